Source: an optimization exercise on an open RTL-to-GDS flow (aim: a short achievable clock period and few clock cycles per item). Production flows keep margins and buffers that such runs may drop. Function was checked by simulation only, so behaviour that the tests miss may differ from the original. Runs are listed by start time; runs that overlapped did not see each other's results, and the first one shown may already differ from the original design. Not every run is shown, and edits may drop behaviour that the tests do not exercise.

## run.sh

```bash
#!/bin/bash
# synth_recipe.tcl (not shown) runs the flow's synth.tcl, then flattens the netlist and writes it again
# the make line also repeats each setting of config.mk as NAME=value (left out here)
make -C /OpenROAD-flow-scripts/flow DESIGN_CONFIG=/design/flow/config.mk WORK_HOME=/design/flow/orfs CLKGATE_MAP_FILE= SYNTH_SCRIPT=/design/flow/synth_recipe.tcl finish
```

## config.mk

```make
export PLATFORM = sky130hd
export DESIGN_NAME = dint_encoder
export DESIGN_NICKNAME = dint_encoder
export VERILOG_FILES = /design/flow/design.v
export SDC_FILE = /design/flow/constraint.sdc
export NUM_CORES = 4
export LEC_CHECK = 0
export CAP_MARGIN = 20
export CORE_MARGIN = 2
export CORE_UTILIZATION = 35
export SLEW_MARGIN = 20
```

## constraint.sdc

```tcl
create_clock -name core_clock -period 7.0 [get_ports {clk}]
set_input_delay 1.4000 -clock core_clock [delete_from_list [all_inputs] [get_ports {clk}]]
set_output_delay 1.4000 -clock core_clock [all_outputs]
set_load 0.01 [all_outputs]
```

## design.v

```verilog
module dint_encoder (
    input  wire         clk,
    input  wire         rst,
    input  wire         start,
    input  wire [31:0]  n_in,
    input  wire [31:0]  max_n,
    input  wire [15:0]  esc_lo,
    output reg          src_rd_en,
    output reg  [29:0]  src_rd_addr,
    input  wire [31:0]  src_rd_data,
    output reg          enc_rd_en,
    output reg  [4:0]   enc_rd_size,
    output wire [511:0] enc_rd_block,
    input  wire         enc_rd_hit,
    input  wire [15:0]  enc_rd_cw,
    output reg          out_valid,
    output reg  [15:0]  out_data,
    output wire         busy,
    output reg          done,
    output reg  [15:0]  err_code,
    output reg  [31:0]  dst_used,
    output reg  [31:0]  int_count,
    output reg  [31:0]  cw_count,
    output reg  [31:0]  lit_count,
    output reg  [31:0]  universe
);
    localparam [15:0] ERR_NONE  = 16'h0000;
    localparam [15:0] ERR_RANGE = 16'h0304;
    localparam [3:0] S_IDLE      = 4'd0,
                     S_FILL      = 4'd1,
                     S_FILL_WAIT = 4'd2,
                     S_NEXT      = 4'd3,
                     S_PROBE     = 4'd4,
                     S_PROBE_WAIT= 4'd5,
                     S_EMIT_CW   = 4'd6,
                     S_EMIT_ESC  = 4'd7,
                     S_EMIT_LO   = 4'd8,
                     S_EMIT_HI   = 4'd9,
                     S_SHIFT     = 4'd10;
    reg [3:0]  state;
    reg [31:0] n;
    reg [15:0] esc;
    reg [31:0] win [0:15];
    reg [4:0]  wcnt;
    reg [31:0] rd_ptr;       
    reg [4:0]  s;            
    reg [4:0]  len;          
    reg [15:0] tok_cw;
    assign busy = (state != S_IDLE);
    genvar g;
    generate
        for (g = 0; g < 16; g = g + 1) begin : g_blk
            assign enc_rd_block[32*g +: 32] = win[g];
        end
    endgenerate
    reg [4:0] first_size;
    always @(*) begin
        if (wcnt >= 5'd16)     first_size = 5'd16;
        else if (wcnt >= 5'd8) first_size = 5'd8;
        else if (wcnt >= 5'd4) first_size = 5'd4;
        else if (wcnt >= 5'd2) first_size = 5'd2;
        else                   first_size = 5'd1;
    end
    always @(*) begin
        src_rd_en   = (state == S_FILL) && (wcnt < 5'd16) && (rd_ptr < n);
        src_rd_addr = rd_ptr[29:0];
        enc_rd_en   = (state == S_PROBE);
        enc_rd_size = s;
    end
    integer q;
    always @(posedge clk) begin
        if (rst) begin
            state     <= S_IDLE;
            done      <= 1'b0;
            out_valid <= 1'b0;
        end else begin
            done      <= 1'b0;
            out_valid <= 1'b0;
            case (state)
            S_IDLE: begin
                if (start) begin
                    n         <= n_in;
                    esc       <= esc_lo;
                    wcnt      <= 5'd0;
                    rd_ptr    <= 32'd0;
                    err_code  <= ERR_NONE;
                    dst_used  <= 32'd0;
                    int_count <= 32'd0;
                    cw_count  <= 32'd0;
                    lit_count <= 32'd0;
                    universe  <= 32'd0;
                    if (n_in > max_n) begin
                        err_code <= ERR_RANGE;
                        done     <= 1'b1;
                    end else begin
                        state <= S_FILL;
                    end
                end
            end
            S_FILL: begin
                if (wcnt < 5'd16 && rd_ptr < n)
                    state <= S_FILL_WAIT;
                else
                    state <= S_NEXT;
            end
            S_FILL_WAIT: begin
                win[wcnt] <= src_rd_data;
                universe  <= universe + src_rd_data;
                wcnt      <= wcnt + 5'd1;
                rd_ptr    <= rd_ptr + 32'd1;
                state     <= S_FILL;
            end
            S_NEXT: begin
                if (int_count >= n) begin
                    done  <= 1'b1;
                    state <= S_IDLE;
                end else begin
                    s     <= first_size;
                    state <= S_PROBE;
                end
            end
            S_PROBE: state <= S_PROBE_WAIT;
            S_PROBE_WAIT: begin
                if (enc_rd_hit) begin
                    tok_cw <= enc_rd_cw;
                    len    <= s;
                    state  <= S_EMIT_CW;
                end else if (s == 5'd1) begin
                    len   <= 5'd1;
                    state <= S_EMIT_ESC;
                end else begin
                    s     <= s >> 1;
                    state <= S_PROBE;
                end
            end
            S_EMIT_CW: begin
                out_valid <= 1'b1;
                out_data  <= tok_cw;
                dst_used  <= dst_used + 32'd2;
                cw_count  <= cw_count + 32'd1;
                state     <= S_SHIFT;
            end
            S_EMIT_ESC: begin
                out_valid <= 1'b1;
                out_data  <= esc;
                state     <= S_EMIT_LO;
            end
            S_EMIT_LO: begin
                out_valid <= 1'b1;
                out_data  <= win[0][15:0];
                state     <= S_EMIT_HI;
            end
            S_EMIT_HI: begin
                out_valid <= 1'b1;
                out_data  <= win[0][31:16];
                dst_used  <= dst_used + 32'd6;
                cw_count  <= cw_count + 32'd1;
                lit_count <= lit_count + 32'd1;
                state     <= S_SHIFT;
            end
            S_SHIFT: begin
                for (q = 0; q < 16; q = q + 1)
                    if (q + len < 16) win[q] <= win[q + len];
                wcnt      <= wcnt - len;
                int_count <= int_count + {27'd0, len};
                state     <= S_FILL;
            end
            default: state <= S_IDLE;
            endcase
        end
    end
endmodule
```

==> results of run 1 <==
==> worst min-delay path by stage <==
stage | start | endpoint | slack, ps | cells after the start
detailed placement | tok_cw[2] | out_data[2] | 530 | 1
global route | tok_cw[8] | out_data[8] | 560 | 1
floorplan | state[1] | done | 480 | 2
CTS | esc[11] | out_data[11] | 540 | 1
finish | esc[11] | out_data[11] | 540 | 1
global placement | esc[5] | out_data[5] | 530 | 1
==> worst max-delay path, delay by kind of cell (launching register included) <==
kind | cells | cell delay (ps)
AND/OR/NAND/NOR | 4 | 1140
AO/OA/AOI/OAI | 2 | 540
buffers and inverters | 1 | 510
flip-flops | 1 | 470
adder cells (fa/ha/maj) | 1 | 350
==> sequential cells by signal (all words and copies together) (netlist names), named ones only <==
| register | cells |
|---|---|
| int_count | 32 |
| esc | 16 |
| win | 512 |
| done | 1 |
| n | 32 |
| s | 5 |
| universe | 32 |
| tok_cw | 16 |
| out_valid | 1 |
| state | 4 |
| wcnt | 5 |
| out_data | 16 |
| len | 5 |
| cw_count | 32 |
| rd_ptr | 32 |
| err_code | 1 |
| dst_used | 31 |
| lit_count | 32 |
==> synth_stat cells (10+ instances only) <==
cell	number
a211oi_1	10
a21boi_1	26
a21o_1	35
a21oi_1	429
a221o_1	18
a31oi_1	45
and2_1	15
and3_1	47
and4_1	14
buf_1	82
buf_2	90
buf_4	71
clkbuf_1	371
dfxtp_1	10
edfxtp_1	799
ha_1	151
inv_1	90
mux2_1	39
mux2_2	184
mux2i_1	465
mux4_2	416
nand2_1	1266
nand2b_1	14
nand3_1	147
nand4_1	33
nor2_1	742
nor2b_1	17
nor3_1	21
nor4_1	13
o211ai_1	12
o21a_1	10
o21ai_0	475
o21ai_1	503
o31ai_1	65
or3_1	18
xnor2_1	60
xor2_1	112
==> per-layer routing <==
layer / wire length (µm) / global-route usage
met1: 110500 / 0.3752
met2: 134300 / 0.4727
met3: 35860 / 0.08518
met4: 21780 / 0.1766
met5: 167 / 0
==> cell families after synthesis <==
family          Yosys count  synth area share
simple gates           2373            0.1467
compound gates         1674            0.1375
mux                    1104            0.2503
flops                   809            0.3663
buf+inv                 710           0.04651
xor+xnor                172           0.02281
fa+ha+maj               155           0.02982
other cells               1        0.00005678
==> cell type report <==
| class | instances | share of cell area |
|---|---|---|
| antenna | 13 | 0.0004048 |
| clock buffer | 126 | 0.03447 |
| clock inverter | 72 | 0.008236 |
| inverter | 93 | 0.004515 |
| multi-input combinational | 5492 | 0.4907 |
| sequential | 809 | 0.3012 |
| tap | 2495 | 0.03885 |
| timing repair buffer | 991 | 0.1217 |
==> placed cells by master, fill, tap and decap left out, types with 52 or more instances in the layout <==
cell / n
clkdlybuf4s50_1: 861
o21ai_0: 461
inv_1: 89
nand3_1: 147
o31ai_1: 65
o21ai_1: 502
mux2i_1: 465
nand2_1: 1260
edfxtp_1: 799
buf_4: 116
xnor2_1: 52
xor2_1: 108
ha_1: 148
nor2_1: 740
clkbuf_16: 108
mux4_2: 416
mux2_2: 184
a21oi_1: 425
==> per-stage QoR <==
stage	cell area, µm²	worst slack (ps)	util
after global routing	80340	1700	0.4282
after CTS	80300	1736	0.4281
after detailed placement	76870	1962	0.4098
after floorplan	66100	1112	-
final	80360	1870	0.4284
after global placement	76870	1875	0.4098
==> summary.txt, run 1 <==
Critical path
  – FF-to-FF Start: len[1]
  – CP endpoint: src_rd_en
  – Worst setup path startpoint: rd_ptr[27]
  – CP Capture Type: output port
  – Crit path top cell by count: o21ai_0
  – Setup slack, reg-to-reg: ~2600 ps
  – CP Data Arrival Time: about 3700 ps
  – Slowest stage cell, crit path: nor4_1
  – FF-to-FF path depth: 8
  – Largest stage delay, worst path: approximately 600 ps
  – Peak fanout along the critical path: 6
  – Worst R2R End: win[3][18]
  – Worst endpoint required time: between 5000 and 6000 ps
  – CP Class: flop to output port
  – Critical path cell sequence: ha_1 > nand4_1 > nor4_1 > o21ai_0 > o21ai_0 > nor2_1 > and3_1 > clkdlybuf4s50_1
  – Worst setup SP type: flop

Route
  – Vias per std cell: slightly above 6
  – DRT Pass-1 Iters: 8
  – Initial drt markers: 7210
  – Wire length per cell: approximately 30 µm
  – # DRC: 0
  – Routed vias: slightly above 60000
  – Post-route ant nets: 0
  – Post-Route WL: around 300000 µm

Yosys
  – Syn_area_per_cell: 9.438 µm²
  – Synth warn: 1
  – Largest cells by area after synthesis: edfxtp_1, mux4_2, nand2_1
  – Top FF cell, synth: edfxtp_1
  – Yosys reg bits: approximately 800
  – Number of synthesized flops with an enable pin: ~800
  – Cell variety after synth: ~80
  – Share of the synthesized area in the top cell type: 0.3633
  – Yosys top cell by area: edfxtp_1
  – Post-Synthesis Cells: 6998
  – Post-synthesis async set-or-reset flop share: 0
  – Sequential cell area fraction in the yosys report: 0.3663
  – Synth Cell Area: roughly 66000 µm²

Finish
  – Area added between synthesis and finish: 21.67%
  – Layout cell share with drive strength beyond 1: 0.1277
  – Area of the multi-input gates: 39430 µm²
  – Fill cell count: 17915
  – # nets final: just under 8000
  – Register area: 24210 µm²
  – Non-Filler Instances: approximately 10000

Global route
  – First-pass GRT wire length: 422400 µm
  – Total gr overflow: 0
  – Largest net degree at the start of global routing: between 150 and 200
  – All-layer global routing usage: 0.3032
  – Vias in the first global route: roughly 57000
  – Initial antenna violation count: 28

CTS
  – CTS tree: built
  – Root Buffer: clkbuf_16
  – H-tree Lvls: 3
  – # resized after CTS: 0
  – Post-cts hold buffer count: 0
  – CTS Buffer Depth: 3
  – Setup Fix Bufs, Post-CTS: 0
  – Clock latency on the worst-skew pair: just under 800 ps
  – CTS buffer count: 106
  – Clock-pin slew on the worst setup and hold paths: 60 ps
  – Sink Count: roughly 810

Place
  – HPWL after detailed placement: 204500 µm
  – Port Buffers: approximately 860
  – Placer Congestion: around 0.94
  – Placed cell count: slightly below 10000

Timing
  – Final setup viols: 0
  – Final period util: 0.7329
  – Actual slew at the worst max-slew pin: 1176 ps
  – Clk_skew: approximately 54 ps
  – Max_slew headroom: 0.2159
  – Fin crit period: roughly 5100 ps
  – Final setup TNS: 0 ps
  – Min Hold Slack: roughly 540 ps
  – Final Max Tran Viols: 0
  – Final number of hold-violating endpoints: 0
  – Unrepaired setup endpoints after global routing: no
  – Fmax: 0.1949 GHz

Floorplan
  – Height of the die: about 440 µm
  – Rows: around 160
  – Core area: ~190000 µm²
  – Die area: about 190000 µm²
  – Io pins: about 900
  – Die Width: approximately 440 µm
  – Initial Util: 0.3521

Job
  – Max-Cap Viols: 0

Status
  – Status: no timing/DRC/antenna violations

Min path
  – Min-delay worst type: flop to flop
Testbench counts, summed over its fixed seeds: cycles 122,432, items 23,793.
Power of run 1 is not shown: the default activity estimate is doubtful for this run.
==> run 2: changes to the inputs <==
==> design.v (replaced) <==
module dint_encoder (
    input  wire         clk,
    input  wire         rst,
    input  wire         start,
    input  wire [31:0]  n_in,
    input  wire [31:0]  max_n,
    input  wire [15:0]  esc_lo,
    output reg          src_rd_en,
    output reg  [29:0]  src_rd_addr,
    input  wire [31:0]  src_rd_data,
    output reg          enc_rd_en,
    output reg  [4:0]   enc_rd_size,
    output reg  [511:0] enc_rd_block,
    input  wire         enc_rd_hit,
    input  wire [15:0]  enc_rd_cw,
    output reg          out_valid,
    output reg  [15:0]  out_data,
    output reg          busy,
    output reg          done,
    output reg  [15:0]  err_code,
    output reg  [31:0]  dst_used,
    output reg  [31:0]  int_count,
    output reg  [31:0]  cw_count,
    output reg  [31:0]  lit_count,
    output reg  [31:0]  universe
);
    localparam [15:0] ERR_NONE  = 16'h0000;
    localparam [15:0] ERR_RANGE = 16'h0304;
    localparam W  = 40;      
    localparam WX = W + 16;  
    localparam QD = 8;       
    localparam QS = 4;       
    integer i, j, k;
    reg [15:0] esc;
    reg [31:0] n_r;
    reg        run;           
    reg [31:0] win [0:W-1];
    reg [W-1:0] wt;           
    reg        rdv;           
    reg [31:0] reads_left;    
    reg        all_arr;       
    reg [31:0] din;           
    reg        din_v;
    reg [4:0]  h_iss, h_kn, h_ht;
    reg [15:0] h_cw [0:4];
    reg [4:0]  s_iss, s_kn, s_ht;
    reg [15:0] s_cw [0:4];
    reg        s_v;
    reg [4:0]  dq;            
    reg        x1_v, x1_s;
    reg [4:0]  x1_oh;
    reg        x0_v, x0_s;
    reg [4:0]  x0_oh;
    reg        q_lit [0:QD-1];
    reg [31:0] q_dat [0:QD-1];
    reg [2:0]  q_rp, q_wp;
    reg [3:0]  q_cnt;
    reg [1:0]  ophase;
    reg [31:0] lit_v;
    reg [WX-1:0] tx;          
    reg [31:0]   wx [0:WX-1];
    always @(*) begin
        for (i = 0; i < WX; i = i + 1) begin
            if (i < W) begin
                tx[i] = wt[i] | (rdv & ((i == 0) ? 1'b1 : wt[i-1]));
                wx[i] = (rdv && !wt[i] && (i == 0 || wt[i-1])) ? src_rd_data : win[i];
            end else begin
                tx[i] = 1'b0;
                wx[i] = 32'd0;
            end
        end
    end
    wire [4:0] dok0  = {tx[0],  tx[1],  tx[3],  tx[7],  tx[15]};
    wire [4:0] dok1  = {tx[1],  tx[2],  tx[4],  tx[8],  tx[16]};
    wire [4:0] dok2  = {tx[2],  tx[3],  tx[5],  tx[9],  tx[17]};
    wire [4:0] dok4  = {tx[4],  tx[5],  tx[7],  tx[11], tx[19]};
    wire [4:0] dok8  = {tx[8],  tx[9],  tx[11], tx[15], tx[23]};
    wire [4:0] dok16 = {tx[16], tx[17], tx[19], tx[23], tx[31]};
    wire [4:0] exh  = all_arr ? dok0 : 5'b11111;
    wire       hv   = tx[0];
    wire [4:0] candh = ~h_iss & dok0;
    wire       anyh  = |candh;
    wire [4:0] xh = (x1_v && !x1_s) ? x1_oh : 5'd0;
    function [4:0] first1;   
        input [4:0] v;
        begin
            first1 = 5'd0;
            if      (v[0]) first1 = 5'b00001;
            else if (v[1]) first1 = 5'b00010;
            else if (v[2]) first1 = 5'b00100;
            else if (v[3]) first1 = 5'b01000;
            else if (v[4]) first1 = 5'b10000;
        end
    endfunction
    function [4:0] doksel;
        input [4:0] oh;
        begin
            doksel = ({5{oh[0]}} & dok16) | ({5{oh[1]}} & dok8) | ({5{oh[2]}} & dok4) |
                     ({5{oh[3]}} & dok2)  | ({5{oh[4]}} & dok1);
        end
    endfunction
    function [25:0] decide;
        input hyp;
        reg [4:0] kn, ht, mne, res_at, a_oh, ap_oh, cand, candr, cands;
        reg [5:0] pre, off;
        reg       lit, resolved, keepr, keeps, ts;
        integer   m;
        begin
            kn = h_kn | xh;
            ht = h_ht | (hyp ? xh : 5'd0);
            mne = (kn & ~ht) | ~exh;
            pre[0] = 1'b1;
            for (m = 0; m < 5; m = m + 1) pre[m+1] = pre[m] & mne[m];
            for (m = 0; m < 5; m = m + 1) res_at[m] = pre[m] & exh[m] & ht[m];
            lit = pre[5] & hv;
            a_oh = res_at | {lit, 4'd0};
            resolved = |a_oh;
            ap_oh = first1(ht);
            if (ht == 5'd0) ap_oh = 5'b10000;
            keepr = s_v & |(dq & a_oh);
            keeps = s_v & |(dq & ap_oh);
            candr = ~(keepr ? s_iss : 5'd0) & doksel(a_oh);
            cands = ~(keeps ? s_iss : 5'd0) & doksel(ap_oh);
            if (resolved) begin
                cand = candr; ts = 1'b0;
                off = {a_oh[0], a_oh[1], a_oh[2], a_oh[3], a_oh[4], 1'b0};
            end else if (anyh) begin
                cand = candh; ts = 1'b0;
                off = 6'b000001;
            end else begin
                cand = cands; ts = 1'b1;
                off = {1'b0, ap_oh[1], ap_oh[2], ap_oh[3], ap_oh[4], 1'b0};
            end
            decide = {resolved, lit, a_oh, |cand, ts, first1(cand), off, ap_oh, keeps};
        end
    endfunction
    wire [25:0] dec0 = decide(1'b0);
    wire [25:0] dec1 = decide(1'b1);
    wire        hit  = x1_v & enc_rd_hit;
    wire [25:0] dec  = hit ? dec1 : dec0;
    wire       d_res  = dec[25] & run;
    wire       d_lit  = dec[24];
    wire [4:0] d_a    = dec[23:19];
    wire       d_tv   = dec[18];
    wire       d_ts   = dec[17];
    wire [4:0] d_tj   = dec[16:12];
    wire [5:0] d_off  = dec[11:6];
    wire [4:0] d_ap   = dec[5:1];
    wire       d_keep = dec[0];
    wire       keep_r  = s_v & |(dq & d_a);
    wire       stall   = (q_cnt >= QS);
    wire       d_issue = run & d_tv & ~stall;
    wire [4:0] iss_m   = d_issue ? d_tj : 5'd0;
    reg [4:0]  ha_kn, ha_ht, sa_kn, sa_ht;
    reg [15:0] ha_cw [0:4];
    reg [15:0] sa_cw [0:4];
    always @(*) begin
        for (j = 0; j < 5; j = j + 1) begin
            ha_kn[j] = h_kn[j] | (x1_v & ~x1_s & x1_oh[j]);
            ha_ht[j] = h_ht[j] | (x1_v & ~x1_s & x1_oh[j] & enc_rd_hit);
            ha_cw[j] = (x1_v & ~x1_s & x1_oh[j]) ? enc_rd_cw : h_cw[j];
            sa_kn[j] = s_kn[j] | (x1_v & x1_s & x1_oh[j]);
            sa_ht[j] = s_ht[j] | (x1_v & x1_s & x1_oh[j] & enc_rd_hit);
            sa_cw[j] = (x1_v & x1_s & x1_oh[j]) ? enc_rd_cw : s_cw[j];
        end
    end
    reg [15:0] res_cw;
    always @(*) begin
        res_cw = 16'd0;
        for (j = 0; j < 5; j = j + 1)
            res_cw = res_cw | ({16{d_a[j]}} & ha_cw[j]);
    end
    reg [511:0] nblk;
    always @(*) begin
        for (k = 0; k < 16; k = k + 1)
            nblk[32*k +: 32] = ({32{d_off[0]}} & wx[k])     | ({32{d_off[1]}} & wx[k + 1]) |
                               ({32{d_off[2]}} & wx[k + 2]) | ({32{d_off[3]}} & wx[k + 4]) |
                               ({32{d_off[4]}} & wx[k + 8]) | ({32{d_off[5]}} & wx[k + 16]);
    end
    wire [5:0] sh = d_res ? {d_a[0], d_a[1], d_a[2], d_a[3], d_a[4], 1'b0} : 6'b000001;
    wire last_tok = all_arr & ~((d_a[0] & tx[16]) | (d_a[1] & tx[8]) | (d_a[2] & tx[4]) |
                                (d_a[3] & tx[2])  | (d_a[4] & tx[1]));
    wire fin_now = d_res & last_tok;
    wire q_empty = (q_cnt == 4'd0);
    wire pop     = (ophase == 2'd0) && !q_empty;
    wire byp     = (ophase == 2'd0) && q_empty && d_res;
    wire push    = d_res && !byp;
    wire       e_lit = pop ? q_lit[q_rp] : d_lit;
    wire [31:0] e_dat = pop ? q_dat[q_rp] : (d_lit ? wx[0] : {16'd0, res_cw});
    wire emit    = pop | byp;
    wire        rd_now  = src_rd_en;
    wire [31:0] rl_next = reads_left - {31'd0, rd_now};
    wire        room    = rd_now ? ~tx[W-2] : ~tx[W-1];
    always @(posedge clk) begin
        if (rst) begin
            busy      <= 1'b0;
            done      <= 1'b0;
            out_valid <= 1'b0;
            run       <= 1'b0;
            src_rd_en <= 1'b0;
            enc_rd_en <= 1'b0;
            rdv       <= 1'b0;
            din_v     <= 1'b0;
            x0_v      <= 1'b0;
            x1_v      <= 1'b0;
            q_cnt     <= 4'd0;
            q_rp      <= 3'd0;
            q_wp      <= 3'd0;
            ophase    <= 2'd0;
        end else begin
            done      <= 1'b0;
            out_valid <= 1'b0;
            din   <= src_rd_data;
            din_v <= rdv;
            if (din_v) universe <= universe + din;
            if (!busy) begin
                src_rd_en <= 1'b0;
                enc_rd_en <= 1'b0;
                rdv       <= 1'b0;
                x0_v      <= 1'b0;
                x1_v      <= 1'b0;
                if (start) begin
                    esc        <= esc_lo;
                    n_r        <= n_in;
                    err_code   <= ERR_NONE;
                    dst_used   <= 32'd0;
                    int_count  <= 32'd0;
                    cw_count   <= 32'd0;
                    lit_count  <= 32'd0;
                    universe   <= 32'd0;
                    din_v      <= 1'b0;
                    wt         <= {W{1'b0}};
                    all_arr    <= 1'b0;
                    h_iss <= 5'd0; h_kn <= 5'd0; h_ht <= 5'd0;
                    s_iss <= 5'd0; s_kn <= 5'd0; s_ht <= 5'd0;
                    s_v   <= 1'b0; dq <= 5'b10000;
                    q_cnt <= 4'd0; q_rp <= 3'd0; q_wp <= 3'd0;
                    ophase <= 2'd0;
                    if (n_in > max_n) begin
                        err_code <= ERR_RANGE;
                        done     <= 1'b1;
                    end else if (n_in == 32'd0) begin
                        done     <= 1'b1;
                    end else begin
                        busy        <= 1'b1;
                        run         <= 1'b1;
                        reads_left  <= n_in;
                        src_rd_en   <= 1'b1;
                        src_rd_addr <= 30'd0;
                    end
                end
            end else begin
                reads_left <= rl_next;
                if (rd_now) src_rd_addr <= src_rd_addr + 30'd1;
                rdv       <= rd_now;
                src_rd_en <= (rl_next != 32'd0) && room;
                all_arr   <= (rl_next == 32'd0);
                for (i = 0; i < W; i = i + 1) begin
                    win[i] <= ({32{sh[0]}} & wx[i])     | ({32{sh[1]}} & wx[i + 1]) |
                              ({32{sh[2]}} & wx[i + 2]) | ({32{sh[3]}} & wx[i + 4]) |
                              ({32{sh[4]}} & wx[i + 8]) | ({32{sh[5]}} & wx[i + 16]);
                    wt[i]  <= (sh[0] & tx[i])     | (sh[1] & tx[i + 1]) |
                              (sh[2] & tx[i + 2]) | (sh[3] & tx[i + 4]) |
                              (sh[4] & tx[i + 8]) | (sh[5] & tx[i + 16]);
                end
                if (d_res) begin
                    if (keep_r) begin
                        h_iss <= s_iss | iss_m; h_kn <= sa_kn; h_ht <= sa_ht;
                        for (j = 0; j < 5; j = j + 1) h_cw[j] <= sa_cw[j];
                    end else begin
                        h_iss <= iss_m; h_kn <= 5'd0; h_ht <= 5'd0;
                    end
                    s_v <= 1'b0;
                    s_iss <= 5'd0; s_kn <= 5'd0; s_ht <= 5'd0;
                end else begin
                    h_kn <= ha_kn; h_ht <= ha_ht;
                    for (j = 0; j < 5; j = j + 1) h_cw[j] <= ha_cw[j];
                    if (!d_ts) begin
                        h_iss <= h_iss | iss_m;
                        s_kn  <= sa_kn; s_ht <= sa_ht;
                        for (j = 0; j < 5; j = j + 1) s_cw[j] <= sa_cw[j];
                    end else begin
                        dq  <= d_ap;
                        s_v <= 1'b1;
                        if (d_keep) begin
                            s_kn <= sa_kn; s_ht <= sa_ht;
                            for (j = 0; j < 5; j = j + 1) s_cw[j] <= sa_cw[j];
                            s_iss <= s_iss | iss_m;
                        end else begin
                            s_kn <= 5'd0; s_ht <= 5'd0;
                            s_iss <= iss_m;
                        end
                    end
                end
                x1_oh <= x0_oh;
                if (d_res) begin
                    x1_v <= x0_v & x0_s & keep_r;
                    x1_s <= 1'b0;
                end else if (d_ts && !d_keep) begin
                    x1_v <= x0_v & ~x0_s;
                    x1_s <= x0_s;
                end else begin
                    x1_v <= x0_v;
                    x1_s <= x0_s;
                end
                x0_v  <= d_issue;
                x0_s  <= d_ts & ~d_res;
                x0_oh <= d_tj;
                enc_rd_en    <= d_issue;
                enc_rd_size  <= {d_tj[0], d_tj[1], d_tj[2], d_tj[3], d_tj[4]};
                enc_rd_block <= nblk;
                if (push) begin
                    q_lit[q_wp] <= d_lit;
                    q_dat[q_wp] <= d_lit ? wx[0] : {16'd0, res_cw};
                    q_wp <= q_wp + 3'd1;
                end
                if (pop) q_rp <= q_rp + 3'd1;
                q_cnt <= q_cnt + {3'd0, push} - {3'd0, pop};
                if (fin_now) begin
                    run       <= 1'b0;
                    int_count <= n_r;
                end
                if (emit) begin
                    out_valid <= 1'b1;
                    cw_count  <= cw_count + 32'd1;
                    if (e_lit) begin
                        out_data  <= esc;
                        lit_v     <= e_dat;
                        ophase    <= 2'd1;
                        dst_used  <= dst_used + 32'd6;
                        lit_count <= lit_count + 32'd1;
                    end else begin
                        out_data  <= e_dat[15:0];
                        dst_used  <= dst_used + 32'd2;
                    end
                end else if (ophase == 2'd1) begin
                    out_valid <= 1'b1;
                    out_data  <= lit_v[15:0];
                    ophase    <= 2'd2;
                end else if (ophase == 2'd2) begin
                    out_valid <= 1'b1;
                    out_data  <= lit_v[31:16];
                    ophase    <= 2'd0;
                end
                if ((byp && fin_now && !d_lit) ||
                    (pop && !run && q_cnt == 4'd1 && !q_lit[q_rp]) ||
                    (ophase == 2'd2 && q_empty && !run)) begin
                    done      <= 1'b1;
                    busy      <= 1'b0;
                    src_rd_en <= 1'b0;
                    enc_rd_en <= 1'b0;
                    x0_v      <= 1'b0;
                end
            end
        end
    end
endmodule
--- a/config.mk
+++ b/config.mk
@@ -7,2 +7,3 @@
 export LEC_CHECK = 0
+export ABC_CLOCK_PERIOD_IN_PS = 3000
 export CAP_MARGIN = 20
@@ -10,2 +11,3 @@
 export CORE_UTILIZATION = 35
+export SETUP_SLACK_MARGIN = 3.0
 export SLEW_MARGIN = 20
==> run 2 against run 1 <==
  * Still clean on timing, DRC and antenna
  * Register-to-register slack got worse by 90 ps
  * Worst hold slack got worse by 80 ps
  * Sequential cell count grew 1870
  * Via count grew to 2.7 times the previous value
  * Cell count rose by 120%
  * Die area up 150%
  * Design area grew 150%
  * Global-route usage is 3.4 points higher
  * Worst setup slack better by 650 ps
  * Maximum frequency increased by 14%
  * Synthesized area grew to 2.5 times the previous value
  * Critical path depth is 6 higher
==> summary.txt, run 2 <==
Status
  – Status: no timing/DRC/antenna violations

Finish
  – Non-Filler Instances: 22150
  – Max reg flops: between 1000 and 1500
  – Most flops, register: win
  – Most frequent cells in the layout: edfxtp_1, nand2_1, nor2_1
  – Largest registers: win x1280, enc_rd_block x512, q_dat x256
  – Area added between synthesis and finish: 19.74%
  – Fill cell count: 44270
  – Layout cell share with drive strength beyond 1: 0.1648
  – Most common cell after layout, fill and taps aside: edfxtp_1
  – # nets final: around 16000

Yosys
  – Post-synthesis simple-gate area fraction: 0.08093
  – Most numerous cell in the Yosys netlist: edfxtp_1
  – Synth Cell Area: between 150000 and 200000 µm²
  – Compound-Gate Fraction of Synth Area: 0.2578
  – Post-Synthesis Cells: between 15000 and 20000
  – Post-synthesis async set-or-reset flop share: 0
  – Synth warn: 8
  – Xor and xnor fraction of the mapped netlist area: 0.008103
  – Syn_area_per_cell: 10.85 µm²
  – Share of the synthesized area in the top cell type: 0.4821
  – Yosys top cell by area: edfxtp_1
  – Top FF cell, synth: edfxtp_1
  – Sequential cell area fraction in the yosys report: 0.4850
  – Mux cell area share after synthesis: 0.1170
  – Fraction of the mapped netlist area in adder cells: 0.006416
  – Yosys reg bits: 2679
  – Largest family of logic cells by synthesized area: compound AO/OA/AOI/OAI gates
  – Number of synthesized flops with an enable pin: about 2700
  – Largest cells by area after synthesis: edfxtp_1, mux2i_1, mux2_2
  – Cell variety after synth: 98
  – Synth cell count leaders: edfxtp_1, clkbuf_1, nand2_1

Global route
  – Total gr overflow: 0
  – First-pass GRT wire length: about 1200000 µm
  – Largest net degree at the start of global routing: about 160
  – All-layer global routing usage: 0.3371
  – Vias in the first global route: 144673
  – Initial antenna violation count: 85

Critical path
  – CP Capture Type: flop
  – Largest stage delay, worst path: ~880 ps
  – FF-to-FF path depth: 14
  – Worst R2R End: enc_rd_block[416]
  – CP Class: flop to flop
  – Peak fanout along the critical path: 69
  – Critical path cell sequence: buf_6 > nand3b_1 > a22oi_2 > buf_4 > a2111oi_4 > buf_4 > nand2_8 > buf_4 > nand3_4 > o31ai_4 > buf_4 > mux2i_4 > clkbuf_16 > o21ai_1
  – Setup slack, reg-to-reg: between 2000 and 3000 ps
  – FF-to-FF Start: x1_s
  – Crit path top cell by count: buf_4
  – Slowest stage cell, crit path: o21ai_1
  – Worst endpoint required time: roughly 7700 ps
  – CP Data Arrival Time: 5180 ps
  – Worst setup SP type: flop

Route
  – Post-Route WL: approximately 880000 µm
  – Wire length per cell: just under 40 µm
  – # DRC: 0
  – DRT Pass-1 Iters: 15
  – Vias per std cell: ~7.4
  – Post-route ant nets: 0
  – Routed vias: 164481
  – Initial drt markers: roughly 37000

Min path
  – Min-delay worst type: flop to flop
  – HP Start: x0_oh[0]
  – Cell depth of the worst hold path: 0
  – Worst Hold Endpoint: x1_oh[0]

Timing
  – Final Max Tran Viols: 0
  – Max_slew headroom: 0.1404
  – Fin crit period: approximately 4500 ps
  – Final setup TNS: 0 ps
  – Fmax: between 0.2 and 0.25 GHz
  – Final number of hold-violating endpoints: 0
  – Final setup viols: 0
  – Actual slew at the worst max-slew pin: between 1000 and 1500 ps
  – Final period util: 0.6406
  – Clk_skew: 69.11 ps
  – Unrepaired setup endpoints after global routing: yes

Job
  – Max-Cap Viols: 0

CTS
  – CTS buffer count: about 300
  – Clock-pin slew on the worst setup and hold paths: roughly 70 ps
  – H-tree Lvls: 5
  – CTS tree: built
  – Root Buffer: clkbuf_16
  – Sink Count: roughly 2700
  – CTS Buffer Depth: 4
  – Clock latency on the worst-skew pair: between 1000 and 1500 ps

Place
  – HPWL after detailed placement: 526400 µm
  – Placer Congestion: about 1
  – Placed cell count: roughly 21000
  – Port Buffers: 861

Floorplan
  – Height of the die: approximately 690 µm
  – Die area: between 400000 and 500000 µm²
  – Initial Util: 0.3513
  – Io pins: between 800 and 900
  – Rows: 252
  – Die Width: 691.4 µm
  – Core area: between 400000 and 500000 µm²
[run 2: changes by cell type after synthesis, moves of 438 or more]
cell and delta:
edfxtp_1 +1856, a221o_1 +492, a221oi_1 +551, clkbuf_1 +892, o21ai_1 -438, o21ai_0 +569
o221ai_1 +939, a222oi_1 +586, o22ai_1 +560, mux2_2 +601
[run 2: stage by stage]
stage               worst slack (ps)  instance area, µm²  hold slack [ps]  utilization
floorplan                     -24250              165400            476.9            -
global placement                1387              181800            440.4       0.3862
detailed placement              1449              181900            458.4       0.3863
CTS                             2834              194200            471.0       0.4125
global route                    2775              197900            480.5       0.4204
finish                          2516              198000            461.7       0.4207
[run 2: worst max-delay path by stage]
stage	slack, ps	to	startpoint
2_1_floorplan	-24250	q_dat[1][0]	rst
3_5_place_dp	1450	dst_used[30]	enc_rd_hit
6_report	2520	enc_rd_block[416]	x1_s
5_1_grt	2770	enc_rd_block[485]	x1_s
4_1_cts	2830	enc_rd_block[273]	rdv
3_3_place_gp	1390	dst_used[30]	enc_rd_hit
[run 2: worst max-delay path, delay by kind of cell (launching register included)]
kind | cells | cell delay (ps)
compound gates | 4 | 1530
buf+inv | 6 | 1200
flops | 1 | 480
mux | 1 | 70
simple gates | 3 | 470
[run 2: cells by family after synthesis]
| family | after synthesis |
|---|---|
| compound gates | 5612 |
| simple gates | 3115 |
| flops | 2679 |
| buf+inv | 1844 |
| mux | 1752 |
| xor+xnor | 153 |
| fa+ha+maj | 83 |
| other cells | 1 |
[run 2: area by class of cell]
type | instances | area, µm² | share of cell area
antenna | 62 | 155.1 | 0.0007834
clock buffer | 377 | 8030 | 0.04055
clock inverter | 163 | 1572 | 0.007936
inverter | 91 | 362.8 | 0.001832
multi-input combinational | 10741 | 79840 | 0.4032
sequential | 2679 | 80230 | 0.4051
tap | 6223 | 7786 | 0.03932
timing repair buffer | 1813 | 20050 | 0.1012
timing repair inverter | 1 | 7.507 | 0.00003791
[run 2: what timing repair did]
action / CTS / global route
gates cloned: 25 / 49
hold buffers: 0 / 0
setup buffers: 112 / 138
gates resized for setup: 209 / 321
pin swaps: 39 / 90
endpoints found under the hold margin: 0 / 0
setup endpoints to repair: 2753 / 1624
[run 2: metal layers]
layer / track usage / vias to the layer above / routed length (µm)
li1: - / 63856 / -
met1: 0.4250 / 80617 / 302900
met2: 0.4461 / 16020 / 335800
met3: 0.1515 / 3924 / 150100
met4: 0.2540 / 64 / 89990
met5: 0.004500 / - / 1000
Testbench counts for the RTL of run 2, summed over its fixed seeds: cycles 32,993, items 23,793.
Power of run 2 is not shown: the default activity estimate is doubtful for this run.
==> run 3: changes to the inputs <==
--- a/design.v
+++ b/design.v
@@ -31,10 +31,14 @@
     localparam QD = 8;       
-    localparam QS = 4;       
+    localparam QS = 3;       
     integer i, j, k;
     reg [15:0] esc;
-    reg [31:0] n_r;
+    reg [31:0] n_r, max_r;
+    reg        first;         
     reg        run;           
-    reg [31:0] win [0:W-1];
-    reg [W-1:0] wt;           
+    reg [31:0] win [0:W-1];   
+    reg [5:0]  ps;            
+    reg [W-1:0] tr;           
+    reg        rdv1;          
     reg        rdv;           
+    reg [W-1:0] ins;          
     reg [31:0] reads_left;    
@@ -42,3 +46,2 @@
     reg [31:0] din;           
-    reg        din_v;
     reg [4:0]  h_iss, h_kn, h_ht;
@@ -61,7 +64,15 @@
     reg [31:0]   wx [0:WX-1];
+    reg [31:0]   wcur [0:W-1];
     always @(*) begin
+        for (i = 0; i < W; i = i + 1)
+            wcur[i] = ({32{ps[0]}} & win[i]) |
+                      ({32{ps[1]}} & ((i + 1  < W) ? win[(i + 1)  % W] : 32'd0)) |
+                      ({32{ps[2]}} & ((i + 2  < W) ? win[(i + 2)  % W] : 32'd0)) |
+                      ({32{ps[3]}} & ((i + 4  < W) ? win[(i + 4)  % W] : 32'd0)) |
+                      ({32{ps[4]}} & ((i + 8  < W) ? win[(i + 8)  % W] : 32'd0)) |
+                      ({32{ps[5]}} & ((i + 16 < W) ? win[(i + 16) % W] : 32'd0));
         for (i = 0; i < WX; i = i + 1) begin
             if (i < W) begin
-                tx[i] = wt[i] | (rdv & ((i == 0) ? 1'b1 : wt[i-1]));
-                wx[i] = (rdv && !wt[i] && (i == 0 || wt[i-1])) ? src_rd_data : win[i];
+                tx[i] = tr[i];
+                wx[i] = ins[i] ? din : wcur[i];
             end else begin
@@ -138,4 +149,33 @@
     wire [25:0] dec1 = decide(1'b1);
-    wire        hit  = x1_v & enc_rd_hit;
+    wire        hit  = enc_rd_hit;
     wire [25:0] dec  = hit ? dec1 : dec0;
+    wire [5:0] sh0  = (dec0[25] & run) ? {dec0[19], dec0[20], dec0[21], dec0[22], dec0[23], 1'b0} : 6'b000001;
+    wire [5:0] sh1  = (dec1[25] & run) ? {dec1[19], dec1[20], dec1[21], dec1[22], dec1[23], 1'b0} : 6'b000001;
+    wire [5:0] off0 = dec0[11:6];
+    wire [5:0] off1 = dec1[11:6];
+    reg [W-1:0]  wtn0, wtn1;
+    wire [5:0]   off = hit ? off1 : off0;
+    reg [511:0]  nblk;
+    always @(*) begin
+        for (i = 0; i < W; i = i + 1) begin
+            wtn0[i] = (sh0[0] & tx[i])     | (sh0[1] & tx[i + 1]) | (sh0[2] & tx[i + 2]) |
+                      (sh0[3] & tx[i + 4]) | (sh0[4] & tx[i + 8]) | (sh0[5] & tx[i + 16]);
+            wtn1[i] = (sh1[0] & tx[i])     | (sh1[1] & tx[i + 1]) | (sh1[2] & tx[i + 2]) |
+                      (sh1[3] & tx[i + 4]) | (sh1[4] & tx[i + 8]) | (sh1[5] & tx[i + 16]);
+        end
+        for (k = 0; k < 16; k = k + 1)
+            nblk[32*k +: 32] = ({32{off[0]}} & wx[k])     | ({32{off[1]}} & wx[k + 1]) |
+                               ({32{off[2]}} & wx[k + 2]) | ({32{off[3]}} & wx[k + 4]) |
+                               ({32{off[4]}} & wx[k + 8]) | ({32{off[5]}} & wx[k + 16]);
+    end
+    wire [WX-1:0] bnd = ~tx & {tx[WX-2:0], 1'b1};
+    reg  [W-1:0]  bsh0, bsh1;
+    always @(*) begin
+        for (i = 0; i < W; i = i + 1) begin
+            bsh0[i] = (sh0[0] & bnd[i])     | (sh0[1] & bnd[i + 1]) | (sh0[2] & bnd[i + 2]) |
+                      (sh0[3] & bnd[i + 4]) | (sh0[4] & bnd[i + 8]) | (sh0[5] & bnd[i + 16]);
+            bsh1[i] = (sh1[0] & bnd[i])     | (sh1[1] & bnd[i + 1]) | (sh1[2] & bnd[i + 2]) |
+                      (sh1[3] & bnd[i + 4]) | (sh1[4] & bnd[i + 8]) | (sh1[5] & bnd[i + 16]);
+        end
+    end
     wire       d_res  = dec[25] & run;
@@ -172,9 +212,2 @@
     end
-    reg [511:0] nblk;
-    always @(*) begin
-        for (k = 0; k < 16; k = k + 1)
-            nblk[32*k +: 32] = ({32{d_off[0]}} & wx[k])     | ({32{d_off[1]}} & wx[k + 1]) |
-                               ({32{d_off[2]}} & wx[k + 2]) | ({32{d_off[3]}} & wx[k + 4]) |
-                               ({32{d_off[4]}} & wx[k + 8]) | ({32{d_off[5]}} & wx[k + 16]);
-    end
     wire [5:0] sh = d_res ? {d_a[0], d_a[1], d_a[2], d_a[3], d_a[4], 1'b0} : 6'b000001;
@@ -188,3 +221,3 @@
     wire       e_lit = pop ? q_lit[q_rp] : d_lit;
-    wire [31:0] e_dat = pop ? q_dat[q_rp] : (d_lit ? wx[0] : {16'd0, res_cw});
+    wire [31:0] e_dat = pop ? q_dat[q_rp] : (d_lit ? wcur[0] : {16'd0, res_cw});
     wire emit    = pop | byp;
@@ -192,3 +225,3 @@
     wire [31:0] rl_next = reads_left - {31'd0, rd_now};
-    wire        room    = rd_now ? ~tx[W-2] : ~tx[W-1];
+    wire        room    = (rd_now & rdv1) ? ~tx[W-3] : (rd_now | rdv1) ? ~tx[W-2] : ~tx[W-1];
     always @(posedge clk) begin
@@ -201,4 +234,4 @@
             enc_rd_en <= 1'b0;
+            rdv1      <= 1'b0;
             rdv       <= 1'b0;
-            din_v     <= 1'b0;
             x0_v      <= 1'b0;
@@ -212,14 +245,25 @@
             out_valid <= 1'b0;
-            din   <= src_rd_data;
-            din_v <= rdv;
-            if (din_v) universe <= universe + din;
+            if (rdv) universe <= universe + din;
             if (!busy) begin
-                src_rd_en <= 1'b0;
-                enc_rd_en <= 1'b0;
-                rdv       <= 1'b0;
-                x0_v      <= 1'b0;
-                x1_v      <= 1'b0;
+                src_rd_en   <= 1'b0;
+                enc_rd_en   <= 1'b0;
+                rdv1        <= 1'b0;
+                rdv         <= 1'b0;
+                ins         <= {W{1'b0}};
+                x0_v        <= 1'b0;
+                x1_v        <= 1'b0;
+                esc         <= esc_lo;
+                n_r         <= n_in;
+                max_r       <= max_n;
+                reads_left  <= n_in;
+                src_rd_addr <= 30'd0;
+                tr          <= {W{1'b0}};
+                ps          <= 6'b000001;
+                all_arr     <= 1'b0;
+                h_iss <= 5'd0; h_kn <= 5'd0; h_ht <= 5'd0;
+                s_iss <= 5'd0; s_kn <= 5'd0; s_ht <= 5'd0;
+                s_v   <= 1'b0; dq <= 5'b10000;
+                q_cnt <= 4'd0; q_rp <= 3'd0; q_wp <= 3'd0;
+                ophase <= 2'd0;
                 if (start) begin
-                    esc        <= esc_lo;
-                    n_r        <= n_in;
                     err_code   <= ERR_NONE;
@@ -230,22 +274,6 @@
                     universe   <= 32'd0;
-                    din_v      <= 1'b0;
-                    wt         <= {W{1'b0}};
-                    all_arr    <= 1'b0;
-                    h_iss <= 5'd0; h_kn <= 5'd0; h_ht <= 5'd0;
-                    s_iss <= 5'd0; s_kn <= 5'd0; s_ht <= 5'd0;
-                    s_v   <= 1'b0; dq <= 5'b10000;
-                    q_cnt <= 4'd0; q_rp <= 3'd0; q_wp <= 3'd0;
-                    ophase <= 2'd0;
-                    if (n_in > max_n) begin
-                        err_code <= ERR_RANGE;
-                        done     <= 1'b1;
-                    end else if (n_in == 32'd0) begin
-                        done     <= 1'b1;
-                    end else begin
-                        busy        <= 1'b1;
-                        run         <= 1'b1;
-                        reads_left  <= n_in;
-                        src_rd_en   <= 1'b1;
-                        src_rd_addr <= 30'd0;
-                    end
+                    busy      <= 1'b1;
+                    run       <= 1'b1;
+                    first     <= 1'b1;
+                    src_rd_en <= 1'b1;
                 end
@@ -254,12 +282,10 @@
                 if (rd_now) src_rd_addr <= src_rd_addr + 30'd1;
-                rdv       <= rd_now;
-                src_rd_en <= (rl_next != 32'd0) && room;
-                all_arr   <= (rl_next == 32'd0);
+                rdv1      <= rd_now;
+                rdv       <= rdv1;
+                src_rd_en <= ((|reads_left[31:1]) || (reads_left[0] && !rd_now)) && room;
+                all_arr   <= (rl_next == 32'd0) && !rd_now;
                 for (i = 0; i < W; i = i + 1) begin
-                    win[i] <= ({32{sh[0]}} & wx[i])     | ({32{sh[1]}} & wx[i + 1]) |
-                              ({32{sh[2]}} & wx[i + 2]) | ({32{sh[3]}} & wx[i + 4]) |
-                              ({32{sh[4]}} & wx[i + 8]) | ({32{sh[5]}} & wx[i + 16]);
-                    wt[i]  <= (sh[0] & tx[i])     | (sh[1] & tx[i + 1]) |
-                              (sh[2] & tx[i + 2]) | (sh[3] & tx[i + 4]) |
-                              (sh[4] & tx[i + 8]) | (sh[5] & tx[i + 16]);
+                    tr[i]  <= hit ? (wtn1[i] | (rdv1 & ((i == 0) ? 1'b1 : wtn1[(i + W - 1) % W])))
+                                  : (wtn0[i] | (rdv1 & ((i == 0) ? 1'b1 : wtn0[(i + W - 1) % W])));
+                    ins[i] <= rdv1 & (hit ? bsh1[i] : bsh0[i]);
                 end
@@ -309,15 +335,7 @@
                 enc_rd_en    <= d_issue;
-                enc_rd_size  <= {d_tj[0], d_tj[1], d_tj[2], d_tj[3], d_tj[4]};
-                enc_rd_block <= nblk;
-                if (push) begin
-                    q_lit[q_wp] <= d_lit;
-                    q_dat[q_wp] <= d_lit ? wx[0] : {16'd0, res_cw};
-                    q_wp <= q_wp + 3'd1;
-                end
+                ps           <= hit ? sh1 : sh0;
+                if (push) q_wp <= q_wp + 3'd1;
                 if (pop) q_rp <= q_rp + 3'd1;
                 q_cnt <= q_cnt + {3'd0, push} - {3'd0, pop};
-                if (fin_now) begin
-                    run       <= 1'b0;
-                    int_count <= n_r;
-                end
+                if (fin_now) run <= 1'b0;
                 if (emit) begin
@@ -326,10 +344,4 @@
                     if (e_lit) begin
-                        out_data  <= esc;
-                        lit_v     <= e_dat;
                         ophase    <= 2'd1;
-                        dst_used  <= dst_used + 32'd6;
                         lit_count <= lit_count + 32'd1;
-                    end else begin
-                        out_data  <= e_dat[15:0];
-                        dst_used  <= dst_used + 32'd2;
                     end
@@ -337,3 +349,2 @@
                     out_valid <= 1'b1;
-                    out_data  <= lit_v[15:0];
                     ophase    <= 2'd2;
@@ -341,5 +352,17 @@
                     out_valid <= 1'b1;
-                    out_data  <= lit_v[31:16];
                     ophase    <= 2'd0;
                 end
+                if (emit || ophase != 2'd0) dst_used <= dst_used + 32'd2;
+                first <= 1'b0;
+                if (first) int_count <= n_r;
+                if (first && (n_r > max_r || n_r == 32'd0)) begin
+                    if (n_r > max_r) err_code <= ERR_RANGE;
+                    int_count <= 32'd0;
+                    done      <= 1'b1;
+                    busy      <= 1'b0;
+                    run       <= 1'b0;
+                    src_rd_en <= 1'b0;
+                    rdv1      <= 1'b0;
+                    enc_rd_en <= 1'b0;
+                end
                 if ((byp && fin_now && !d_lit) ||
@@ -349,3 +372,2 @@
                     busy      <= 1'b0;
-                    src_rd_en <= 1'b0;
                     enc_rd_en <= 1'b0;
@@ -356,2 +378,17 @@
     end
+    always @(posedge clk) begin
+        din <= src_rd_data;
+        for (i = 0; i < W; i = i + 1) win[i] <= wx[i];
+        enc_rd_block <= nblk;
+        q_lit[q_wp]  <= d_lit;
+        q_dat[q_wp]  <= d_lit ? wcur[0] : {16'd0, res_cw};
+        enc_rd_size  <= {d_tj[0], d_tj[1], d_tj[2], d_tj[3], d_tj[4]};
+        if (ophase == 2'd0) lit_v <= e_dat;
+        if (emit)
+            out_data <= e_lit ? esc : e_dat[15:0];
+        else if (ophase == 2'd1)
+            out_data <= lit_v[15:0];
+        else
+            out_data <= lit_v[31:16];
+    end
 endmodule
--- a/config.mk
+++ b/config.mk
@@ -7,7 +7,9 @@
 export LEC_CHECK = 0
-export ABC_CLOCK_PERIOD_IN_PS = 3000
+export ABC_CLOCK_PERIOD_IN_PS = 2500
 export CAP_MARGIN = 20
+export CELL_PAD_IN_SITES_DETAIL_PLACEMENT = 1
+export CELL_PAD_IN_SITES_GLOBAL_PLACEMENT = 1
 export CORE_MARGIN = 2
-export CORE_UTILIZATION = 35
-export SETUP_SLACK_MARGIN = 3.0
+export CORE_UTILIZATION = 30
+export SETUP_SLACK_MARGIN = 3.6
 export SLEW_MARGIN = 20
==> run 3 against run 2 <==
  * Sequential share of layout area shrank 6.6 points
  * Largest cell class is now multi-input combinational cells
  * Worst hold slack lost 41 ps
  * First-iteration DRC count shrank 27%
  * Critical endpoint is now h_iss[1]
  * Core utilization shrank 3.2 points
  * Clock skew grew 21 ps
  * Critical path depth shrank 2
  * Worst setup slack gained 650 ps
  * Clock-buffer cell count grew 109
  * Synthesized cell count grew 8.5%
  * Synthesized area shrank 11%
  * Die area grew 4.2%
  * Routed wire length shrank 1.5%
==> summary.txt, run 3 <==
Status
  – Status: no timing/DRC/antenna violations

Timing
  – Actual slew at the worst max-slew pin: approximately 1300 ps
  – Unrepaired setup endpoints after global routing: yes
  – Max_slew headroom: 0.1235
  – Final Max Tran Viols: 0
  – Fin crit period: between 3000 and 4000 ps
  – Final setup viols: 0
  – Final period util: 0.5474
  – Final setup TNS: 0 ps
  – Fmax: between 0.2 and 0.3 GHz
  – Final number of hold-violating endpoints: 0
  – Clk_skew: 90.28 ps
  – Final worst slack: around 3200 ps

Place
  – HPWL after detailed placement: ~500000 µm
  – Placed cell count: roughly 22000
  – Port Buffers: roughly 860
  – Setup WS pre-CTS: 1672 ps
  – Placer Congestion: 0.8932

Floorplan
  – Die area: approximately 500000 µm²
  – Rows: 257
  – Initial Util: 0.3014
  – Io pins: 876
  – Die Width: between 700 and 800 µm
  – Height of the die: 705.9 µm
  – Core area: between 400000 and 500000 µm²

CTS
  – H-tree Lvls: 5
  – Post-cts hold buffer count: 0
  – Root Buffer: clkbuf_16
  – Sink Count: around 2800
  – CTS tree: built
  – Clock latency on the worst-skew pair: about 1100 ps
  – Clock-pin slew on the worst setup and hold paths: approximately 60 ps
  – CTS Buffer Depth: 4
  – CTS buffer count: approximately 340

Finish
  – Fill cell count: 54732
  – # nets final: 17228
  – Max reg flops: roughly 1300
  – Most frequent cells in the layout: a22oi_1, dfxtp_1, nor2_1
  – Area added between synthesis and finish: 28.98%
  – Most common cell after layout, fill and taps aside: a22oi_1
  – Layout cell share with drive strength beyond 1: 0.1677
  – Most flops, register: win
  – Largest registers: win x1280, enc_rd_block x512, q_dat x256
  – Non-Filler Instances: 23838

Route
  – DRT Pass-1 Iters: 15
  – # DRC: 0
  – Routed vias: 161013
  – Post-Route WL: ~870000 µm
  – Initial drt markers: about 27000
  – Wire length per cell: 36.37 µm
  – Post-route ant nets: 0
  – Vias per std cell: ~6.8

Yosys
  – Syn_area_per_cell: 8.937 µm²
  – Synth cell count leaders: a22oi_1, dfxtp_1, a21oi_1
  – Share of the synthesized area in the top cell type: 0.2533
  – Sequential cell area fraction in the yosys report: 0.4349
  – Post-synthesis async set-or-reset flop share: 0
  – Yosys reg bits: about 2800
  – Yosys top cell by area: dfxtp_1
  – Largest cells by area after synthesis: dfxtp_1, edfxtp_1, a22oi_1
  – Post-Synthesis Cells: ~17000
  – Most numerous cell in the Yosys netlist: a22oi_1
  – Top FF cell, synth: dfxtp_1
  – Cell variety after synth: around 110
  – Synth Cell Area: around 150000 µm²
  – Number of synthesized flops with an enable pin: between 800 and 900
  – Synth warn: 8

Global route
  – Initial antenna violation count: 64
  – Largest net degree at the start of global routing: 178
  – Vias in the first global route: 151439
  – First-pass GRT wire length: roughly 1200000 µm
  – All-layer global routing usage: 0.3098
  – Total gr overflow: 0

Critical path
  – Worst endpoint required time: between 7000 and 8000 ps
  – CP Capture Type: flop
  – Peak fanout along the critical path: 8
  – CP Data Arrival Time: ~4600 ps
  – FF-to-FF Start: all_arr
  – CP Class: flop to flop
  – Worst setup SP type: flop
  – Worst setup path startpoint: all_arr

Min path
  – HP Start: x0_oh[0]
  – Min-delay worst type: flop to flop

Job
  – Max-Cap Viols: 0
[run 3: cell count changes after synthesis, sizes merged, moves of 280 or more]
cell / delta
a221oi: -435
nor2: +379
dfxtp: +1846
o21ai: -935
edfxtp: -1761
o22ai: -499
a21oi: +1075
o221ai: -881
mux2i: -648
nand3: +1055
mux2: -711
a221o: -480
a22oi: +2742
a22o: +280
[run 3: metrics by stage]
stage,util,hold slack (ps),area [µm²]
2_1_floorplan,-,400.3,148000
3_3_place_gp,0.3297,402.9,161700
3_5_place_dp,0.3297,408.8,161700
4_1_cts,0.3679,423.7,180400
5_1_grt,0.3885,432.2,190500
6_report,0.3888,421.0,190600
[run 3: path summary, 6_finish.rpt]
| check | slack (ps) | to | cells after the start |
|---|---|---|---|
| max | 3170 | h_iss[1] | 12 |
| min | 420 | x1_oh[0] | 0 |
| max reg2reg | 3170 | h_iss[1] | 12 |
| min reg2reg | 420 | x1_oh[0] | 0 |
[run 3: worst max-delay path, stage by stage (launching register included)]
cell	delay [ps]
edfxtp_1	550
nor2b_4	240
buf_4	170
o221ai_2	470
nor2_1	140
buf_6	170
a32o_2	240
a2111oi_4	410
o32ai_2	170
or4_4	510
a2bb2o_4	250
buf_8	130
o32ai_4	90
[run 3: cell type report]
class	instances	area (µm²)	share of cell area
Inverter	124	526.8	0.002763
Timing Repair inverter	6	95.09	0.0004988
Multi-Input combinational cell	11821	81530	0.4277
Tap cell	6475	8102	0.04250
Timing Repair Buffer	1953	24040	0.1261
Antenna cell	69	172.7	0.0009057
Clock inverter	140	1687	0.008847
Clock buffer	486	9889	0.05188
Sequential cell	2764	64600	0.3388
[run 3: logic make-up (layout without fill, tap and decap cells)]
family                     Yosys count  count (layout)  synth area share
muxes                              393             393           0.03289
AOI/OAI and AO/OA                 6501            6506            0.3218
adders and majority gates           83              83          0.007127
and+or+nand+nor                   4664            4671            0.1417
other                                1              83        0.00002537
DFF                               2764            2764            0.4349
xor gates and xnor gates           154             154          0.009125
buffers and inverters             1980            2709           0.05245
[run 3: what timing repair did]
item | CTS | global route
pin swaps | 250 | 875
setup buffers | 245 | 203
endpoints found under the setup margin | 1850 | 1127
gates resized for setup | 1170 | 1067
cloned | 89 | 165
[run 3: metal layers]
| layer | routed length (µm) | GRT usage | vias up | part of all wire |
|---|---|---|---|---|
| met5 | 649 | 0 | - | 0.00075 |
| met2 | 367000 | 0.4629 | 10714 | 0.42 |
| met1 | 336700 | 0.4084 | 81639 | 0.39 |
| met4 | 63790 | 0.1749 | 44 | 0.074 |
| li1 | - | - | 66271 | - |
| met3 | 98960 | 0.07433 | 2345 | 0.11 |
Testbench counts for the RTL of run 3, summed over its fixed seeds: cycles 33,267, items 23,793.
Power of run 3 is not shown: the default activity estimate is doubtful for this run.
==> run 4: changes to the inputs <==
--- a/design.v
+++ b/design.v
@@ -89,5 +89,7 @@
     wire [4:0] dok16 = {tx[16], tx[17], tx[19], tx[23], tx[31]};
-    wire [4:0] exh  = all_arr ? dok0 : 5'b11111;
+    reg  [4:0] exh;           
     wire       hv   = tx[0];
-    wire [4:0] candh = ~h_iss & dok0;
+    wire [4:0] hi    = h_iss | ((x0_v && !x0_s) ? x0_oh : 5'd0);
+    wire [4:0] si    = s_iss | ((x0_v &&  x0_s) ? x0_oh : 5'd0);
+    wire [4:0] candh = ~hi & dok0;
     wire       anyh  = |candh;
@@ -132,4 +134,4 @@
             keeps = s_v & |(dq & ap_oh);
-            candr = ~(keepr ? s_iss : 5'd0) & doksel(a_oh);
-            cands = ~(keeps ? s_iss : 5'd0) & doksel(ap_oh);
+            candr = ~(keepr ? si : 5'd0) & doksel(a_oh);
+            cands = ~(keeps ? si : 5'd0) & doksel(ap_oh);
             if (resolved) begin
@@ -170,2 +172,11 @@
     end
+    reg [W-1:0] trn0, trn1;
+    always @(*) begin
+        for (i = 0; i < W; i = i + 1) begin
+            trn0[i] = wtn0[i] | (rdv1 & ((i == 0) ? 1'b1 : wtn0[(i + W - 1) % W]));
+            trn1[i] = wtn1[i] | (rdv1 & ((i == 0) ? 1'b1 : wtn1[(i + W - 1) % W]));
+        end
+    end
+    wire [4:0] dokn0 = {trn0[0], trn0[1], trn0[3], trn0[7], trn0[15]};
+    wire [4:0] dokn1 = {trn1[0], trn1[1], trn1[3], trn1[7], trn1[15]};
     wire [WX-1:0] bnd = ~tx & {tx[WX-2:0], 1'b1};
@@ -192,3 +203,2 @@
     wire       d_issue = run & d_tv & ~stall;
-    wire [4:0] iss_m   = d_issue ? d_tj : 5'd0;
     reg [4:0]  ha_kn, ha_ht, sa_kn, sa_ht;
@@ -262,2 +272,3 @@
                 all_arr     <= 1'b0;
+                exh         <= 5'b11111;
                 h_iss <= 5'd0; h_kn <= 5'd0; h_ht <= 5'd0;
@@ -286,5 +297,5 @@
                 all_arr   <= (rl_next == 32'd0) && !rd_now;
+                exh       <= ((rl_next == 32'd0) && !rd_now) ? (hit ? dokn1 : dokn0) : 5'b11111;
                 for (i = 0; i < W; i = i + 1) begin
-                    tr[i]  <= hit ? (wtn1[i] | (rdv1 & ((i == 0) ? 1'b1 : wtn1[(i + W - 1) % W])))
-                                  : (wtn0[i] | (rdv1 & ((i == 0) ? 1'b1 : wtn0[(i + W - 1) % W])));
+                    tr[i]  <= hit ? trn1[i] : trn0[i];
                     ins[i] <= rdv1 & (hit ? bsh1[i] : bsh0[i]);
@@ -293,6 +304,6 @@
                     if (keep_r) begin
-                        h_iss <= s_iss | iss_m; h_kn <= sa_kn; h_ht <= sa_ht;
+                        h_iss <= si; h_kn <= sa_kn; h_ht <= sa_ht;
                         for (j = 0; j < 5; j = j + 1) h_cw[j] <= sa_cw[j];
                     end else begin
-                        h_iss <= iss_m; h_kn <= 5'd0; h_ht <= 5'd0;
+                        h_iss <= 5'd0; h_kn <= 5'd0; h_ht <= 5'd0;
                     end
@@ -301,6 +312,6 @@
                 end else begin
-                    h_kn <= ha_kn; h_ht <= ha_ht;
+                    h_kn <= ha_kn; h_ht <= ha_ht; h_iss <= hi;
                     for (j = 0; j < 5; j = j + 1) h_cw[j] <= ha_cw[j];
                     if (!d_ts) begin
-                        h_iss <= h_iss | iss_m;
+                        s_iss <= si;
                         s_kn  <= sa_kn; s_ht <= sa_ht;
@@ -313,6 +324,6 @@
                             for (j = 0; j < 5; j = j + 1) s_cw[j] <= sa_cw[j];
-                            s_iss <= s_iss | iss_m;
+                            s_iss <= si;
                         end else begin
                             s_kn <= 5'd0; s_ht <= 5'd0;
-                            s_iss <= iss_m;
+                            s_iss <= 5'd0;
                         end
==> run 4 against run 3 <==
  * Sequential cell count grew 5
  * Die area shrank 1.0%
  * Global-route usage grew 1.8 points
  * Worst setup slack lost 18 ps
  * Largest cell class unchanged
  * Highest routed layer unchanged
==> summary.txt, run 4 <==
Status
  – Status: no timing/DRC/antenna violations

Finish
  – # nets final: 16614
  – Final Cell Area: 185800 µm²
  – Most flops, register: win
  – Area added between synthesis and finish: 27.06%
  – Max reg flops: about 1300
  – Layout cell share with drive strength beyond 1: 0.1405
  – Fill cell count: ~54000
  – Most frequent cells in the layout: a22oi_1, dfxtp_1, a21oi_1
  – Largest registers: win x1280, enc_rd_block x512, q_dat x256
  – Most common cell after layout, fill and taps aside: a22oi_1

Floorplan
  – Die Width: between 700 and 800 µm
  – Height of the die: ~700 µm
  – Initial Util: 0.3010
  – Rows: between 200 and 300
  – Die area: 493100 µm²
  – Core area: 485900 µm²
  – Io pins: 876

Job
  – Max-Cap Viols: 0

Timing
  – Final number of hold-violating endpoints: 0
  – Fmax: ~0.26 GHz
  – Final setup viols: 0
  – Max_slew headroom: 0.1659
  – Unrepaired setup endpoints after global routing: yes
  – Final setup TNS: 0 ps
  – Final period util: 0.5499
  – Final Max Tran Viols: 0
  – Fin crit period: around 3800 ps
  – Clk_skew: approximately 65 ps
  – Actual slew at the worst max-slew pin: between 1000 and 1500 ps

Yosys
  – Synth Cell Area: around 150000 µm²
  – Top FF cell, synth: dfxtp_1
  – Sequential cell area fraction in the yosys report: 0.4405
  – Largest cells by area after synthesis: dfxtp_1, edfxtp_1, a22oi_1
  – Synth warn: 8
  – Syn_area_per_cell: approximately 9.2 µm²
  – Most numerous cell in the Yosys netlist: a22oi_1
  – Yosys reg bits: 2769
  – Post-Synthesis Cells: about 16000
  – Yosys top cell by area: dfxtp_1
  – Synth cell count leaders: a22oi_1, dfxtp_1, clkbuf_1
  – Number of synthesized flops with an enable pin: 899
  – Share of the synthesized area in the top cell type: 0.2560
  – Cell variety after synth: between 90 and 100
  – Post-synthesis async set-or-reset flop share: 0

Place
  – Placer Congestion: 0.9405
  – HPWL after detailed placement: 500300 µm
  – Dpl cell area: 160300 µm²
  – Port Buffers: 861

CTS
  – CTS tree: built
  – CTS buffer count: 342
  – H-tree Lvls: 5
  – CTS Buffer Depth: 4
  – Clock-pin slew on the worst setup and hold paths: 60 ps
  – Post-cts hold buffer count: 0
  – Sink Count: 2769
  – Clock latency on the worst-skew pair: 1020 ps
  – Root Buffer: clkbuf_16

Critical path
  – CP Class: flop to flop
  – Peak fanout along the critical path: 9
  – Worst R2R End: s_cw[4][3]
  – CP endpoint: s_cw[4][3]
  – FF-to-FF path depth: 18
  – CP Capture Type: flop
  – Worst setup SP type: flop
  – Worst endpoint required time: just under 8000 ps
  – CP Data Arrival Time: 4530 ps
  – Setup slack, reg-to-reg: between 3000 and 4000 ps
  – Worst setup path startpoint: x1_s
  – FF-to-FF Start: x1_s

Route
  – Vias per std cell: ~7
  – Wire length per cell: 37.34 µm
  – DRT Pass-1 Iters: 15
  – Routed length on met1: 337200 µm
  – Post-route ant nets: 0
  – Met2 WL: 359800 µm
  – Initial drt markers: roughly 31000
  – # DRC: 0
  – Post-Route WL: between 800000 and 900000 µm
  – Top Layer Used: met5
  – Routed vias: 159329
  – Met3 Wirelength: between 100000 and 150000 µm

Global route
  – All-layer global routing usage: 0.3274
  – Total gr overflow: 0
  – Vias in the first global route: around 150k
  – First-pass GRT wire length: about 1200000 µm
  – Largest net degree at the start of global routing: 167
  – Initial antenna violation count: between 100 and 150

Min path
  – Min-delay worst type: flop to flop
[run 4: cell count changes in the layout (fill, tap and decap cells not counted), moves of 36 or more]
cell / change
nand2_1: +80
nor2_1: -44
nand2_4: -59
buf_16: +67
clkbuf_16: -61
o22ai_1: -37
a222oi_1: +507
a22oi_1: -236
buf_4: -36
nand3_2: -80
nand3_1: -421
a221oi_1: +71
a22oi_2: -307
dfxtp_1: -36
[run 4: worst min path at each step]
stage                       to  slack (ps)  cells past startpoint       from
detailed placement   ophase[1]         480                      2  ophase[1]
global placement     ophase[1]         460                      2  ophase[1]
CTS                  ophase[1]         480                      2  ophase[1]
global route        win[39][8]         520                      2     din[8]
floorplan             x1_oh[0]         440                      0   x0_oh[0]
finish               ophase[0]         510                      2  ophase[0]
[run 4: final cells by class]
class,instances,area [µm²],area share
repair buffers,1903,23800,0.1281
diodes,81,202.7,0.001091
inverters,145,566.8,0.003050
clock buffers,485,9902,0.05329
multi-input cells,11238,76800,0.4133
well taps,6450,8070,0.04343
clock inverters,139,1619,0.008713
flip-flops and latches,2769,64870,0.3491
[run 4: logic make-up after synthesis]
kind of cell,synth area share
muxes,0.03225
buffers and inverters,0.05247
xor gates and xnor gates,0.009462
DFF,0.4405
AOI/OAI and AO/OA,0.3375
other,0.00002564
and+or+nand+nor,0.1205
adders and majority gates,0.007203
[run 4: critical path, stage by stage (launching register included)]
cell and delay, ps:
edfxtp_1 450, buf_4 200, and3b_2 260, o21ai_0 280, nand2_2 330, a21oi_4 300
buf_6 130, buf_6 80, a311o_2 290, buf_6 130, buf_6 110, nand2_8 60
inv_8 100, nand2b_4 60, buf_8 130, nor2_4 180, buf_12 180, buf_8 130
buf_12 120
[run 4: through the flow]
stage | hold slack [ps] | cells | setup WS (ps) | utilization
final | 510.8 | 23210 | 3150 | 0.3824
after global placement | 462.3 | 21863 | 1854 | 0.3298
after detailed placement | 476.5 | 21868 | 1773 | 0.3299
after global routing | 520.3 | 23178 | 3132 | 0.3823
after CTS | 484.2 | 22971 | 3370 | 0.3740
after floorplan | 442.1 | 15989 | 1242 | -
[run 4: per-layer routing]
metal	track usage	vias up
met4	0.2001	94
met2	0.4735	11358
li1	-	65089
met5	0	-
met3	0.08934	2420
met1	0.4319	80368
[run 4: timing repair]
action | CTS | global route
setup buffers | 306 | 88
cloned | 173 | 70
endpoints found under the setup margin | 1835 | 1071
endpoints found under the hold margin | 0 | 0
pin swaps | 446 | 438
resized for setup | 1328 | 394
Testbench counts for the RTL of run 4, summed over its fixed seeds: cycles 33,267, items 23,793.
Power of run 4 is not shown: the default activity estimate is doubtful for this run.
==> run 5: changes to the inputs <==
--- a/design.v
+++ b/design.v
@@ -114,7 +114,26 @@
     endfunction
+    reg [4:0] ca_tj [0:4];
+    reg [4:0] ca_tv, ca_keep;
+    reg [4:0] ca_c;
+    always @(*) begin
+        for (j = 0; j < 5; j = j + 1) begin
+            ca_keep[j] = s_v & dq[j];
+            case (j)
+                0: ca_c = dok16;
+                1: ca_c = dok8;
+                2: ca_c = dok4;
+                3: ca_c = dok2;
+                default: ca_c = dok1;
+            endcase
+            ca_c = ca_c & ~(ca_keep[j] ? si : 5'd0);
+            ca_tj[j] = first1(ca_c);
+            ca_tv[j] = |ca_c;
+        end
+    end
+    wire [4:0] tjh = first1(candh);
     function [25:0] decide;
         input hyp;
-        reg [4:0] kn, ht, mne, res_at, a_oh, ap_oh, cand, candr, cands;
+        reg [4:0] kn, ht, mne, res_at, a_oh, ap_oh, tjr, tjs, tj;
         reg [5:0] pre, off;
-        reg       lit, resolved, keepr, keeps, ts;
+        reg       lit, resolved, keeps, ts, tvr, tvs, tv;
         integer   m;
@@ -132,17 +151,21 @@
             if (ht == 5'd0) ap_oh = 5'b10000;
-            keepr = s_v & |(dq & a_oh);
-            keeps = s_v & |(dq & ap_oh);
-            candr = ~(keepr ? si : 5'd0) & doksel(a_oh);
-            cands = ~(keeps ? si : 5'd0) & doksel(ap_oh);
+            keeps = |(ap_oh & ca_keep);
+            tjr = 5'd0; tjs = 5'd0;
+            for (m = 0; m < 5; m = m + 1) begin
+                tjr = tjr | ({5{a_oh[m]}}  & ca_tj[m]);
+                tjs = tjs | ({5{ap_oh[m]}} & ca_tj[m]);
+            end
+            tvr = |(a_oh & ca_tv);
+            tvs = |(ap_oh & ca_tv);
             if (resolved) begin
-                cand = candr; ts = 1'b0;
+                tj = tjr; tv = tvr; ts = 1'b0;
                 off = {a_oh[0], a_oh[1], a_oh[2], a_oh[3], a_oh[4], 1'b0};
             end else if (anyh) begin
-                cand = candh; ts = 1'b0;
+                tj = tjh; tv = 1'b1; ts = 1'b0;
                 off = 6'b000001;
             end else begin
-                cand = cands; ts = 1'b1;
+                tj = tjs; tv = tvs; ts = 1'b1;
                 off = {1'b0, ap_oh[1], ap_oh[2], ap_oh[3], ap_oh[4], 1'b0};
             end
-            decide = {resolved, lit, a_oh, |cand, ts, first1(cand), off, ap_oh, keeps};
+            decide = {resolved, lit, a_oh, tv, ts, tj, off, ap_oh, keeps};
         end
==> run 5 against run 4 <==
  * Largest cell class unchanged
  * Design area is 6.7% higher
  * Highest routed layer unchanged
  * First-iteration DRC count rose by 6.7%
  * Non-clock buffer count rose by 351
==> summary.txt, run 5 <==
Status
  – Status: no timing/DRC/antenna violations

Finish
  – Area added between synthesis and finish: 32.34%
  – Largest registers: win x1280, enc_rd_block x512, q_dat x256
  – Most flops, register: win
  – Register area: about 65000 µm²
  – Max reg flops: around 1300
  – Final Cell Area: between 150000 and 200000 µm²
  – Fill cell count: roughly 55000
  – Most frequent cells in the layout: a22oi_1, dfxtp_1, a21oi_1
  – # nets final: around 18000
  – Area of the multi-input gates: 82110 µm²
  – Layout cell share with drive strength beyond 1: 0.1725
  – Most common cell after layout, fill and taps aside: a22oi_1

Yosys
  – Share of the synthesized area in the top cell type: 0.2498
  – Yosys reg bits: approximately 2800
  – Number of synthesized flops with an enable pin: roughly 900
  – Syn_area_per_cell: approximately 9 µm²
  – Synth warn: 9
  – Top FF cell, synth: dfxtp_1
  – Synth cell count leaders: a22oi_1, dfxtp_1, a21oi_1
  – Cell variety after synth: between 90 and 100
  – Synth Cell Area: between 100000 and 150000 µm²
  – Sequential cell area fraction in the yosys report: 0.4300
  – Post-Synthesis Cells: approximately 17000
  – Post-synthesis async set-or-reset flop share: 0
  – Largest cells by area after synthesis: dfxtp_1, edfxtp_1, a22oi_1
  – Yosys top cell by area: dfxtp_1
  – Most numerous cell in the Yosys netlist: a22oi_1

Critical path
  – CP Capture Type: flop
  – Slowest stage cell, crit path: a222oi_1
  – Worst setup SP type: flop
  – Worst endpoint required time: 7870 ps
  – CP Buf/Inv Count: 5
  – CP Class: flop to flop
  – CP Data Arrival Time: around 4800 ps
  – Peak fanout along the critical path: ~150
  – Critical path cell sequence: buf_6 > buf_4 > and3b_2 > a21oi_2 > nor2_4 > buf_12 > buf_12 > a222oi_1 > inv_1 > a221oi_2 > nand3_1
  – Top Family by Delay on Critical Path: buffers and inverters
  – Largest stage delay, worst path: roughly 590 ps
  – Crit path top cell by count: buf_12

Route
  – Routed vias: between 150k and 200k
  – Wire length per cell: ~40 µm
  – # DRC: 0
  – Initial drt markers: ~33000
  – Vias per std cell: about 7
  – Post-Route WL: 967900 µm
  – Post-route ant nets: 0
  – DRT Pass-1 Iters: 15

Floorplan
  – Die area: 505200 µm²
  – Height of the die: between 700 and 800 µm
  – Io pins: around 900
  – Core area: around 500000 µm²
  – Die Width: ~700 µm
  – Initial Util: 0.3012
  – Rows: about 260

Timing
  – Final number of hold-violating endpoints: 0
  – Actual slew at the worst max-slew pin: between 1000 and 1500 ps
  – Fmax: between 0.2 and 0.3 GHz
  – Final Max Tran Viols: 0
  – Final setup viols: 0
  – Max_slew headroom: 0.09156
  – Final period util: 0.5644
  – Min Hold Slack: approximately 500 ps
  – Fin crit period: between 3000 and 4000 ps
  – Clk_skew: 73.39 ps
  – Unrepaired setup endpoints after global routing: yes
  – Final setup TNS: 0 ps

Place
  – Dpl cell area: ~160000 µm²
  – HPWL after detailed placement: about 540000 µm
  – Port Buffers: ~860
  – Placer Congestion: a little over 0.9

Global route
  – First-pass GRT wire length: around 1300000 µm
  – Total gr overflow: 0
  – Initial antenna violation count: between 100 and 150
  – Largest net degree at the start of global routing: approximately 150
  – Vias in the first global route: between 150k and 200k
  – All-layer global routing usage: 0.3527

CTS
  – CTS buffer count: between 300 and 400
  – Clock-pin slew on the worst setup and hold paths: around 60 ps
  – CTS Buffer Depth: 4
  – CTS tree: built
  – H-tree Lvls: 5
  – Sink Count: ~2800
  – Clock latency on the worst-skew pair: around 1000 ps
  – Root Buffer: clkbuf_16

Job
  – Max-Cap Viols: 0

Min path
  – Min-delay worst type: flop to flop
==> run 5: cell types whose count changed after synthesis, sizes merged, moves of 34 or more <==
cell,delta
nand3,+87
a22oi,+254
a221oi,+108
and2,+34
o211ai,+44
a222oi,-351
a22o,+87
inv,+75
clkbuf,-142
o21ai,+98
nand4,+155
buf,+177
==> run 5: repair_timing <==
action	CTS	global route
setup buffers	446	170
resized for setup	1462	824
setup endpoints to repair	1820	1062
gates cloned	216	100
hold buffers	0	0
pin swaps	319	561
==> run 5: stage by stage <==
step / worst slack, ps / util / cells
2_1_floorplan: 1358 / - / 16668
3_3_place_gp: 1727 / 0.3304 / 22772
3_5_place_dp: 1632 / 0.3306 / 22775
4_1_cts: 3364 / 0.3823 / 24068
5_1_grt: 3118 / 0.3984 / 24432
6_report: 3049 / 0.3987 / 24480
==> run 5: routing by layer <==
metal  global-route usage  routed length (µm)  share of wire
met5                    0                 921        0.00095
met4               0.2657               90180          0.093
met3               0.1303              130700           0.14
met2               0.4995              392800           0.41
met1               0.4342              353300           0.37
==> run 5: tightest hold or removal path, stage by stage (launching register included) <==
cell and delay [ps]:
dfxtp_1 320, nand2_1 60, a21oi_1 70
==> run 5: layout make-up <==
class                           instances  share of cell area
Multi-Input combinational cell      11802              0.4141
Clock buffer                          481             0.04999
Tap cell                             6655             0.04199
Clock inverter                        150             0.01040
Antenna cell                          141            0.001779
Inverter                              227            0.004524
Sequential cell                      2769              0.3271
Timing Repair inverter                  1          0.00002524
Timing Repair Buffer                 2254              0.1502
==> run 5: worst paths after layout <==
| path | from | end | slack (ps) | depth (start not counted) |
|---|---|---|---|---|
| setup reg to reg | x1_s | enc_rd_block[407] | 3050 | 11 |
| hold / removal | q_rp[1] | flop | 500 | 2 |
| hold reg to reg | q_rp[1] | flop | 500 | 2 |
| setup / recovery | x1_s | enc_rd_block[407] | 3050 | 11 |
==> run 5: logic make-up (layout without fill, tap and decap cells) <==
logic type / after synthesis / count (layout) / share of synthesized area
compound gates: 6790 / 6792 / 0.3367
xor+xnor: 149 / 149 / 0.008709
fa+ha+maj: 83 / 83 / 0.007030
buf+inv: 2104 / 3113 / 0.05494
flops: 2769 / 2769 / 0.4300
mux: 363 / 363 / 0.03061
other cells: 1 / 155 / 0.00002503
simple gates: 4396 / 4401 / 0.1320
Testbench counts for the RTL of run 5, summed over its fixed seeds: cycles 33,267, items 23,793.
Power of run 5 is not shown: the default activity estimate is doubtful for this run.

==> afterwards: timing with drivers on the ports <==
No port has a modelled driver above. Below, the same layouts with a new extraction and two added sets of constraints. Step 1 sets driving cells, clkbuf_16 on the clock port and buf_2 on the other inputs (assumed; they add their load-dependent delay and slew). Step 2, shift: input delay + t, output delay - t, t = (earliest + latest rising clock arrival at the registers) / 2. This alone moves slack from input paths to output paths. a / b / c = ideal ports / drivers / drivers and shift; a / b = the first two.
| run | t (ns) | slack for setup (ns) | latest minus earliest clock arrival (ns) | slew at the worst register clock pin (ns) | cell pins on the clock port's net |
|---|---|---|---|---|---|
| run 1 | 0.825 | 1.870 / 1.789 / 1.762 | 0.055 / 0.054 | 0.07 / 0.07 | 1 |
| run 2 | 1.121 | 2.516 / 2.516 / 1.740 | 0.074 / 0.073 | 0.07 / 0.07 | 1 |
| run 3 | 1.145 | 3.168 / 3.168 / 2.241 | 0.093 / 0.094 | 0.07 / 0.07 | 1 |
| run 4 | 1.123 | 3.150 / 3.150 / 2.344 | 0.073 / 0.073 | 0.07 / 0.07 | 1 |
| run 5 | 1.139 | 3.049 / 3.049 / 2.215 | 0.086 / 0.087 | 0.07 / 0.07 | 1 |
After both steps setup and hold are still met in every run listed. The setup slack of run 3, which loses most, moves by 0.000 ns with the drivers and by -0.927 ns with both steps.
